This is an optimization exercise on Yosys and OpenROAD, whose aim is a short achievable clock period and few clock cycles, not a production implementation.
Function was checked by simulation only, so behaviour that the tests miss may differ from the original.
The runs stand in the order in which they began. Some may have run side by side, so a run need not build on the results above it, and the first need not be the original design.
The series may have gaps, and a smaller design here may also do less where the tests do not look.

==> design.v <==
module adc16_tapcal (
    input  wire         clk,
    input  wire         rst,           
    input  wire         start,         
    input  wire [7:0]   cfg_deskew,    
    input  wire [15:0]  cfg_iter,      
    input  wire [15:0]  cfg_snaplen,   
    output wire         busy,
    output reg          done,          
    output reg          done_err,      
    output reg          ev_valid,
    input  wire         ev_ready,
    output reg  [1:0]   ev_op,         
    output reg  [4:0]   ev_tap,
    output reg  [7:0]   ev_mask,
    input  wire         smp_valid,
    input  wire [31:0]  smp_data,
    input  wire         cap_fail,
    output reg          err_valid,
    output reg  [4:0]   err_tap,
    output wire [255:0] err_count,     
    output wire [63:0]  cal_result,    
    output wire [255:0] good_map,      
    output reg          heur_slip
);
    localparam OP_SETTAP  = 2'd0;
    localparam OP_BITSLIP = 2'd1;
    localparam OP_CAPTURE = 2'd2;
    localparam K_NONE    = 2'd0;
    localparam K_TAP     = 2'd1;
    localparam K_EMPTY   = 2'd2;
    localparam K_WRAPPED = 2'd3;
    localparam WRAP_SPAN = 16;
    localparam S_IDLE   = 3'd0;
    localparam S_EVENT  = 3'd1;    
    localparam S_CAP    = 3'd2;    
    localparam S_DECIDE = 3'd3;
    localparam S_APPLY  = 3'd4;    
    localparam S_DONE   = 3'd5;
    localparam P_PROBE0  = 3'd0;
    localparam P_PROBE31 = 3'd1;
    localparam P_SLIP    = 3'd2;
    localparam P_SWEEP   = 3'd3;
    localparam P_APPLY   = 3'd4;
    reg [2:0]  state;
    reg [2:0]  phase;
    reg [7:0]  deskew;
    reg [15:0] iter;
    reg [15:0] snaplen;
    reg [15:0] itercnt;
    reg [15:0] beatcnt;
    reg [4:0]  tapcnt;
    reg [2:0]  lane;
    reg        straddle;
    reg [31:0] acc   [0:7];
    reg [31:0] gmap  [0:7];
    reg [7:0]  cres  [0:7];
    assign busy = (state != S_IDLE);
    genvar g;
    generate
        for (g = 0; g < 8; g = g + 1) begin : g_out
            assign err_count [32*g +: 32] = acc[g];
            assign good_map  [32*g +: 32] = gmap[g];
            assign cal_result[8*g  +: 8]  = cres[g];
        end
    endgenerate
    function [7:0] window;
        input [31:0] gm;
        integer i;
        reg [5:0] cnt;
        reg [5:0] seen;
        reg [4:0] lo, hi, mid;
        reg       found;
        begin
            cnt = 6'd0;
            for (i = 0; i < 32; i = i + 1)
                cnt = cnt + {5'd0, gm[i]};
            lo = 5'd0;
            found = 1'b0;
            for (i = 0; i < 32; i = i + 1)
                if (gm[i] && !found) begin
                    lo = i[4:0];
                    found = 1'b1;
                end
            hi = 5'd0;
            for (i = 0; i < 32; i = i + 1)
                if (gm[i])
                    hi = i[4:0];
            mid = 5'd0;
            seen = 6'd0;
            for (i = 0; i < 32; i = i + 1)
                if (gm[i]) begin
                    if (seen == (cnt >> 1))
                        mid = i[4:0];
                    seen = seen + 6'd1;
                end
            if (cnt == 6'd0)
                window = {K_EMPTY, 6'd0};
            else if ({1'b0, hi} - {1'b0, lo} > WRAP_SPAN)
                window = {K_WRAPPED, 6'd0};
            else
                window = {K_TAP, 1'b0, mid};
        end
    endfunction
    wire       last_beat  = (beatcnt == snaplen - 16'd1);
    wire       last_iter  = (itercnt == iter - 16'd1);
    integer    li;
    reg [31:0] acc_next [0:7];
    integer    ch;
    always @(*) begin
        for (li = 0; li < 8; li = li + 1)
            acc_next[li] = acc[li];
        for (ch = 0; ch < 4; ch = ch + 1)
            if (smp_data[8*ch +: 8] != deskew) begin
                if (beatcnt[0])
                    acc_next[4 + ch] = acc[4 + ch] + 32'd1;
                else
                    acc_next[ch] = acc[ch] + 32'd1;
            end
    end
    reg [7:0] next_zero;
    always @(*) begin
        for (li = 0; li < 8; li = li + 1)
            next_zero[li] = (acc_next[li] == 32'd0);
    end
    integer k;
    always @(posedge clk) begin
        done      <= 1'b0;
        done_err  <= 1'b0;
        err_valid <= 1'b0;
        if (rst) begin
            state     <= S_IDLE;
            phase     <= P_PROBE0;
            ev_valid  <= 1'b0;
            ev_op     <= OP_SETTAP;
            ev_tap    <= 5'd0;
            ev_mask   <= 8'd0;
            heur_slip <= 1'b0;
            err_tap   <= 5'd0;
            deskew    <= 8'd0;
            iter      <= 16'd1;
            snaplen   <= 16'd2;
            itercnt   <= 16'd0;
            beatcnt   <= 16'd0;
            tapcnt    <= 5'd0;
            lane      <= 3'd0;
            straddle  <= 1'b0;
            for (k = 0; k < 8; k = k + 1) begin
                acc[k]  <= 32'd0;
                gmap[k] <= 32'd0;
                cres[k] <= 8'd0;
            end
        end else begin
            case (state)
            S_IDLE: begin
                if (start) begin
                    deskew    <= cfg_deskew;
                    iter      <= cfg_iter;
                    snaplen   <= cfg_snaplen;
                    heur_slip <= 1'b0;
                    straddle  <= 1'b0;
                    for (k = 0; k < 8; k = k + 1) begin
                        gmap[k] <= 32'd0;
                        cres[k] <= {K_NONE, 6'd0};
                    end
                    phase    <= P_PROBE0;
                    tapcnt   <= 5'd0;
                    ev_valid <= 1'b1;
                    ev_op    <= OP_SETTAP;
                    ev_tap   <= 5'd0;
                    ev_mask  <= 8'hFF;
                    state    <= S_EVENT;
                end
            end
            S_EVENT: begin
                if (ev_ready) begin
                    ev_valid <= 1'b0;
                    if (ev_op == OP_CAPTURE) begin
                        beatcnt <= 16'd0;
                        state   <= S_CAP;
                    end else if (phase == P_APPLY) begin
                        lane  <= lane + 3'd1;
                        state <= (lane == 3'd7) ? S_DONE : S_APPLY;
                    end else if (phase == P_SLIP) begin
                        phase    <= P_SWEEP;
                        tapcnt   <= 5'd0;
                        ev_valid <= 1'b1;
                        ev_op    <= OP_SETTAP;
                        ev_tap   <= 5'd0;
                        ev_mask  <= 8'hFF;
                    end else begin
                        itercnt <= 16'd0;
                        for (k = 0; k < 8; k = k + 1)
                            acc[k] <= 32'd0;
                        ev_valid <= 1'b1;
                        ev_op    <= OP_CAPTURE;
                    end
                end
            end
            S_CAP: begin
                if (cap_fail) begin
                    done     <= 1'b1;
                    done_err <= 1'b1;
                    state    <= S_IDLE;
                end else if (smp_valid) begin
                    for (k = 0; k < 8; k = k + 1)
                        acc[k] <= acc_next[k];
                    beatcnt <= beatcnt + 16'd1;
                    if (last_beat) begin
                        if (!last_iter) begin
                            itercnt  <= itercnt + 16'd1;
                            ev_valid <= 1'b1;
                            ev_op    <= OP_CAPTURE;
                            state    <= S_EVENT;
                        end else begin
                            case (phase)
                            P_PROBE0: begin
                                straddle <= |next_zero;
                                phase    <= P_PROBE31;
                                tapcnt   <= 5'd31;
                                ev_valid <= 1'b1;
                                ev_op    <= OP_SETTAP;
                                ev_tap   <= 5'd31;
                                ev_mask  <= 8'hFF;
                                state    <= S_EVENT;
                            end
                            P_PROBE31: begin
                                if (straddle || (|next_zero)) begin
                                    phase     <= P_SLIP;
                                    heur_slip <= 1'b1;
                                    ev_valid  <= 1'b1;
                                    ev_op     <= OP_BITSLIP;
                                end else begin
                                    phase    <= P_SWEEP;
                                    tapcnt   <= 5'd0;
                                    ev_valid <= 1'b1;
                                    ev_op    <= OP_SETTAP;
                                    ev_tap   <= 5'd0;
                                    ev_mask  <= 8'hFF;
                                end
                                state <= S_EVENT;
                            end
                            default: begin  
                                err_valid <= 1'b1;
                                err_tap   <= tapcnt;
                                for (k = 0; k < 8; k = k + 1)
                                    gmap[k][tapcnt] <= next_zero[k];
                                if (tapcnt == 5'd31) begin
                                    state <= S_DECIDE;
                                end else begin
                                    tapcnt   <= tapcnt + 5'd1;
                                    ev_valid <= 1'b1;
                                    ev_op    <= OP_SETTAP;
                                    ev_tap   <= tapcnt + 5'd1;
                                    ev_mask  <= 8'hFF;
                                    state    <= S_EVENT;
                                end
                            end
                            endcase
                        end
                    end
                end
            end
            S_DECIDE: begin
                for (k = 0; k < 8; k = k + 1)
                    cres[k] <= window(gmap[k]);
                phase <= P_APPLY;
                lane  <= 3'd0;
                state <= S_APPLY;
            end
            S_APPLY: begin
                if (cres[lane][7:6] == K_TAP) begin
                    ev_valid <= 1'b1;
                    ev_op    <= OP_SETTAP;
                    ev_tap   <= cres[lane][4:0];
                    ev_mask  <= 8'd1 << lane;
                    state    <= S_EVENT;
                end else begin
                    lane  <= lane + 3'd1;
                    state <= (lane == 3'd7) ? S_DONE : S_APPLY;
                end
            end
            S_DONE: begin
                done  <= 1'b1;
                state <= S_IDLE;
            end
            default: state <= S_IDLE;
            endcase
        end
    end
endmodule
==> run.sh <==
#!/bin/bash
# synth_recipe.tcl (not shown) runs the flow's synth.tcl, then flattens the netlist and writes it again
# the make line also repeats each setting of config.mk as NAME=value (left out here)
make -C /OpenROAD-flow-scripts/flow DESIGN_CONFIG=/design/flow/config.mk WORK_HOME=/design/flow/orfs CLKGATE_MAP_FILE= SYNTH_SCRIPT=/design/flow/synth_recipe.tcl finish
==> config.mk <==
export PLATFORM = sky130hd
export DESIGN_NAME = adc16_tapcal
export DESIGN_NICKNAME = adc16_tapcal
export VERILOG_FILES = /design/flow/design.v
export SDC_FILE = /design/flow/constraint.sdc
export NUM_CORES = 4
export LEC_CHECK = 0
export CAP_MARGIN = 20
export CORE_MARGIN = 2
export CORE_UTILIZATION = 40
export SLEW_MARGIN = 20
==> constraint.sdc <==
create_clock -name core_clock -period 22.0 [get_ports {clk}]
set_input_delay 4.4000 -clock core_clock [delete_from_list [all_inputs] [get_ports {clk}]]
set_output_delay 4.4000 -clock core_clock [all_outputs]
set_load 0.01 [all_outputs]
==> results.tsv, run 1 <==
stage	metric	value	unit
status	status	complete, no violations	
final_layout	final_common_cell	nor2_1	
cts	clock_latency	0.80	ns
floorplanning	boundaryPins	680	
detailed_routing	wl_met2	176.6	mm
global_route	track_usage	0.3049	
worst_setup_path	crit_path_start	gmap[0][1]$_SDFFE_PP0P_	
cts	cts_buffers	86	
global_route	grt_overflow	0	
floorplanning	num_rows	186	
worst_setup_path	crit_path_end	cres[0][4]$_SDFFE_PP0P_	
cts	clkTransAtPathRegs	0.07	ns
final_layout	num-fill-cells	25990	
floorplanning	start_util	0.4012	
worst_setup_path	required	22.63	ns
worst_setup_path	worstSetupEndpointType	register	
yosys	synth_edf_count	0	
worst_setup_path	critPathArrivalTime	21.32	ns
sta	period_share	0.9401	
final_layout	final_cell_mix	nor2_1, nand2_1, xnor2_1, a21oi_1, o21ai_0	
worst_setup_path	slowest_delay	0.39	ns
detailed_routing	wl	416.7	mm
final_layout	multi_input_area	0.08469	sq mm
worst_setup_path	critical_path_depth	112	
final_layout	fin_cells	17780	
sta	skew	0.07990	ns
sta	fmax	48.35	MHz
detailed_routing	wl_met1	171.0	mm
yosys	syn_area	0.1028	sq mm
yosys	syn_inst	14010	
place	place_congestion	0.9945	
yosys	synthFlopType	dfxtp_1	
cts	h-tree-depth	3	
yosys	synth_area_leader_cell	dfxtp_1	
final_layout	syn_to_final_growth	14.08	%
worst_setup_path	cp_slowest_cell	or3_1	
worst_setup_path	cp_top_family	adder cells	
detailed_routing	wl_per_cell	23.44	um
yosys	ys_top_cells_by_area	dfxtp_1, xnor2_1, nor2_1, xor2_1, nand2_1	
sta	period_needed	20.68	ns
place	dp.cells	17570	
floorplanning	die_height	511.0	um
yosys	synth_seq_cells	680	
worst_setup_path	worst-path-max-fanout	7	
cts	cts_tree	built	
detailed_routing	ant_nets	0	
final_layout	drive_gt1_frac	0.08228	
detailed_routing	vias_per_cell	5.928	
worst_setup_path	path_class	register to register	
floorplanning	die_x	511.0	um
detailed_routing	drt_first_pass_iters	6	
yosys	synth_cell_type_count	144	
place	hpwl	321.6	mm
cts	clock_path_buffers	3	
worst_setup_path	worst-r2r-cell-count	112	
place	pre_cts_ws	0.3143	ns
sta	tightest_slew	1.310	ns
sta	layout_setup_ws	1.318	ns
yosys	yosysTopAreaCellShare	0.1324	
yosys	synth.avg_cell_area	7.338	sq um
worst_setup_path	rrSetupSlack	1.32	ns
worst_setup_path	timing.rr.end	cres[0][4]$_SDFFE_PP0P_	
detailed_routing	met3_wirelength	40.55	mm
detailed_routing	highest_layer	met5	
final_layout	fin_nets	14960	
cts	hold_buffers	0	
worst_setup_path	startpoint_type	register	
detailed_routing	drtIter0Drc	10000	
yosys	yosysWarnings	5	
sta	setup_viol	0	
global_route	grt_pass1_vias	96520	
place	io_buffers	671	
global_route	grt_pass1_wl	619.9	mm
worst_setup_path	timing.rr.start	gmap[0][1]$_SDFFE_PP0P_	
hold_path	hp-class	register to register	
cts	cts_sinks	680	
worst_setup_path	crit_buf_inv	10	
yosys	async_flop_share	0	
job	maxCapViolCount	0	
final_layout	seqCellArea	0.01363	sq mm
floorplanning	die_area	0.2611	sq mm
cts	clockRootBuffer	clkbuf_16	
detailed_routing	drc	0	
worst_setup_path	path_common_cell	ha_1	
sta	relSlewSlack	0.1266	
sta	hold_violations	0	
global_route	antenna_found_initial	26	
sta	slew_viol_final	0	
yosys	yosysSeqAreaShare	0.1324	
floorplanning	core-area	0.2562	sq mm
global_route	grt_max_degree	219	
detailed_routing	vias	105400	
==> metal layers <==
layer,GRT usage,vias up
met1,0.3888,50140
met2,0.4643,4163
met5,0,-
met4,0.1755,32
li1,-,50230
met3,0.07805,813
==> timing repair <==
action	4_1_cts	5_1_grt
setup buffers	0	29
setup endpoints to repair	0	40
gates resized for setup	0	120
==> through the flow <==
stage	utilization	TNS, ns	instance area, sq um	hold slack, ns
floorplan	-	0	102800	0.4493
finish	0.4577	0	117300	0.4823
global placement	0.4425	0	113400	0.4657
global route	0.4575	-0.07692	117200	0.5103
CTS	0.4547	0	116500	0.4873
detailed placement	0.4425	0	113400	0.4776
==> synthesized netlist by cell type, types with 61 or more instances <==
cell type / count
and3_1: 235
and2_1: 131
a21oi_1: 753
or4_1: 71
a21o_1: 81
o21ai_0: 688
o211ai_1: 80
ha_1: 375
dfxtp_1: 680
nor2b_1: 119
xnor2_1: 1400
nor2_1: 1569
buf_1: 72
nand3_1: 509
a31oi_1: 204
nand4_1: 233
o21ai_1: 70
a22oi_1: 351
nor4_1: 195
clkbuf_1: 624
xnor2_2: 88
mux2i_1: 144
o22ai_1: 61
nand2b_1: 129
o31ai_1: 126
fa_1: 200
nor3_1: 449
or3_1: 97
inv_1: 633
nand2_1: 1400
or2_2: 83
xnor3_1: 118
xor2_1: 663
a211oi_1: 74
==> state kept, by name (all words and copies together), names as in the netlist, 8 cells and up <==
register and count:
snaplen 16, itercnt 16, cres 56, deskew 8, ev_mask 8, gmap 256, beatcnt 16, iter 16
acc 256
==> kinds of logic (layout without fill, tap and decap cells) <==
group	after synthesis	after routing	synth area share
compound gates	3209	3209	0.2062
buf+inv	1441	1802	0.05442
other cells	1	23	0.00003648
flops	680	680	0.1324
fa+ha+maj	579	579	0.08498
simple gates	5505	5505	0.2584
mux	198	198	0.02031
xor+xnor	2396	2396	0.2432
==> final cells by class <==
cell class	instances	area share
well taps	3384	0.03610
clock buffers	113	0.02050
clock inverters	45	0.006092
repair buffers	977	0.07718
diodes	15	0.0003201
multi-input cells	11900	0.7222
flip-flops and latches	680	0.1163
inverters	667	0.02139
==> tightest hold or removal path, delay by kind of cell, from the launching register on <==
| kind | cells | cell delay [ns] |
|---|---|---|
| AO/OA/AOI/OAI | 1 | 0.05 |
| flip-flops | 1 | 0.33 |
| AND/OR/NAND/NOR | 1 | 0.06 |
==> worst min-delay path by stage <==
stage                                       start                      end  slack, ns  cells past startpoint
after floorplan              iter[1]$_SDFFE_PP0P_     iter[1]$_SDFFE_PP0P_       0.45                      2
after global placement       iter[1]$_SDFFE_PP0P_     iter[1]$_SDFFE_PP0P_       0.47                      2
after detailed placement    straddle$_SDFFE_PP0P_    straddle$_SDFFE_PP0P_       0.48                      2
after CTS                 snaplen[4]$_SDFFE_PP0P_  snaplen[4]$_SDFFE_PP0P_       0.49                      2
after global routing         iter[1]$_SDFFE_PP0P_     iter[1]$_SDFFE_PP0P_       0.51                      2
final                     snaplen[4]$_SDFFE_PP0P_  snaplen[4]$_SDFFE_PP0P_       0.48                      2
Testbench counts, summed over its fixed seeds: cycles 199,036.
Power of run 1 is not shown: the default activity estimate is doubtful for this run.
==> run 2: changes to the inputs <==
==> design.v (replaced) <==
module adc16_tapcal (
    input  wire         clk,
    input  wire         rst,           
    input  wire         start,         
    input  wire [7:0]   cfg_deskew,    
    input  wire [15:0]  cfg_iter,      
    input  wire [15:0]  cfg_snaplen,   
    output wire         busy,
    output reg          done,          
    output reg          done_err,      
    output reg          ev_valid,
    input  wire         ev_ready,
    output reg  [1:0]   ev_op,         
    output reg  [4:0]   ev_tap,
    output reg  [7:0]   ev_mask,
    input  wire         smp_valid,
    input  wire [31:0]  smp_data,
    input  wire         cap_fail,
    output reg          err_valid,
    output reg  [4:0]   err_tap,
    output wire [255:0] err_count,     
    output wire [63:0]  cal_result,    
    output wire [255:0] good_map,      
    output reg          heur_slip
);
    localparam OP_SETTAP  = 2'd0;
    localparam OP_BITSLIP = 2'd1;
    localparam OP_CAPTURE = 2'd2;
    localparam K_NONE    = 2'd0;
    localparam K_TAP     = 2'd1;
    localparam K_EMPTY   = 2'd2;
    localparam K_WRAPPED = 2'd3;
    localparam P_IDLE    = 3'd0;
    localparam P_PROBE0  = 3'd1;
    localparam P_PROBE31 = 3'd2;
    localparam P_SWEEP   = 3'd3;
    localparam P_DECIDE  = 3'd4;
    localparam P_APPLY   = 3'd5;
    reg        busy_r;
    reg [2:0]  phase;
    reg        started;      
    reg        incap;        
    reg [15:0] rem;          
    reg        lastb;        
    reg        par;          
    reg [15:0] itrem;        
    reg        lasti;        
    reg [7:0]  deskew;
    reg [15:0] iter;
    reg [15:0] snaplen;
    reg [4:0]  tapcnt;
    reg        straddle;
    reg        apply_first;
    reg [7:0]  pend;         
    reg        bv;
    reg        bpar;
    reg        bfin;         
    reg [31:0] bd;
    reg        clr_q;
    reg        capf;
    reg [31:0] acc  [0:7];
    reg [7:0]  z;            
    reg [31:0] gmap [0:7];
    reg [5:0]  ngood [0:7];
    reg [4:0]  lo   [0:7];
    reg [4:0]  hi   [0:7];
    reg [4:0]  mid  [0:7];
    reg [1:0]  ckind [0:7];
    reg [4:0]  ctap  [0:7];
    assign busy = busy_r;
    genvar g;
    generate
        for (g = 0; g < 8; g = g + 1) begin : g_out
            assign err_count [32*g +: 32] = acc[g];
            assign good_map  [32*g +: 32] = gmap[g];
            assign cal_result[8*g  +: 8]  = {ckind[g], 1'b0, ctap[g]};
        end
    endgenerate
    function [4:0] next_above;
        input [31:0] v;
        input [4:0]  m;
        integer i;
        reg found;
        begin
            next_above = 5'd0;
            found = 1'b0;
            for (i = 0; i < 32; i = i + 1)
                if (!found && v[i] && (i > m)) begin
                    next_above = i[4:0];
                    found = 1'b1;
                end
        end
    endfunction
    reg [7:0] inc;
    integer   ch;
    always @(*) begin
        for (ch = 0; ch < 4; ch = ch + 1) begin
            inc[ch]     = bv & ~bpar & (bd[8*ch +: 8] != deskew);
            inc[4 + ch] = bv &  bpar & (bd[8*ch +: 8] != deskew);
        end
    end
    wire [7:0] znext = z & ~inc;
    wire       clr   = clr_q | started;
    reg [7:0] low1;
    reg [4:0] low_tap;
    integer   j;
    always @(*) begin
        low1 = pend & (~pend + 8'd1);
        low_tap = 5'd0;
        for (j = 0; j < 8; j = j + 1)
            if (low1[j]) low_tap = low_tap | ctap[j];
    end
    wire taken   = ev_valid & ev_ready;
    wire cap_end = incap & smp_valid & lastb;
    integer k;
    always @(posedge clk) begin
        bv    <= smp_valid & incap;
        bd    <= smp_data;
        bpar  <= par;
        bfin  <= cap_end & lasti & ~rst;
        clr_q <= bfin;
        capf  <= cap_fail & incap & ~rst;
        for (k = 0; k < 8; k = k + 1)
            acc[k] <= clr ? 32'd0 : acc[k] + {31'd0, inc[k]};
        z <= clr ? 8'hFF : znext;
        done      <= 1'b0;
        done_err  <= 1'b0;
        err_valid <= 1'b0;
        started   <= 1'b0;
        if (!busy_r) begin
            deskew  <= cfg_deskew;
            iter    <= cfg_iter;
            snaplen <= cfg_snaplen;
            ev_op   <= OP_SETTAP;
            ev_tap  <= 5'd0;
            ev_mask <= 8'hFF;
        end
        if (!incap) begin
            rem   <= snaplen;
            lastb <= (snaplen == 16'd1);
            par   <= 1'b0;
        end else if (smp_valid) begin
            rem   <= rem - 16'd1;
            lastb <= (rem == 16'd2);
            par   <= ~par;
        end
        if (rst) begin
            busy_r    <= 1'b0;
            phase     <= P_IDLE;
            ev_valid  <= 1'b0;
            incap     <= 1'b0;
            heur_slip <= 1'b0;
            apply_first <= 1'b0;
            for (k = 0; k < 8; k = k + 1) begin
                gmap[k]  <= 32'd0;
                ckind[k] <= K_NONE;
                ctap[k]  <= 5'd0;
            end
        end else if (!busy_r) begin
            if (start) begin
                busy_r   <= 1'b1;
                started  <= 1'b1;
                ev_valid <= 1'b1;
                phase    <= P_PROBE0;
            end
        end else if (capf) begin
            busy_r   <= 1'b0;
            done     <= 1'b1;
            done_err <= 1'b1;
            phase    <= P_IDLE;
            ev_valid <= 1'b0;
            incap    <= 1'b0;
        end else begin
            if (started) begin
                itrem     <= iter;
                lasti     <= (iter == 16'd1);
                tapcnt    <= 5'd0;
                straddle  <= 1'b0;
                heur_slip <= 1'b0;
                pend      <= 8'd0;
                for (k = 0; k < 8; k = k + 1) begin
                    gmap[k]  <= 32'd0;
                    ckind[k] <= K_NONE;
                    ctap[k]  <= 5'd0;
                    ngood[k] <= 6'd0;
                    lo[k]    <= 5'd0;
                    hi[k]    <= 5'd0;
                    mid[k]   <= 5'd0;
                end
            end
            if (taken && phase != P_APPLY) begin
                case (ev_op)
                OP_CAPTURE: begin
                    ev_valid <= 1'b0;
                    incap    <= 1'b1;
                    if (!lasti) begin
                        ev_op <= OP_CAPTURE;
                    end else begin
                        ev_op   <= OP_SETTAP;
                        ev_mask <= 8'hFF;
                        ev_tap  <= (phase == P_PROBE0) ? 5'd31 : tapcnt + 5'd1;
                    end
                end
                OP_BITSLIP: begin
                    ev_op   <= OP_SETTAP;
                    ev_tap  <= 5'd0;
                    ev_mask <= 8'hFF;
                end
                default: begin
                    ev_op <= OP_CAPTURE;
                end
                endcase
            end
            if (cap_end) begin
                incap <= 1'b0;
                if (lasti) begin
                    itrem <= iter;
                    lasti <= (iter == 16'd1);
                end else begin
                    itrem <= itrem - 16'd1;
                    lasti <= (itrem == 16'd2);
                end
                if (!lasti || phase == P_PROBE0 ||
                    (phase == P_SWEEP && tapcnt != 5'd31))
                    ev_valid <= 1'b1;
            end
            if (bfin) begin
                case (phase)
                P_PROBE0: begin
                    straddle <= |znext;
                    phase    <= P_PROBE31;
                end
                P_PROBE31: begin
                    phase     <= P_SWEEP;
                    tapcnt    <= 5'd0;
                    heur_slip <= straddle | (|znext);
                    ev_valid  <= 1'b1;
                    ev_op     <= (straddle | (|znext)) ? OP_BITSLIP : OP_SETTAP;
                    ev_tap    <= 5'd0;
                    ev_mask   <= 8'hFF;
                end
                default: begin  
                    err_valid <= 1'b1;
                    err_tap   <= tapcnt;
                    tapcnt    <= tapcnt + 5'd1;
                    if (tapcnt == 5'd31)
                        phase <= P_DECIDE;
                    for (k = 0; k < 8; k = k + 1) begin
                        gmap[k][tapcnt] <= znext[k];
                        if (znext[k]) begin
                            hi[k]    <= tapcnt;
                            ngood[k] <= ngood[k] + 6'd1;
                            if (ngood[k] == 6'd0) begin
                                lo[k]  <= tapcnt;
                                mid[k] <= tapcnt;
                            end else if (ngood[k][0]) begin
                                mid[k] <= next_above(gmap[k] | (32'd1 << tapcnt), mid[k]);
                            end
                        end
                    end
                end
                endcase
            end
            if (phase == P_DECIDE) begin
                for (k = 0; k < 8; k = k + 1) begin
                    if (ngood[k] == 6'd0) begin
                        ckind[k] <= K_EMPTY;
                        ctap[k]  <= 5'd0;
                        pend[k]  <= 1'b0;
                    end else if (hi[k] - lo[k] > 5'd16) begin
                        ckind[k] <= K_WRAPPED;
                        ctap[k]  <= 5'd0;
                        pend[k]  <= 1'b0;
                    end else begin
                        ckind[k] <= K_TAP;
                        ctap[k]  <= mid[k];
                        pend[k]  <= 1'b1;
                    end
                end
                phase       <= P_APPLY;
                apply_first <= 1'b1;
            end
            if (phase == P_APPLY && (apply_first || taken)) begin
                apply_first <= 1'b0;
                if (pend != 8'd0) begin
                    ev_valid <= 1'b1;
                    ev_op    <= OP_SETTAP;
                    ev_tap   <= low_tap;
                    ev_mask  <= low1;
                    pend     <= pend & ~low1;
                end else begin
                    ev_valid <= 1'b0;
                    busy_r   <= 1'b0;
                    done     <= 1'b1;
                    phase    <= P_IDLE;
                end
            end
        end
    end
endmodule
==> run 2 against run 1 <==
  * Cell count is 55% lower
  * Critical endpoint is now gmap[0][1]$_SDFFE_PP0P_
  * Sequential cell count up 222
  * Synthesized cell count fell by 59%
  * Non-clock buffer count decreased by 174
  * Clock skew fell by 0.053 ns
  * Still clean
  * Maximum frequency grew to 2.7 times the previous value
  * First-iteration DRC count shrank 35%
  * Global-route usage up 7.5 points
==> results.tsv, run 2 <==
stage	metric	value	unit
status	status	complete, no violations	
job	maxCapViolCount	0	
place	place_congestion	1.032	
global_route	grt_max_degree	179	
cts	postCtsSetupBuffers	0	
sta	skew	0.02675	ns
place	hpwl	175.7	mm
sta	rsz0062_at_grt	no	
floorplanning	boundaryPins	680	
detailed_routing	highest_layer	met5	
sta	hold_violations	0	
yosys	yosysSeqAreaShare	0.4307	
floorplanning	core-area	0.1195	sq mm
place	io_buffers	671	
sta	slew_viol_final	0	
detailed_routing	vias_per_cell	6.224	
final_layout	fin_nets	6457	
detailed_routing	drt_first_pass_iters	7	
worst_setup_path	rrSetupSlack	16.74	ns
final_layout	reg_top3	acc: 256 flops, gmap: 256 flops, ngood: 48 flops	
detailed_routing	wl	242.0	mm
worst_setup_path	timing.rr.start	tapcnt[0]$_DFFE_PP_	
cts	cts-resized-gates	0	
worst_setup_path	path_class	primary input to register	
global_route	grt_pass1_vias	45370	
detailed_routing	ant_nets	0	
sta	finalSetupTns	0	ns
global_route	track_usage	0.3803	
worst_setup_path	crit_chain	buf_8 > or2_2 > inv_8 > nand2_1 > inv_1 > nand2_1 > nor2_1 > nor3_1 > o31ai_1	
yosys	synth_area_leader_cell	dfxtp_1	
final_layout	design_area	0.06015	sq mm
cts	cts_sinks	902	
detailed_routing	vias	49800	
place	placed_cell_area	0.05652	sq mm
detailed_routing	wl_met2	96.61	mm
detailed_routing	drtIter0Drc	6466	
worst_setup_path	timing.rr.end	gmap[1][20]$_SDFFE_PP0P_	
yosys	synth.avg_cell_area	8.377	sq um
hold_path	hp-class	register to register	
hold_path	hold-path-cell-count	0	
global_route	antenna_found_initial	18	
sta	fmax	132.8	MHz
cts	clock_latency	0.73	ns
yosys	ys_top_cells_by_area	dfxtp_1, edfxtp_1, nor2_1, o21ai_0, nand2_1	
sta	relSlewSlack	0.1032	
floorplanning	die_x	350.4	um
detailed_routing	met3_wirelength	32.62	mm
global_route	grt_pass1_wl	336.3	mm
final_layout	drive_gt1_frac	0.07023	
final_layout	final_util	0.5034	
detailed_routing	drc	0	
final_layout	final_cell_mix	nor2_1, clkdlybuf4s50_1, dfxtp_1, nand2_1, o21ai_0	
hold_path	hold_end	bpar$_DFF_P_	
global_route	grt_overflow	0	
floorplanning	num_rows	127	
yosys	synthTopCellsByCount	nor2_1, dfxtp_1, nand2_1	
yosys	synth_most_common_cell	nor2_1	
worst_setup_path	worst-r2r-cell-count	9	
cts	cts_tree	built	
yosys	synth_seq_cells	902	
sta	tightest_slew	1.338	ns
yosys	synth_edf_count	261	
yosys	synthFlopType	dfxtp_1	
yosys	yosysTopAreaCellShare	0.2674	
yosys	syn_inst	5729	
detailed_routing	wl_met1	94.27	mm
sta	period_share	0.3423	
cts	clock_path_buffers	3	
yosys	syn_area	0.04799	sq mm
worst_setup_path	worstSetupEndpointType	register	
final_layout	syn_to_final_growth	25.34	%
cts	clockRootBuffer	clkbuf_16	
cts	h-tree-depth	3	
worst_setup_path	critPathArrivalTime	8.17	ns
yosys	synth_cell_type_count	108	
worst_setup_path	worst-path-max-fanout	96	
worst_setup_path	startpoint_type	primary input	
sta	setup_viol	0	
cts	clkTransAtPathRegs	0.06	ns
cts	hold_buffers	0	
sta	period_needed	7.531	ns
worst_setup_path	required	22.64	ns
worst_setup_path	slowest_delay	0.86	ns
worst_setup_path	cp_slowest_cell	inv_1	
floorplanning	die_area	0.1228	sq mm
hold_path	min_from	par$_SDFFE_PN0P_	
final_layout	final_common_cell	nor2_1	
cts	cts_buffers	105	
yosys	yosysWarnings	9	
detailed_routing	wl_per_cell	30.24	um
worst_setup_path	path_common_cell	nand2_1	
floorplanning	die_height	350.4	um
floorplanning	start_util	0.4016	
yosys	async_flop_share	0	
run 2: cell types whose count changed after synthesis, moves of 425 or more:
cell     change
nor2_1     -682
a21oi_1    -425
nand2_1    -902
xnor2_1   -1281
inv_1      -480
xor2_1     -486
run 2: cell type report:
type | count | area (sq um)
sequential | 902 | 20670
clock buffer | 145 | 3095
tap | 1612 | 2017
timing repair buffer | 803 | 7735
multi-input combinational | 4320 | 25520
antenna | 11 | 27.53
clock inverter | 50 | 474.2
inverter | 159 | 604.3
fill | 11540 | 59340
run 2: worst max path at each step:
stage / to / startpoint / slack (ns) / cells past startpoint
after floorplan: ev_mask[3]$_DFF_P_ / rst / 11.04 / 7
after global placement: gmap[0][1]$_SDFFE_PP0P_ / rst / 13.94 / 9
after detailed placement: gmap[0][1]$_SDFFE_PP0P_ / rst / 13.86 / 9
after CTS: gmap[0][1]$_SDFFE_PP0P_ / rst / 14.63 / 9
after global routing: gmap[0][1]$_SDFFE_PP0P_ / rst / 14.40 / 9
final: gmap[0][1]$_SDFFE_PP0P_ / rst / 14.47 / 9
run 2: logic make-up after synthesis:
logic type	after synthesis	synth area share
AOI/OAI and AO/OA	1581	0.2127
xor gates and xnor gates	296	0.05402
adders and majority gates	89	0.02440
buffers and inverters	514	0.04372
DFF	902	0.4307
muxes	7	0.001486
other	1	0.00007814
and+or+nand+nor	2339	0.2329
run 2: stage by stage:
| stage | worst slack [ns] | cells | hold WS, ns |
|---|---|---|---|
| 2_1_floorplan | 11.04 | 5736 | 0.3489 |
| 3_3_place_gp | 13.94 | 7794 | 0.3737 |
| 3_5_place_dp | 13.86 | 7795 | 0.3687 |
| 4_1_cts | 14.63 | 7990 | 0.3774 |
| 5_1_grt | 14.40 | 7992 | 0.3883 |
| 6_report | 14.47 | 8002 | 0.3805 |
run 2: layer usage:
metal | track usage | vias up
met5 | 0.007064 | -
met4 | 0.2353 | 16
met3 | 0.1417 | 713
met2 | 0.5358 | 3213
met1 | 0.4891 | 23870
li1 | - | 21990
run 2: critical path: cells and delay by family:
family                 cells  cell delay, ns
AND/OR/NAND/NOR            5            1.79
buffers and inverters      3            1.64
AO/OA/AOI/OAI              1            0.23
Testbench counts for the RTL of run 2, summed over its fixed seeds: cycles 198,242.
Power of run 2 is not shown: the default activity estimate is doubtful for this run.
==> run 3: changes to the inputs <==
==> flow/run.sh (new file) <==
#!/bin/bash
set -euo pipefail
bash standard.sh SETUP_SLACK_MARGIN=17 finish > flow_make.log 2>&1
==> standard.sh (new file) <==
#!/bin/bash
# synth_recipe.tcl (not shown) runs the flow's synth.tcl, then flattens the netlist and writes it again
# the make line also repeats each setting of config.mk as NAME=value (left out here)
make -C /OpenROAD-flow-scripts/flow DESIGN_CONFIG=/design/flow/config.mk WORK_HOME=/design/flow/orfs CLKGATE_MAP_FILE= SYNTH_SCRIPT=/design/flow/synth_recipe.tcl "${@:-finish}"
removed: run.sh
==> run 3 against run 2 <==
  * Register-to-register slack better by 0.20 ns
  * Maximum frequency is 26% higher
  * Worst hold slack worse by 0.010 ns
  * Highest routed layer unchanged
  * Utilization grew 7.6 points
  * Critical path type is now register to output port
  * Sequential share of layout area fell by 2.3 points
  * Synthesized area unchanged
  * Synthesized cell count is the same
  * Critical endpoint is now err_tap[4]
  * Routed wire length is 3.9% higher
  * Critical path depth shrank 8
  * Die area stayed put
  * Largest cell class unchanged
  * Cell count is 8.6% higher
  * Still clean
==> results.tsv, run 3 <==
stage	metric	value	unit
status	status	complete, no violations	
final_layout	fin_cells	8693	
hold_path	hold-path-cell-count	0	
floorplanning	die_x	350.4	um
detailed_routing	drtIter0Drc	7204	
cts	h-tree-depth	3	
detailed_routing	vias	53880	
detailed_routing	wl	251.4	mm
global_route	grt_overflow	0	
worst_setup_path	worst-path-max-fanout	1	
worst_setup_path	cp_slowest_cell	edfxtp_1	
global_route	gr-usage-met1	0.4790	
final_layout	final_common_cell	nor2_1	
floorplanning	start_util	0.4016	
yosys	synthFlopType	dfxtp_1	
sta	period_needed	5.994	ns
yosys	yosysSeqAreaShare	0.4307	
cts	clockRootBuffer	clkbuf_16	
sta	period_share	0.2725	
yosys	ys_top_cells_by_area	dfxtp_1, edfxtp_1, nor2_1, o21ai_0, nand2_1	
hold_path	hp-class	register to register	
global_route	antenna_found_initial	16	
yosys	async_flop_share	0	
yosys	yosysTopAreaCellShare	0.2674	
place	dp.cells	7766	
yosys	synth_edf_count	261	
global_route	grt_pass1_vias	49140	
sta	skew	0.07094	ns
detailed_routing	wl_per_cell	28.92	um
yosys	synth_area_leader_cell	dfxtp_1	
global_route	grt_use_met3	0.1194	
cts	clock_path_buffers	3	
floorplanning	num_rows	127	
cts	cts_buffers	104	
sta	fmax	166.8	MHz
place	placed_cell_area	0.05648	sq mm
worst_setup_path	slowest_delay	0.61	ns
final_layout	syn_to_final_growth	44.24	%
worst_setup_path	required	17.60	ns
worst_setup_path	cp_top_family	flip-flops	
worst_setup_path	critPathArrivalTime	1.59	ns
worst_setup_path	path_class	register to output port	
yosys	syn_area	0.04799	sq mm
yosys	synthTopCellsByCount	nor2_1, dfxtp_1, nand2_1	
worst_setup_path	crit_chain	buf_2	
worst_setup_path	critical_path_depth	1	
detailed_routing	ant_nets	0	
cts	clock_latency	0.77	ns
yosys	synth_cell_type_count	108	
final_layout	final_cell_mix	nor2_1, buf_4, buf_6, nand2_1, o21ai_0	
final_layout	reg_top3	acc: 256 flops, gmap: 256 flops, ngood: 48 flops	
place	io_buffers	671	
floorplanning	core-area	0.1195	sq mm
worst_setup_path	worst-r2r-cell-count	9	
place	place_congestion	1.061	
sta	slew_viol_final	0	
global_route	grt_max_degree	95	
cts	hold_buffers	0	
sta	finalSetupTns	0	ns
cts	cts_tree	built	
cts	clkTransAtPathRegs	0.06	ns
global_route	track_usage	0.3905	
sta	rsz0062_at_grt	yes	
final_layout	design_area	0.06923	sq mm
global_route	grt_most_used_layer	met2	
sta	hold_violations	0	
detailed_routing	vias_per_cell	6.198	
global_route	grt_pass1_wl	349.9	mm
floorplanning	die_area	0.1228	sq mm
worst_setup_path	rrSetupSlack	16.94	ns
place	hpwl	168.6	mm
floorplanning	die_height	350.4	um
yosys	syn_inst	5729	
detailed_routing	drt_first_pass_iters	6	
yosys	yosysWarnings	9	
detailed_routing	drc	0	
cts	cts_sinks	902	
worst_setup_path	startpoint_type	register	
worst_setup_path	crit_buf_inv	1	
global_route	grt.met2_usage	0.5653	
sta	relSlewSlack	0.08316	
final_layout	drive_gt1_frac	0.3400	
yosys	synth.avg_cell_area	8.377	sq um
final_layout	fin_nets	7143	
yosys	synth_most_common_cell	nor2_1	
job	maxCapViolCount	0	
worst_setup_path	worstSetupEndpointType	output port	
floorplanning	boundaryPins	680	
yosys	synth_seq_cells	902	
sta	setup_viol	0	
sta	tightest_slew	1.375	ns
[run 3: cell counts after synthesis]
No cell type changed its count.
[run 3: routing by layer]
layer,part of all wire,vias to the layer above,routed length [um]
met5,0.00032,-,81
met4,0.097,12,24460
met3,0.13,1026,32050
met2,0.41,3841,102800
met1,0.37,25610,92090
li1,-,23390,-
[run 3: worst paths after layout]
| kind | start | to |
|---|---|---|
| worst max-delay path | err_tap[4]$_DFFE_PP_ | err_tap[4] |
| worst min-delay path | par$_SDFFE_PN0P_ | bpar$_DFF_P_ |
| worst max register to register | tapcnt[0]$_DFFE_PP_ | gmap[3][30]$_SDFFE_PP0P_ |
| worst min register to register | par$_SDFFE_PN0P_ | bpar$_DFF_P_ |
[run 3: cell families after synthesis]
group	after synthesis	share of synthesized area
AOI/OAI and AO/OA	1581	0.2127
xor gates and xnor gates	296	0.05402
adders and majority gates	89	0.02440
buffers and inverters	514	0.04372
DFF	902	0.4307
muxes	7	0.001486
other	1	0.00007814
and+or+nand+nor	2339	0.2329
[run 3: final cells by class]
class                      count  area, sq um
fill                       10580        50270
multi-input combinational   4327        26240
sequential                   902        22190
timing repair buffer        1480        14590
clock buffer                 147         3009
tap                         1612         2017
inverter                     159        625.6
clock inverter                49        491.7
antenna                       14        35.03
timing repair inverter         3        23.77
[run 3: what timing repair did]
action,4_1_cts,5_1_grt
setup buffers,580,97
gates resized for setup,4159,111
hold endpoints to repair,0,0
pin swaps,19,37
cloned,35,5
endpoints found under the setup margin,1091,907
[run 3: per-stage QoR]
stage	utilization	setup slack [ns]	hold WS, ns
after floorplan	-	16.19	0.3489
after global placement	0.4725	14.33	0.3606
after detailed placement	0.4727	14.28	0.3605
after CTS	0.5674	15.98	0.3701
after global routing	0.5790	15.98	0.3831
final	0.5793	16.01	0.3703
Power of run 3 is not shown: the default activity estimate is doubtful for this run.
==> run 4: changes to the inputs <==
--- a/config.mk
+++ b/config.mk
@@ -5,7 +5,8 @@
 export SDC_FILE = /design/flow/constraint.sdc
 export NUM_CORES = 4
 export LEC_CHECK = 0
+export ABC_CLOCK_PERIOD_IN_PS = 3000
 export CAP_MARGIN = 20
 export CORE_MARGIN = 2
-export CORE_UTILIZATION = 40
+export CORE_UTILIZATION = 55
 export SLEW_MARGIN = 20
==> run 4 against run 3 <==
  * The run now fails in 5_1_grt
  * Synthesized cell count unchanged
  * Synthesized area is the same
==> results.tsv, run 4 <==
stage	metric	value	unit
cts	h-tree-depth	3	
yosys	synth_edf_count	261	
global_route	track_usage	0.8017	
status	stop_error	[ERROR GRT-0232] Routing congestion too high. Check the congestion heatmap in the GUI.	
cts	clockRootBuffer	clkbuf_16	
yosys	syn_area	0.04799	sq mm
cts	clock_path_buffers	3	
yosys	synth_area_leader_cell	dfxtp_1	
floorplanning	boundaryPins	680	
yosys	synth_cell_type_count	108	
cts	cts_sinks	902	
yosys	synth_seq_cells	902	
yosys	ys_top_cells_by_area	dfxtp_1, edfxtp_1, nor2_1, o21ai_0, nand2_1	
global_route	antenna_found_initial	60	
floorplanning	die_x	299.4	um
status	status	aborted with a tool error	
yosys	yosysSeqAreaShare	0.4307	
floorplanning	die_height	299.4	um
floorplanning	start_util	0.5541	
floorplanning	num_rows	108	
place	placed_cell_area	0.05588	sq mm
global_route	grt_overflow	22	
cts	cts_buffers	96	
place	hpwl	158.0	mm
yosys	yosysWarnings	9	
yosys	synth.avg_cell_area	8.377	sq um
sta	worstEndpointGrtRepair	err_tap[2]	
yosys	syn_inst	5729	
place	pre_cts_ws	14.50	ns
status	failing_step	5_1_grt	
yosys	synth_most_common_cell	nor2_1	
sta	endpoint_type	primary output	
yosys	synthTopCellsByCount	nor2_1, dfxtp_1, nand2_1	
place	io_buffers	671	
global_route	grt_max_degree	104	
yosys	async_flop_share	0	
place	place_congestion	1.097	
yosys	synthFlopType	dfxtp_1	
yosys	yosysTopAreaCellShare	0.2674	
run 4: logic make-up after synthesis:
kind of cell | synth area share
other | 0.00007814
and+or+nand+nor | 0.2329
adders and majority gates | 0.02440
AOI/OAI and AO/OA | 0.2127
buffers and inverters | 0.04372
muxes | 0.001486
xor gates and xnor gates | 0.05402
DFF | 0.4307
run 4: worst max-delay path by stage:
stage                                    start               endpoint  slack, ns  cells after the start
after floorplan                            rst     ev_mask[3]$_DFF_P_      16.19                      7
after global placement                     rst  ngood[2][3]$_DFFE_PP_      14.51                      5
after detailed placement                   rst  ngood[2][2]$_DFFE_PP_      14.50                      5
after CTS                 err_tap[4]$_DFFE_PP_             err_tap[4]      16.27                      1
run 4: timing repair:
item	CTS
endpoints found under the hold margin	0
setup endpoints to repair	1026
resized for setup	4179
pin swaps	28
setup buffers	616
gates cloned	49
hold buffers	0
run 4: through the flow:
stage / hold WS (ns) / cells
after CTS: 0.3698 / 8154
after detailed placement: 0.3613 / 7310
after global placement: 0.3641 / 7310
after floorplan: 0.3489 / 5736
run 4: per-layer routing:
metal	GRT overflow	global-route usage
met3	6	0.7202
met5	0	0.4778
met4	10	0.7373
met1	0	0.8102
met2	6	0.9172
==> run 5: changes to the inputs <==
--- a/design.v
+++ b/design.v
@@ -49,6 +49,7 @@
     reg [15:0] iter;
     reg [15:0] snaplen;
     reg [4:0]  tapcnt;
+    reg [31:0] tapoh;        
     reg        straddle;
     reg        apply_first;
     reg [7:0]  pend;         
@@ -123,6 +124,7 @@
         for (k = 0; k < 8; k = k + 1)
             acc[k] <= clr ? 32'd0 : acc[k] + {31'd0, inc[k]};
         z <= clr ? 8'hFF : znext;
+        err_tap   <= tapcnt;    
         done      <= 1'b0;
         done_err  <= 1'b0;
         err_valid <= 1'b0;
@@ -175,6 +177,7 @@
                 itrem     <= iter;
                 lasti     <= (iter == 16'd1);
                 tapcnt    <= 5'd0;
+                tapoh     <= 32'd1;
                 straddle  <= 1'b0;
                 heur_slip <= 1'b0;
                 pend      <= 8'd0;
@@ -233,6 +236,7 @@
                 P_PROBE31: begin
                     phase     <= P_SWEEP;
                     tapcnt    <= 5'd0;
+                    tapoh     <= 32'd1;
                     heur_slip <= straddle | (|znext);
                     ev_valid  <= 1'b1;
                     ev_op     <= (straddle | (|znext)) ? OP_BITSLIP : OP_SETTAP;
@@ -241,12 +245,12 @@
                 end
                 default: begin  
                     err_valid <= 1'b1;
-                    err_tap   <= tapcnt;
                     tapcnt    <= tapcnt + 5'd1;
+                    tapoh     <= {tapoh[30:0], tapoh[31]};
                     if (tapcnt == 5'd31)
                         phase <= P_DECIDE;
                     for (k = 0; k < 8; k = k + 1) begin
-                        gmap[k][tapcnt] <= znext[k];
+                        gmap[k] <= gmap[k] | (tapoh & {32{znext[k]}});
                         if (znext[k]) begin
                             hi[k]    <= tapcnt;
                             ngood[k] <= ngood[k] + 6'd1;
@@ -254,7 +258,7 @@
                                 lo[k]  <= tapcnt;
                                 mid[k] <= tapcnt;
                             end else if (ngood[k][0]) begin
-                                mid[k] <= next_above(gmap[k] | (32'd1 << tapcnt), mid[k]);
+                                mid[k] <= next_above(gmap[k] | tapoh, mid[k]);
                             end
                         end
                     end
--- a/config.mk
+++ b/config.mk
@@ -8,5 +8,5 @@
 export ABC_CLOCK_PERIOD_IN_PS = 3000
 export CAP_MARGIN = 20
 export CORE_MARGIN = 2
-export CORE_UTILIZATION = 55
+export CORE_UTILIZATION = 40
 export SLEW_MARGIN = 20
==> run 5 against run 4 <==
  * The run now finishes clean
  * Synthesized area rose by 2.9%
  * Synthesized cell count rose by 1.0%
==> results.tsv, run 5 <==
stage	metric	value	unit
yosys	yosysWarnings	9	
detailed_routing	drt_first_pass_iters	6	
sta	skew	0.04076	ns
hold_path	min_from	par$_SDFFE_PN0P_	
cts	h-tree-depth	3	
worst_setup_path	timing.rr.end	lo[7][0]$_DFFE_PP_	
cts	cts_sinks	934	
detailed_routing	ant_nets	0	
global_route	grt_overflow	0	
worst_setup_path	slowest_delay	0.43	ns
sta	period_needed	5.665	ns
global_route	grt_pass1_wl	302.0	mm
yosys	synth_area_leader_cell	dfxtp_1	
worst_setup_path	required	17.60	ns
hold_path	hold-path-cell-count	0	
detailed_routing	drtIter0Drc	5204	
cts	clock_path_buffers	3	
place	hpwl	135.6	mm
floorplanning	die_area	0.1263	sq mm
yosys	synth_cell_type_count	97	
global_route	grt_max_degree	214	
yosys	synthFlopType	dfxtp_1	
detailed_routing	vias	50520	
global_route	grt_pass1_vias	46830	
sta	tightest_slew	1.339	ns
floorplanning	die_height	355.4	um
cts	clock_latency	0.72	ns
worst_setup_path	cp_slowest_cell	dfxtp_4	
detailed_routing	vias_per_cell	5.853	
sta	relSlewSlack	0.1076	
detailed_routing	wl_per_cell	24.24	um
yosys	syn_inst	5789	
yosys	yosysSeqAreaShare	0.4370	
worst_setup_path	critPathArrivalTime	1.26	ns
cts	cts_tree	built	
yosys	ys_top_cells_by_area	dfxtp_1, edfxtp_1, nand2_1, nor2_1, a21oi_1	
worst_setup_path	path_class	register to output port	
global_route	track_usage	0.3124	
global_route	antenna_found_initial	3	
sta	fmax	176.5	MHz
final_layout	final_util	0.5658	
worst_setup_path	rrSetupSlack	17.63	ns
sta	finalSetupTns	0	ns
sta	slew_viol_final	0	
yosys	synthTopCellsByCount	dfxtp_1, nand2_1, nor2_1	
final_layout	final_cell_mix	buf_4, nand2_1, buf_6, nor2_1, a21oi_1	
place	place_congestion	0.9397	
floorplanning	start_util	0.4041	
cts	cts_buffers	109	
place	pre_cts_ws	14.39	ns
hold_path	hold_end	bpar$_DFF_P_	
final_layout	num-fill-cells	10880	
worst_setup_path	timing.rr.start	bfin$_DFF_P_	
sta	layout_setup_ws	16.34	ns
floorplanning	die_x	355.4	um
sta	setup_viol	0	
yosys	syn_area	0.04938	sq mm
worst_setup_path	crit_buf_inv	1	
final_layout	fin_nets	7067	
worst_setup_path	startpoint_type	register	
detailed_routing	wl	209.3	mm
hold_path	hp-class	register to register	
cts	clockRootBuffer	clkbuf_16	
detailed_routing	drc	0	
yosys	synth_seq_cells	934	
worst_setup_path	worstSetupEndpointType	output port	
final_layout	syn_to_final_growth	40.01	%
sta	rsz0062_at_grt	yes	
yosys	synth.avg_cell_area	8.530	sq um
sta	hold_violations	0	
worst_setup_path	worst-r2r-cell-count	6	
worst_setup_path	worst-path-max-fanout	2	
sta	period_share	0.2575	
final_layout	drive_gt1_frac	0.3270	
floorplanning	core-area	0.1222	sq mm
final_layout	final_common_cell	buf_4	
yosys	synth_most_common_cell	dfxtp_1	
floorplanning	boundaryPins	680	
job	maxCapViolCount	0	
yosys	synth_edf_count	288	
worst_setup_path	cp_top_family	flip-flops	
final_layout	reg_top3	acc: 256 flops, gmap: 256 flops, ngood: 48 flops	
yosys	yosysTopAreaCellShare	0.2619	
place	io_buffers	671	
cts	clkTransAtPathRegs	0.06	ns
yosys	async_flop_share	0	
worst_setup_path	crit_chain	buf_6	
floorplanning	num_rows	128	
status	status	complete, no violations	
[run 5: worst max-delay path by stage]
stage / start / to / cells after the start
after global routing: busy_r$_SDFF_PP0_ / busy / 2
after global placement: rst / gmap[4][25]$_SDFFE_PP0P_ / 6
after CTS: busy_r$_SDFF_PP0_ / busy / 2
final: ctap[3][3]$_SDFFE_PP0P_ / cal_result[27] / 1
after floorplan: rst / phase[1]$_SDFFE_PP0P_ / 6
after detailed placement: rst / gmap[4][13]$_SDFFE_PP0P_ / 6
[run 5: kinds of logic (layout without fill, tap and decap cells)]
| group | count (synthesis) | in the layout | share of synthesized area |
|---|---|---|---|
| xor gates and xnor gates | 298 | 298 | 0.05286 |
| AOI/OAI and AO/OA | 1694 | 1694 | 0.2272 |
| muxes | 8 | 8 | 0.001672 |
| buffers and inverters | 586 | 1793 | 0.04708 |
| other | 1 | 11 | 0.00007594 |
| DFF | 934 | 934 | 0.4370 |
| adders and majority gates | 80 | 80 | 0.02149 |
| and+or+nand+nor | 2188 | 2189 | 0.2126 |
[run 5: area by class of cell]
cell class	instances	area [sq um]	share of cell area
sequential	934	22890	0.3311
antenna	3	7.507	0.0001086
tap	1625	2033	0.02941
multi-input combinational	4277	25820	0.3734
clock buffer	166	3276	0.04738
inverter	135	510.5	0.007384
timing repair buffer	1452	14270	0.2064
clock inverter	40	332.8	0.004814
[run 5: metrics by stage]
stage / std cells / instance area [sq um] / hold WS (ns)
after floorplan: 5796 / 49910 / 0.3290
after global placement: 7732 / 57250 / 0.3610
after detailed placement: 7733 / 57260 / 0.3624
after CTS: 8510 / 67760 / 0.3716
after global routing: 8629 / 69130 / 0.3802
final: 8632 / 69140 / 0.3654
[run 5: metal layers]
metal / track usage / up-vias / routed length [um] / share of wire
li1: - / 23180 / - / -
met1: 0.4039 / 24310 / 83900 / 0.40
met2: 0.4923 / 2551 / 93600 / 0.45
met3: 0.06800 / 476 / 20330 / 0.097
met4: 0.1558 / 2 / 11430 / 0.055
met5: 0 / - / 13 / 0.000062
[run 5: what timing repair did]
action,in CTS,in global routing
cloned,19,20
setup endpoints to repair,1128,887
resized for setup,4044,46
hold buffers,0,0
pin swaps,8,12
setup buffers,552,98
Testbench counts for the RTL of run 5, summed over its fixed seeds: cycles 198,242.
Power of run 5 is not shown: the default activity estimate is doubtful for this run.
==> run 6: changes to the inputs <==
--- a/design.v
+++ b/design.v
@@ -30,6 +30,7 @@
     localparam K_TAP     = 2'd1;
     localparam K_EMPTY   = 2'd2;
     localparam K_WRAPPED = 2'd3;
+    localparam WRAP_SPAN = 5'd16;
     localparam P_IDLE    = 3'd0;
     localparam P_PROBE0  = 3'd1;
     localparam P_PROBE31 = 3'd2;
@@ -62,9 +63,10 @@
     reg [31:0] acc  [0:7];
     reg [7:0]  z;            
     reg [31:0] gmap [0:7];
-    reg [5:0]  ngood [0:7];
+    reg [7:0]  anyg;         
+    reg [7:0]  oddg;         
+    reg [7:0]  wrap;         
     reg [4:0]  lo   [0:7];
-    reg [4:0]  hi   [0:7];
     reg [4:0]  mid  [0:7];
     reg [1:0]  ckind [0:7];
     reg [4:0]  ctap  [0:7];
@@ -181,13 +183,14 @@
                 straddle  <= 1'b0;
                 heur_slip <= 1'b0;
                 pend      <= 8'd0;
+                anyg      <= 8'd0;
+                oddg      <= 8'd0;
+                wrap      <= 8'd0;
                 for (k = 0; k < 8; k = k + 1) begin
                     gmap[k]  <= 32'd0;
                     ckind[k] <= K_NONE;
                     ctap[k]  <= 5'd0;
-                    ngood[k] <= 6'd0;
                     lo[k]    <= 5'd0;
-                    hi[k]    <= 5'd0;
                     mid[k]   <= 5'd0;
                 end
             end
@@ -252,13 +255,16 @@
                     for (k = 0; k < 8; k = k + 1) begin
                         gmap[k] <= gmap[k] | (tapoh & {32{znext[k]}});
                         if (znext[k]) begin
-                            hi[k]    <= tapcnt;
-                            ngood[k] <= ngood[k] + 6'd1;
-                            if (ngood[k] == 6'd0) begin
+                            anyg[k] <= 1'b1;
+                            oddg[k] <= ~oddg[k];
+                            if (!anyg[k]) begin
                                 lo[k]  <= tapcnt;
                                 mid[k] <= tapcnt;
-                            end else if (ngood[k][0]) begin
-                                mid[k] <= next_above(gmap[k] | tapoh, mid[k]);
+                            end else begin
+                                if (tapcnt - lo[k] > WRAP_SPAN)
+                                    wrap[k] <= 1'b1;
+                                if (oddg[k])
+                                    mid[k] <= next_above(gmap[k] | tapoh, mid[k]);
                             end
                         end
                     end
@@ -267,11 +273,11 @@
             end
             if (phase == P_DECIDE) begin
                 for (k = 0; k < 8; k = k + 1) begin
-                    if (ngood[k] == 6'd0) begin
+                    if (!anyg[k]) begin
                         ckind[k] <= K_EMPTY;
                         ctap[k]  <= 5'd0;
                         pend[k]  <= 1'b0;
-                    end else if (hi[k] - lo[k] > 5'd16) begin
+                    end else if (wrap[k]) begin
                         ckind[k] <= K_WRAPPED;
                         ctap[k]  <= 5'd0;
                         pend[k]  <= 1'b0;
==> run 6 against run 5 <==
  * Utilization increased by 0.47 points
  * Synthesized cell count decreased by 12%
  * Count of clock-buffer cells in the layout decreased by 13
  * Setup slack improved by 0.029 ns
  * Critical path type unchanged
==> results.tsv, run 6 <==
stage	metric	value	unit
status	status	complete, no violations	
worst_setup_path	critPathArrivalTime	1.24	ns
yosys	synth_cell_type_count	115	
final_layout	design_area	0.06322	sq mm
global_route	track_usage	0.3157	
place	place_congestion	0.9302	
global_route	grt_max_degree	99	
sta	period_needed	5.636	ns
detailed_routing	drt_first_pass_iters	8	
detailed_routing	ant_nets	0	
final_layout	syn_to_final_growth	41.19	%
hold_path	hold-path-cell-count	0	
yosys	ys_top_cells_by_area	dfxtp_1, edfxtp_1, nor2_1, a32oi_1, xor2_1	
place	hpwl	124.3	mm
yosys	yosysTopAreaCellShare	0.2888	
floorplanning	die_x	338.6	um
job	maxCapViolCount	0	
final_layout	reg_top3	acc: 256 flops, gmap: 256 flops	
yosys	synth_edf_count	224	
detailed_routing	wl_per_cell	24.66	um
floorplanning	num_rows	122	
final_layout	final_cell_mix	nor2_1, buf_4, buf_6, dfxtp_2, nand2_1	
worst_setup_path	cp_slowest_cell	dfxtp_4	
floorplanning	boundaryPins	680	
worst_setup_path	slowest_delay	0.40	ns
yosys	async_flop_share	0	
global_route	grt_pass1_wl	280.1	mm
yosys	synthFlopType	dfxtp_1	
sta	skew	0.03276	ns
worst_setup_path	crit_buf_inv	1	
place	placed_cell_area	0.05247	sq mm
sta	relSlewSlack	0.1793	
yosys	synth-compound-area-share	0.2233	
floorplanning	die_area	0.1146	sq mm
place	io_buffers	671	
yosys	synth_seq_cells	870	
worst_setup_path	startpoint_type	register	
detailed_routing	wl	191.6	mm
yosys	synth_fa_ha_area_frac	0.01923	
yosys	synth_simple_gate_area_frac	0.2094	
yosys	synth_most_common_cell	nor2_1	
yosys	synth_comb_area_leader	compound AO/OA/AOI/OAI gates	
worst_setup_path	path_class	register to output port	
sta	hold_violations	0	
cts	cts_tree	built	
cts	clkTransAtPathRegs	0.06	ns
sta	rsz0062_at_grt	yes	
detailed_routing	drc	0	
sta	period_share	0.2562	
yosys	synth_xor_area_frac	0.05633	
floorplanning	start_util	0.4040	
yosys	syn_inst	5098	
sta	setup_viol	0	
yosys	synth_area_leader_cell	dfxtp_1	
worst_setup_path	timing.rr.start	phase[1]$_SDFFE_PP0P_	
yosys	yosysWarnings	7	
hold_path	hp-class	register to register	
sta	tightest_slew	1.231	ns
floorplanning	die_height	338.6	um
yosys	synth.avg_cell_area	8.783	sq um
worst_setup_path	required	17.60	ns
global_route	grt_overflow	0	
sta	slew_viol_final	0	
cts	h-tree-depth	3	
detailed_routing	vias_per_cell	5.999	
worst_setup_path	rrSetupSlack	18.21	ns
yosys	yosysSeqAreaShare	0.4391	
yosys	syn_area	0.04478	sq mm
yosys	synthTopCellsByCount	nor2_1, dfxtp_1, nand2_1	
worst_setup_path	crit_chain	buf_6	
sta	finalSetupTns	0	ns
worst_setup_path	worst-r2r-cell-count	9	
final_layout	fin_nets	6339	
worst_setup_path	worstSetupEndpointType	output port	
worst_setup_path	worst-path-max-fanout	2	
detailed_routing	vias	46600	
detailed_routing	drtIter0Drc	4792	
yosys	synth_mux_area_frac	0.002711	
worst_setup_path	cp_top_family	flip-flops	
cts	cts_buffers	99	
sta	fmax	177.4	MHz
global_route	antenna_found_initial	2	
final_layout	diodes	0	
worst_setup_path	timing.rr.end	gmap[1][7]$_SDFFE_PP0P_	
global_route	grt_pass1_vias	43710	
cts	clock_latency	0.72	ns
hold_path	min_from	par$_SDFFE_PN0P_	
cts	clock_path_buffers	3	
hold_path	hold_end	bpar$_DFF_P_	
cts	cts_sinks	870	
floorplanning	core-area	0.1108	sq mm
cts	clockRootBuffer	clkbuf_16	
final_layout	final_common_cell	nor2_1	
final_layout	drive_gt1_frac	0.3497	
final_layout	final_util	0.5705	
## run 6: cell count changes in the layout (fill, tap and decap cells not counted), moves of 31 or more
cell and delta:
a21oi_1 -250, a32oi_1 +254, edfxtp_1 -64, nand2_1 -309
nand3_1 -50, nor2_1 +245, o21a_1 -259, o21ai_0 -65
o31ai_1 -31
## run 6: cell type report
type / count / area, sq um
multi-input cells: 3714 / 23220
clock inverters: 31 / 417.9
repair inverters: 1 / 7.507
clock buffers: 153 / 3007
fillers: 9805 / 47600
well taps: 1488 / 1862
flip-flops and latches: 870 / 21030
inverters: 128 / 484.2
repair buffers: 1383 / 13190
## run 6: logic make-up after synthesis
kind of cell	Yosys count
buffers and inverters	525
and+or+nand+nor	1967
xor gates and xnor gates	288
AOI/OAI and AO/OA	1371
adders and majority gates	64
other	1
DFF	870
muxes	12
## run 6: per-layer routing
layer  track usage  up-vias  share of wire  wire (um)
met5             0        -              0          0
met4        0.1837        0          0.064      12220
met3       0.06651      496          0.091      17450
met2        0.4989     2408           0.45      86720
met1        0.3983    22610           0.39      75190
li1              -    21090              -          -
## run 6: worst max path at each step
stage	from	end	slack, ns	cells past startpoint
after floorplan	rst	ev_op[0]$_DFF_P_	14.74	5
after global placement	rst	gmap[4][2]$_SDFFE_PP0P_	14.28	5
after detailed placement	rst	gmap[4][2]$_SDFFE_PP0P_	14.24	5
after CTS	gmap[7][31]$_SDFFE_PP0P_	good_map[255]	16.35	1
after global routing	gmap[4][1]$_SDFFE_PP0P_	good_map[129]	16.35	1
final	gmap[4][1]$_SDFFE_PP0P_	good_map[129]	16.36	1
## run 6: through the flow
stage               hold slack [ns]  instances  setup WS, ns
floorplan                    0.3489       5105         14.74
CTS                          0.3715       7694         16.35
detailed placement           0.3661       6952         14.24
global placement             0.3644       6952         14.28
finish                       0.3725       7768         16.36
global route                 0.3814       7768         16.35
## run 6: what timing repair did
item                       in CTS  in global routing
pin swaps                       4                 13
setup buffers                 547                 68
gates resized for setup      4012                 35
setup endpoints to repair    1054                741
hold buffers                    0                  0
hold endpoints to repair        0                  0
cloned                         11                  6
Testbench counts for the RTL of run 6, summed over its fixed seeds: cycles 198,242.
Power of run 6 is not shown: the default activity estimate is doubtful for this run.
==> run 7: changes to the inputs <==
==> design.v (replaced) <==
module adc16_tapcal (
    input  wire         clk,
    input  wire         rst,           
    input  wire         start,         
    input  wire [7:0]   cfg_deskew,    
    input  wire [15:0]  cfg_iter,      
    input  wire [15:0]  cfg_snaplen,   
    output wire         busy,
    output reg          done,          
    output reg          done_err,      
    output reg          ev_valid,
    input  wire         ev_ready,
    output reg  [1:0]   ev_op,         
    output reg  [4:0]   ev_tap,
    output reg  [7:0]   ev_mask,
    input  wire         smp_valid,
    input  wire [31:0]  smp_data,
    input  wire         cap_fail,
    output reg          err_valid,
    output reg  [4:0]   err_tap,
    output wire [255:0] err_count,     
    output wire [63:0]  cal_result,    
    output wire [255:0] good_map,      
    output reg          heur_slip
);
    localparam OP_SETTAP  = 2'd0;
    localparam OP_BITSLIP = 2'd1;
    localparam OP_CAPTURE = 2'd2;
    localparam K_NONE    = 2'd0;
    localparam K_TAP     = 2'd1;
    localparam K_EMPTY   = 2'd2;
    localparam K_WRAPPED = 2'd3;
    localparam WRAP_SPAN = 5'd16;
    localparam P_IDLE    = 3'd0;
    localparam P_PROBE0  = 3'd1;
    localparam P_PROBE31 = 3'd2;
    localparam P_SWEEP   = 3'd3;
    localparam P_DECIDE  = 3'd4;
    localparam P_APPLY   = 3'd5;
    reg        busy_r;
    reg [2:0]  phase;
    reg        started;      
    reg        incap;        
    reg [15:0] rem;          
    reg        lastb;        
    reg        par;          
    reg [15:0] itrem;        
    reg        lasti;        
    reg [7:0]  deskew;
    reg [15:0] iter;
    reg [15:0] snaplen;
    reg [4:0]  tapcnt;       
    reg [31:0] tapoh;        
    reg        straddle;
    reg        apply_first;
    reg [7:0]  pend;         
    reg        bv;
    reg        bpar;
    reg        bfin;         
    reg [31:0] bd;
    reg        clr_q;
    reg        capf;
    reg [31:0] acc  [0:7];
    reg [7:0]  z;            
    reg [31:0] gmap [0:7];
    reg [7:0]  anyg;         
    reg [7:0]  oddg;         
    reg [7:0]  wrap;         
    reg [4:0]  lo   [0:7];   
    reg [4:0]  mid  [0:7];   
    reg [1:0]  ckind [0:7];
    reg [4:0]  ctap  [0:7];
    assign busy = busy_r;
    genvar g;
    generate
        for (g = 0; g < 8; g = g + 1) begin : g_out
            assign err_count [32*g +: 32] = acc[g];
            assign good_map  [32*g +: 32] = gmap[g];
            assign cal_result[8*g  +: 8]  = {ckind[g], 1'b0, ctap[g]};
        end
    endgenerate
    function [4:0] next_above;
        input [31:0] v;
        input [4:0]  m;
        integer i;
        reg found;
        begin
            next_above = 5'd0;
            found = 1'b0;
            for (i = 0; i < 32; i = i + 1)
                if (!found && v[i] && (i > m)) begin
                    next_above = i[4:0];
                    found = 1'b1;
                end
        end
    endfunction
    reg [7:0] inc;
    integer   ch;
    always @(*) begin
        for (ch = 0; ch < 4; ch = ch + 1) begin
            inc[ch]     = bv & ~bpar & (bd[8*ch +: 8] != deskew);
            inc[4 + ch] = bv &  bpar & (bd[8*ch +: 8] != deskew);
        end
    end
    wire [7:0] znext = z & ~inc;
    wire       clr   = clr_q | started;
    reg [7:0] low1;
    reg [4:0] low_tap;
    integer   j;
    always @(*) begin
        low1 = pend & (~pend + 8'd1);
        low_tap = 5'd0;
        for (j = 0; j < 8; j = j + 1)
            if (low1[j]) low_tap = low_tap | ctap[j];
    end
    wire taken    = ev_valid & ev_ready;
    wire cap_end  = incap & smp_valid & lastb;
    wire sweep_fin = bfin & (phase == P_SWEEP);
    wire decide   = (phase == P_DECIDE);
    wire apply_go = (phase == P_APPLY) & (apply_first | taken);
    integer k;
    always @(posedge clk) begin
        bv    <= smp_valid & incap;
        bd    <= smp_data;
        bpar  <= par;
        clr_q <= bfin;
        for (k = 0; k < 8; k = k + 1)
            acc[k] <= clr ? 32'd0 : acc[k] + {31'd0, inc[k]};
        z <= clr ? 8'hFF : znext;
        err_tap <= tapcnt;    
        if (!busy_r) begin
            deskew  <= cfg_deskew;
            iter    <= cfg_iter;
            snaplen <= cfg_snaplen;
        end
        if (!incap) begin
            rem   <= snaplen;
            lastb <= (snaplen == 16'd1);
            par   <= 1'b0;
        end else if (smp_valid) begin
            rem   <= rem - 16'd1;
            lastb <= (rem == 16'd2);
            par   <= ~par;
        end
        if (started) begin
            itrem <= iter;
            lasti <= (iter == 16'd1);
        end else if (cap_end) begin
            if (lasti) begin
                itrem <= iter;
                lasti <= (iter == 16'd1);
            end else begin
                itrem <= itrem - 16'd1;
                lasti <= (itrem == 16'd2);
            end
        end
        if (bfin && phase == P_PROBE0)
            straddle <= |znext;
        if (started || (bfin && phase == P_PROBE31)) begin
            tapcnt <= 5'd0;
            tapoh  <= 32'd1;
        end else if (sweep_fin) begin
            tapcnt <= tapcnt + 5'd1;
            tapoh  <= {tapoh[30:0], tapoh[31]};
        end
        if (started) begin
            anyg <= 8'd0;
            oddg <= 8'd0;
            wrap <= 8'd0;
        end
        for (k = 0; k < 8; k = k + 1) begin
            if (started) begin
                lo[k]  <= 5'd0;
                mid[k] <= 5'd0;
            end else if (sweep_fin && znext[k]) begin
                anyg[k] <= 1'b1;
                oddg[k] <= ~oddg[k];
                if (!anyg[k]) begin
                    lo[k]  <= tapcnt;
                    mid[k] <= tapcnt;
                end else begin
                    if (tapcnt - lo[k] > WRAP_SPAN)
                        wrap[k] <= 1'b1;
                    if (oddg[k])
                        mid[k] <= next_above(gmap[k] | tapoh, mid[k]);
                end
            end
        end
        if (decide) begin
            for (k = 0; k < 8; k = k + 1)
                pend[k] <= anyg[k] & ~wrap[k];
        end else if (apply_go) begin
            pend <= pend & ~low1;
        end
    end
    always @(posedge clk) begin
        for (k = 0; k < 8; k = k + 1) begin
            if (rst || started) begin
                gmap[k]  <= 32'd0;
                ckind[k] <= K_NONE;
                ctap[k]  <= 5'd0;
            end else begin
                if (sweep_fin)
                    gmap[k] <= gmap[k] | (tapoh & {32{znext[k]}});
                if (decide) begin
                    if (!anyg[k]) begin
                        ckind[k] <= K_EMPTY;
                        ctap[k]  <= 5'd0;
                    end else if (wrap[k]) begin
                        ckind[k] <= K_WRAPPED;
                        ctap[k]  <= 5'd0;
                    end else begin
                        ckind[k] <= K_TAP;
                        ctap[k]  <= mid[k];
                    end
                end
            end
        end
        if (rst || started)
            heur_slip <= 1'b0;
        else if (bfin && phase == P_PROBE31)
            heur_slip <= straddle | (|znext);
    end
    always @(posedge clk) begin
        bfin      <= cap_end & lasti & ~rst;
        capf      <= cap_fail & incap & ~rst;
        started   <= start & ~busy_r & ~rst;
        done      <= 1'b0;
        done_err  <= 1'b0;
        err_valid <= sweep_fin & ~rst;
        if (!busy_r) begin
            ev_op   <= OP_SETTAP;
            ev_tap  <= 5'd0;
            ev_mask <= 8'hFF;
            incap   <= 1'b0;
        end
        if (rst) begin
            busy_r      <= 1'b0;
            phase       <= P_IDLE;
            ev_valid    <= 1'b0;
            apply_first <= 1'b0;
        end else if (!busy_r) begin
            if (start) begin
                busy_r   <= 1'b1;
                ev_valid <= 1'b1;
                phase    <= P_PROBE0;
            end
        end else if (capf) begin
            busy_r   <= 1'b0;
            done     <= 1'b1;
            done_err <= 1'b1;
            phase    <= P_IDLE;
            ev_valid <= 1'b0;
        end else begin
            if (taken && phase != P_APPLY) begin
                case (ev_op)
                OP_CAPTURE: begin
                    ev_valid <= 1'b0;
                    incap    <= 1'b1;
                    if (!lasti) begin
                        ev_op <= OP_CAPTURE;
                    end else begin
                        ev_op   <= OP_SETTAP;
                        ev_mask <= 8'hFF;
                        ev_tap  <= (phase == P_PROBE0) ? 5'd31 : tapcnt + 5'd1;
                    end
                end
                OP_BITSLIP: begin
                    ev_op   <= OP_SETTAP;
                    ev_tap  <= 5'd0;
                    ev_mask <= 8'hFF;
                end
                default: begin
                    ev_op <= OP_CAPTURE;
                end
                endcase
            end
            if (cap_end) begin
                incap <= 1'b0;
                if (!lasti || phase == P_PROBE0 ||
                    (phase == P_SWEEP && tapcnt != 5'd31))
                    ev_valid <= 1'b1;
            end
            if (bfin) begin
                case (phase)
                P_PROBE0: phase <= P_PROBE31;
                P_PROBE31: begin
                    phase    <= P_SWEEP;
                    ev_valid <= 1'b1;
                    ev_op    <= (straddle | (|znext)) ? OP_BITSLIP : OP_SETTAP;
                    ev_tap   <= 5'd0;
                    ev_mask  <= 8'hFF;
                end
                default: begin  
                    if (tapcnt == 5'd31)
                        phase <= P_DECIDE;
                end
                endcase
            end
            if (decide) begin
                phase       <= P_APPLY;
                apply_first <= 1'b1;
            end
            if (apply_go) begin
                apply_first <= 1'b0;
                if (pend != 8'd0) begin
                    ev_valid <= 1'b1;
                    ev_op    <= OP_SETTAP;
                    ev_tap   <= low_tap;
                    ev_mask  <= low1;
                end else begin
                    ev_valid <= 1'b0;
                    busy_r   <= 1'b0;
                    done     <= 1'b1;
                    phase    <= P_IDLE;
                end
            end
        end
    end
endmodule
==> flow/run.sh (replaced) <==
#!/bin/bash
set -euo pipefail
bash standard.sh SETUP_SLACK_MARGIN=17 \
  "GLOBAL_PLACEMENT_ARGS=-timing_driven_net_weight_max 4 -timing_driven_nets_percentage 10" \
  finish > flow_make.log 2>&1
==> run 7 against run 6 <==
  * Synthesized cell count up 1.2%
  * First-iteration DRC count down 6.1%
  * Die area down 5.4%
  * Non-clock buffer count down 21
  * Critical path type unchanged
  * Still clean on timing, DRC and antenna
  * Via count down 3.7%
  * Clock skew up 0.013 ns
  * Sequential cell count unchanged
  * Count of clock-buffer cells in the layout down 18
  * Synthesized area down 5.5%
  * Sequential share of layout area down 0.94 points
  * Setup slack better by 0.0056 ns
==> results.tsv, run 7 <==
stage	metric	value	unit
yosys	syn_area	0.04233	sq mm
yosys	synth_comb_area_leader	simple AND/OR/NAND/NOR gates	
job	maxCapViolCount	0	
yosys	synth_simple_gate_area_frac	0.2325	
final_layout	final_cell_mix	nor2_1, buf_4, buf_6, a21oi_1, nand2_1	
worst_setup_path	crit_buf_inv	1	
global_route	grt_pass1_wl	276.5	mm
global_route	grt.met2_usage	0.5131	
place	hpwl	128.9	mm
global_route	grt_most_used_layer	met2	
final_layout	reg_top3	acc: 256 flops, gmap: 256 flops	
worst_setup_path	cp_top_family	flip-flops	
cts	cts_tree	built	
hold_path	hp-class	register to register	
global_route	grt_use_met3	0.07545	
worst_setup_path	path_class	register to output port	
floorplanning	start_util	0.4027	
yosys	synth_seq_cells	870	
floorplanning	die_height	329.3	um
place	placed_cell_area	0.05008	sq mm
global_route	grt_overflow	0	
sta	slew_viol_final	0	
cts	h-tree-depth	3	
yosys	synth_edf_count	83	
cts	clkTransAtPathRegs	0.06	ns
floorplanning	die_x	329.3	um
yosys	yosysSeqAreaShare	0.4311	
yosys	synthFlopType	dfxtp_1	
floorplanning	boundaryPins	680	
sta	period_needed	5.630	ns
yosys	yosysTopAreaCellShare	0.3722	
global_route	grt_pass1_vias	41440	
yosys	async_flop_share	0	
floorplanning	die_area	0.1084	sq mm
status	status	complete, no violations	
yosys	yosysWarnings	7	
worst_setup_path	cp_slowest_cell	dfxtp_4	
place	place_congestion	0.9939	
cts	clockRootBuffer	clkbuf_16	
worst_setup_path	rrSetupSlack	17.80	ns
sta	relSlewSlack	0.09867	
sta	finalSetupTns	0	ns
worst_setup_path	worst-path-max-fanout	2	
worst_setup_path	critPathArrivalTime	1.23	ns
global_route	antenna_found_initial	6	
sta	fmax	177.6	MHz
cts	hold_buffers	0	
cts	clock_latency	0.72	ns
final_layout	syn_to_final_growth	42.94	%
final_layout	seqCellArea	0.01956	sq mm
yosys	synthTopCellsByCount	nor2_1, dfxtp_1, a21oi_1	
worst_setup_path	crit_chain	buf_6	
global_route	grt_max_degree	97	
detailed_routing	vias	44860	
floorplanning	core-area	0.1051	sq mm
yosys	synth_cell_type_count	103	
yosys	syn_inst	5161	
detailed_routing	vias_per_cell	5.793	
worst_setup_path	startpoint_type	register	
detailed_routing	wl_per_cell	24.95	um
yosys	synth_area_leader_cell	dfxtp_1	
final_layout	drive_gt1_frac	0.3528	
sta	tightest_slew	1.352	ns
worst_setup_path	slowest_delay	0.41	ns
worst_setup_path	required	17.60	ns
detailed_routing	ant_nets	0	
yosys	synth_most_common_cell	nor2_1	
yosys	synth_fa_ha_area_frac	0.02034	
final_layout	multi_input_area	0.02264	sq mm
sta	rsz0062_at_grt	yes	
sta	setup_viol	0	
final_layout	design_area	0.06051	sq mm
cts	cts_buffers	98	
detailed_routing	drt_first_pass_iters	5	
worst_setup_path	worstSetupEndpointType	output port	
detailed_routing	drtIter0Drc	4502	
global_route	track_usage	0.3411	
final_layout	fin_cells	7744	
cts	clock_path_buffers	3	
sta	period_share	0.2559	
sta	hold_violations	0	
cts	cts_sinks	870	
sta	skew	0.04596	ns
floorplanning	num_rows	119	
yosys	synth-compound-area-share	0.2046	
yosys	ys_top_cells_by_area	dfxtp_1, nor2_1, a21oi_1, edfxtp_1, xor2_1	
global_route	gr-usage-met1	0.4429	
detailed_routing	drc	0	
place	io_buffers	671	
final_layout	final_common_cell	nor2_1	
place	dp.cells	6935	
yosys	synth_xor_area_frac	0.06104	
detailed_routing	wl	193.2	mm
final_layout	fin_nets	6414	
yosys	synth.avg_cell_area	8.202	sq um
final_layout	num-fill-cells	9438	
yosys	synth_mux_area_frac	0.004256	
## run 7: cell types whose count changed after synthesis, moves of 17 or more
cell	before	now
and2_1	50	102
o31ai_1	40	17
a21oi_1	180	577
o21ai_0	240	223
nand3_1	145	179
a32oi_1	268	1
edfxtp_1	224	83
a22o_1	40	3
nand2_1	317	378
a22oi_1	73	18
dfxtp_1	646	787
## run 7: cells by family after synthesis
group / count (synthesis)
adder cells (fa/ha/maj): 64
other: 1
multiplexers: 18
flip-flops: 870
buffers and inverters: 478
XOR/XNOR: 295
AND/OR/NAND/NOR: 2078
AO/OA/AOI/OAI: 1357
## run 7: layer usage
metal / vias up / part of all wire
li1: 20570 / -
met1: 21420 / 0.40
met2: 2367 / 0.43
met3: 505 / 0.10
met4: 2 / 0.071
met5: - / 0.000062
## run 7: cell type report
cell class              instances  share of cell area
repair buffers               1362              0.2109
inverters                     117            0.007258
flip-flops and latches        870              0.3233
clock buffers                 135             0.04682
clock inverters                43            0.008768
diodes                          3           0.0001241
well taps                    1391             0.02876
multi-input cells            3823              0.3741
## run 7: worst paths after layout
| path | from | to | cells past startpoint |
|---|---|---|---|
| setup / recovery | gmap[0][24]$_SDFFE_PP0P_ | good_map[24] | 1 |
| hold / removal | par$_SDFFE_PN0P_ | bpar$_DFF_P_ | 0 |
| setup reg to reg | deskew[0]$_DFFE_PN_ | mid[4][0]$_SDFFE_PP0P_ | 8 |
| hold reg to reg | par$_SDFFE_PN0P_ | bpar$_DFF_P_ | 0 |
## run 7: through the flow
stage / worst slack, ns / utilization / hold WS [ns]
floorplan: 16.48 / - / 0.3489
global placement: 13.94 / 0.4764 / 0.3797
detailed placement: 13.84 / 0.4765 / 0.3784
CTS: 16.35 / 0.5686 / 0.3863
global route: 16.35 / 0.5755 / 0.3866
finish: 16.37 / 0.5756 / 0.3844
## run 7: repair_timing
action                                  4_1_cts  5_1_grt
pin swaps                                    15       14
endpoints found under the setup margin      935      680
endpoints found under the hold margin         0        0
gates cloned                                  5        0
gates resized for setup                    4003       33
setup buffers                               542       81
Testbench counts for the RTL of run 7, summed over its fixed seeds: cycles 198,242.
Power of run 7 is not shown: the default activity estimate is doubtful for this run.
==> run 8: changes to the inputs <==
--- a/design.v
+++ b/design.v
@@ -38,6 +38,8 @@
     localparam P_DECIDE  = 3'd4;
     localparam P_APPLY   = 3'd5;
     reg        busy_r;
+    reg        idle;         
+    reg        evn;          
     reg [2:0]  phase;
     reg        started;      
     reg        incap;        
@@ -111,9 +113,9 @@
         low1 = pend & (~pend + 8'd1);
         low_tap = 5'd0;
         for (j = 0; j < 8; j = j + 1)
-            if (low1[j]) low_tap = low_tap | ctap[j];
+            if (low1[j]) low_tap = low_tap | mid[j];
     end
-    wire taken    = ev_valid & ev_ready;
+    wire taken    = ~evn & ev_ready;
     wire cap_end  = incap & smp_valid & lastb;
     wire sweep_fin = bfin & (phase == P_SWEEP);
     wire decide   = (phase == P_DECIDE);
@@ -128,7 +130,7 @@
             acc[k] <= clr ? 32'd0 : acc[k] + {31'd0, inc[k]};
         z <= clr ? 8'hFF : znext;
         err_tap <= tapcnt;    
-        if (!busy_r) begin
+        if (idle) begin
             deskew  <= cfg_deskew;
             iter    <= cfg_iter;
             snaplen <= cfg_snaplen;
@@ -224,11 +226,11 @@
     always @(posedge clk) begin
         bfin      <= cap_end & lasti & ~rst;
         capf      <= cap_fail & incap & ~rst;
-        started   <= start & ~busy_r & ~rst;
+        started   <= start & idle & ~rst;
         done      <= 1'b0;
         done_err  <= 1'b0;
         err_valid <= sweep_fin & ~rst;
-        if (!busy_r) begin
+        if (idle) begin
             ev_op   <= OP_SETTAP;
             ev_tap  <= 5'd0;
             ev_mask <= 8'hFF;
@@ -236,26 +238,33 @@
         end
         if (rst) begin
             busy_r      <= 1'b0;
+            idle        <= 1'b1;
             phase       <= P_IDLE;
             ev_valid    <= 1'b0;
+            evn         <= 1'b1;
             apply_first <= 1'b0;
-        end else if (!busy_r) begin
+        end else if (idle) begin
             if (start) begin
                 busy_r   <= 1'b1;
+                idle     <= 1'b0;
                 ev_valid <= 1'b1;
+                evn      <= 1'b0;
                 phase    <= P_PROBE0;
             end
         end else if (capf) begin
             busy_r   <= 1'b0;
+            idle     <= 1'b1;
             done     <= 1'b1;
             done_err <= 1'b1;
             phase    <= P_IDLE;
             ev_valid <= 1'b0;
+            evn      <= 1'b1;
         end else begin
             if (taken && phase != P_APPLY) begin
                 case (ev_op)
                 OP_CAPTURE: begin
                     ev_valid <= 1'b0;
+                    evn      <= 1'b1;
                     incap    <= 1'b1;
                     if (!lasti) begin
                         ev_op <= OP_CAPTURE;
@@ -278,8 +287,10 @@
             if (cap_end) begin
                 incap <= 1'b0;
                 if (!lasti || phase == P_PROBE0 ||
-                    (phase == P_SWEEP && tapcnt != 5'd31))
+                    (phase == P_SWEEP && tapcnt != 5'd31)) begin
                     ev_valid <= 1'b1;
+                    evn      <= 1'b0;
+                end
             end
             if (bfin) begin
                 case (phase)
@@ -287,6 +298,7 @@
                 P_PROBE31: begin
                     phase    <= P_SWEEP;
                     ev_valid <= 1'b1;
+                    evn      <= 1'b0;
                     ev_op    <= (straddle | (|znext)) ? OP_BITSLIP : OP_SETTAP;
                     ev_tap   <= 5'd0;
                     ev_mask  <= 8'hFF;
@@ -305,12 +317,15 @@
                 apply_first <= 1'b0;
                 if (pend != 8'd0) begin
                     ev_valid <= 1'b1;
+                    evn      <= 1'b0;
                     ev_op    <= OP_SETTAP;
                     ev_tap   <= low_tap;
                     ev_mask  <= low1;
                 end else begin
                     ev_valid <= 1'b0;
+                    evn      <= 1'b1;
                     busy_r   <= 1'b0;
+                    idle     <= 1'b1;
                     done     <= 1'b1;
                     phase    <= P_IDLE;
                 end
==> run 8 against run 7 <==
  * Synthesized area is essentially flat
  * Synthesized cell count grew 0.39%
  * Non-clock buffer count shrank 20
  * Routed wire length shrank 2.4%
  * Maximum frequency shrank 0.13%
  * Sequential cell count grew 2
  * Critical path depth is the same
  * Count of clock-buffer cells in the layout grew 3
  * Clock skew shrank 0.027 ns
  * Utilization is essentially flat
  * Critical endpoint is now good_map[254]
  * Via count grew 0.42%
  * Still clean
==> results.tsv, run 8 <==
stage	metric	value	unit
sta	relSlewSlack	0.1388	
place	place_congestion	0.9695	
worst_setup_path	crit_chain	buf_6	
worst_setup_path	crit_buf_inv	1	
detailed_routing	wl_per_cell	24.39	um
worst_setup_path	path_class	register to output port	
global_route	grt_overflow	0	
sta	skew	0.01854	ns
cts	clock_path_buffers	3	
floorplanning	die_area	0.1084	sq mm
yosys	ys_top_cells_by_area	dfxtp_1, nor2_1, a21oi_1, edfxtp_1, nand2_1	
worst_setup_path	critPathArrivalTime	1.24	ns
yosys	synthFlopType	dfxtp_1	
place	io_buffers	671	
status	status	complete, no violations	
yosys	synth_area_leader_cell	dfxtp_1	
cts	clockRootBuffer	clkbuf_16	
floorplanning	num_rows	119	
place	hpwl	125.9	mm
sta	hold_violations	0	
final_layout	reg_top3	acc: 256 flops, gmap: 256 flops	
global_route	grt_pass1_vias	41740	
final_layout	syn_to_final_growth	42.84	%
cts	clock_latency	0.71	ns
final_layout	seqCellArea	0.01965	sq mm
yosys	synth_most_common_cell	nor2_1	
yosys	synth_edf_count	83	
floorplanning	core-area	0.1051	sq mm
worst_setup_path	critical_path_depth	1	
final_layout	multi_input_area	0.02255	sq mm
final_layout	fin_nets	6407	
hold_path	hold-path-cell-count	0	
floorplanning	die_height	329.3	um
yosys	syn_area	0.04233	sq mm
floorplanning	die_x	329.3	um
worst_setup_path	slowest_delay	0.41	ns
detailed_routing	drtIter0Drc	4764	
cts	hold_buffers	0	
sta	period_share	0.2563	
global_route	track_usage	0.3314	
detailed_routing	drt_first_pass_iters	6	
worst_setup_path	required	17.60	ns
cts	cts_tree	built	
detailed_routing	drc	0	
yosys	yosysSeqAreaShare	0.4321	
sta	slew_viol_final	0	
worst_setup_path	worst-r2r-cell-count	7	
final_layout	num-fill-cells	9454	
sta	period_needed	5.638	ns
detailed_routing	vias_per_cell	5.824	
sta	tightest_slew	1.292	ns
cts	clkTransAtPathRegs	0.06	ns
sta	fmax	177.4	MHz
sta	setup_viol	0	
yosys	yosysTopAreaCellShare	0.3732	
yosys	synth_seq_cells	872	
detailed_routing	vias	45050	
global_route	grt_pass1_wl	271.2	mm
worst_setup_path	startpoint_type	register	
detailed_routing	ant_nets	0	
worst_setup_path	worstSetupEndpointType	output port	
cts	h-tree-depth	3	
floorplanning	boundaryPins	680	
hold_path	hp-class	register to register	
sta	finalSetupTns	0	ns
cts	cts_sinks	872	
detailed_routing	wl	188.7	mm
yosys	synthTopCellsByCount	nor2_1, dfxtp_1, a21oi_1	
floorplanning	start_util	0.4026	
final_layout	final_cell_mix	nor2_1, buf_4, buf_6, a21oi_1, nand2_1	
job	maxCapViolCount	0	
global_route	grt_max_degree	90	
cts	cts_buffers	98	
yosys	synth.avg_cell_area	8.169	sq um
final_layout	drive_gt1_frac	0.3455	
yosys	yosysWarnings	7	
global_route	antenna_found_initial	7	
final_layout	final_common_cell	nor2_1	
yosys	async_flop_share	0	
worst_setup_path	cp_top_family	flip-flops	
worst_setup_path	worst-path-max-fanout	2	
yosys	syn_inst	5181	
yosys	synth_cell_type_count	101	
sta	rsz0062_at_grt	yes	
worst_setup_path	cp_slowest_cell	dfxtp_4	
[run 8: cell count changes in the layout (fill, tap and decap cells not counted), sizes merged, moves of 11 or more]
cell | before | now
o21bai | 26 | 37
a21oi | 577 | 565
a31oi | 20 | 31
buf | 1286 | 1266
nor4 | 57 | 82
xor2 | 178 | 156
nor2 | 846 | 834
nor3b | 10 | 22
o211ai | 25 | 38
xnor2 | 117 | 137
[run 8: cells by family (layout without fill, tap and decap cells)]
kind of cell    after synthesis  after routing  share of synthesized area
simple gates               2107           2108                     0.2370
xor+xnor                    293            293                    0.06063
compound gates             1340           1341                     0.1993
mux                          18             18                   0.004316
flops                       872            872                     0.4321
other cells                   1              9                 0.00008860
fa+ha+maj                    64             64                    0.02034
buf+inv                     486           1640                    0.04620
[run 8: stage by stage]
step	hold WS, ns	std cells	util	cell area (sq um)	setup WS (ns)
6_report	0.3723	7736	0.5752	60460	16.36
5_1_grt	0.3854	7735	0.5751	60460	16.34
4_1_cts	0.3762	7663	0.5691	59820	16.35
3_5_place_dp	0.3677	6960	0.4779	50240	15.35
3_3_place_gp	0.3641	6959	0.4777	50210	15.42
2_1_floorplan	0.3489	5188	-	43090	16.54
[run 8: layer usage]
| layer | track usage | vias up | wire length (um) |
|---|---|---|---|
| li1 | - | 20590 | - |
| met3 | 0.06166 | 546 | 17670 |
| met4 | 0.1884 | 10 | 12210 |
| met5 | 0 | - | 64 |
| met1 | 0.4212 | 21610 | 73330 |
| met2 | 0.5284 | 2304 | 85390 |
[run 8: layout make-up]
| class | instances | area share |
|---|---|---|
| Timing Repair Buffer | 1342 | 0.2106 |
| Sequential cell | 872 | 0.3250 |
| Antenna cell | 1 | 0.00004139 |
| Inverter | 119 | 0.007388 |
| Multi-Input combinational cell | 3832 | 0.3730 |
| Clock buffer | 138 | 0.04673 |
| Tap cell | 1391 | 0.02879 |
| Clock inverter | 41 | 0.008485 |
[run 8: what timing repair did]
action	in CTS	in global routing
setup buffers	516	71
endpoints found under the setup margin	919	757
pin swaps	9	10
resized for setup	4031	27
cloned	8	1
[run 8: path summary, 6_finish.rpt]
| kind | from | end | slack [ns] |
|---|---|---|---|
| setup / recovery | gmap[7][30]$_SDFFE_PP0P_ | good_map[254] | 16.36 |
| hold / removal | par$_SDFFE_PN0P_ | bpar$_DFF_P_ | 0.37 |
| setup reg to reg | mid[3][4]$_SDFFE_PP0P_ | mid[3][2]$_SDFFE_PP0P_ | 18.42 |
| hold reg to reg | par$_SDFFE_PN0P_ | bpar$_DFF_P_ | 0.37 |
Testbench counts for the RTL of run 8, summed over its fixed seeds: cycles 198,242.
Power of run 8 is not shown: the default activity estimate is doubtful for this run.
==> run 9: changes to the inputs <==
--- a/config.mk
+++ b/config.mk
@@ -9,4 +9,6 @@
 export CAP_MARGIN = 20
 export CORE_MARGIN = 2
 export CORE_UTILIZATION = 40
+export CTS_CLUSTER_DIAMETER = 100
+export CTS_CLUSTER_SIZE = 20
 export SLEW_MARGIN = 20
==> run 9 against run 8 <==
  * Critical path type unchanged
  * Still clean
  * Register-to-register slack barely moved
  * Die area unchanged
  * Setup slack improved by 0.0015 ns
  * Routed wire length down 0.32%
  * Utilization is 1.8 points lower
  * Critical endpoint unchanged
  * Synthesized area unchanged
==> results.tsv, run 9 <==
stage	metric	value	unit
status	status	complete, no violations	
sta	finalSetupTns	0	ns
cts	cts_tree	built	
sta	hold_ws	0.3748	ns
sta	hold_violations	0	
global_route	grt_pass1_wl	268.4	mm
cts	clockRootBuffer	clkbuf_16	
place	io_buffers	671	
floorplanning	die_area	0.1084	sq mm
detailed_routing	drt_first_pass_iters	6	
detailed_routing	drc	0	
detailed_routing	ant_nets	0	
yosys	synth_edf_count	83	
detailed_routing	wl_met2	83.99	mm
worst_setup_path	cp_slowest_cell	dfxtp_4	
detailed_routing	vias_per_cell	5.851	
yosys	yosysTopAreaCellShare	0.3732	
floorplanning	start_util	0.4026	
yosys	async_flop_share	0	
final_layout	final_cell_mix	nor2_1, buf_4, buf_6, a21oi_1, nand2_1	
cts	cts_buffers	51	
global_route	grt_pass1_vias	41140	
final_layout	fin_nets	6356	
floorplanning	boundaryPins	680	
yosys	ys_top_cells_by_area	dfxtp_1, nor2_1, a21oi_1, edfxtp_1, nand2_1	
floorplanning	die_height	329.3	um
cts	cts_sinks	872	
floorplanning	core-area	0.1051	sq mm
yosys	synth_area_leader_cell	dfxtp_1	
cts	h-tree-depth	2	
global_route	grt_max_degree	90	
hold_path	hp-class	register to register	
detailed_routing	highest_layer	met4	
worst_setup_path	path_class	register to output port	
yosys	syn_inst	5181	
yosys	synth_seq_cells	872	
cts	clkTransAtPathRegs	0.09	ns
detailed_routing	wl_met1	73.62	mm
final_layout	reg_top3	acc: 256 flops, gmap: 256 flops	
final_layout	final_common_cell	nor2_1	
yosys	yosysWarnings	7	
worst_setup_path	worstSetupEndpointType	output port	
sta	rsz0062_at_grt	yes	
sta	tightest_slew	1.302	ns
job	maxCapViolCount	0	
worst_setup_path	crit_chain	buf_6	
yosys	yosysSeqAreaShare	0.4321	
detailed_routing	wl	188.0	mm
floorplanning	num_rows	119	
cts	hold_buffers	0	
detailed_routing	wl_per_cell	24.66	um
detailed_routing	drtIter0Drc	4755	
yosys	synth_cell_type_count	101	
sta	setup_viol	0	
sta	relSlewSlack	0.1317	
sta	slew_viol_final	0	
detailed_routing	met3_wirelength	17.53	mm
yosys	syn_area	0.04233	sq mm
yosys	synthFlopType	dfxtp_1	
worst_setup_path	crit_buf_inv	1	
worst_setup_path	cp_top_family	flip-flops	
yosys	synth.avg_cell_area	8.169	sq um
detailed_routing	vias	44610	
place	hpwl	125.9	mm
yosys	synthTopCellsByCount	nor2_1, dfxtp_1, a21oi_1	
cts	clock_latency	0.71	ns
yosys	synth_most_common_cell	nor2_1	
global_route	grt_overflow	0	
final_layout	syn_to_final_growth	38.40	%
worst_setup_path	slowest_delay	0.42	ns
sta	skew	0.02802	ns
final_layout	drive_gt1_frac	0.3360	
worst_setup_path	required	17.60	ns
worst_setup_path	startpoint_type	register	
worst_setup_path	critPathArrivalTime	1.24	ns
sta	period_needed	5.636	ns
global_route	antenna_found_initial	4	
sta	fmax	177.4	MHz
place	place_congestion	0.9695	
global_route	track_usage	0.3281	
worst_setup_path	worst-path-max-fanout	2	
sta	period_share	0.2562	
floorplanning	die_x	329.3	um
cts	clock_path_buffers	3	
## run 9: final timing paths
kind	startpoint	endpoint	slack (ns)	cells past startpoint
worst min register to register	par$_SDFFE_PN0P_	bpar$_DFF_P_	0.37	0
worst min-delay path	par$_SDFFE_PN0P_	bpar$_DFF_P_	0.37	0
worst max register to register	mid[3][4]$_SDFFE_PP0P_	mid[3][2]$_SDFFE_PP0P_	18.41	7
worst max-delay path	gmap[7][30]$_SDFFE_PP0P_	good_map[254]	16.36	1
## run 9: layer usage
metal,vias to the layer above,GRT usage
met3,531,0.06130
met2,2239,0.5189
met1,21450,0.4180
met5,-,0
met4,0,0.1921
li1,20390,-
## run 9: layout make-up
| class | instances | area (sq um) |
|---|---|---|
| fill | 9686 | 46540 |
| tap | 1391 | 1740 |
| antenna | 1 | 2.502 |
| clock buffer | 65 | 1360 |
| timing repair buffer | 1338 | 12780 |
| sequential | 872 | 19610 |
| inverter | 119 | 446.7 |
| multi-input combinational | 3832 | 22550 |
| clock inverter | 7 | 92.59 |
## run 9: through the flow
stage / instance area [sq um] / util / cells / setup WS [ns]
3_3_place_gp: 50210 / 0.4777 / 6959 / 15.42
5_1_grt: 58580 / 0.5573 / 7624 / 16.33
4_1_cts: 57880 / 0.5506 / 7553 / 16.35
2_1_floorplan: 43090 / - / 5188 / 16.54
3_5_place_dp: 50240 / 0.4779 / 6960 / 15.35
6_report: 58580 / 0.5573 / 7625 / 16.36
## run 9: cells by family (layout without fill, tap and decap cells)
logic type,after synthesis,after routing,synth area share
multiplexers,18,18,0.004316
adder cells (fa/ha/maj),64,64,0.02034
other,1,9,0.00008860
AND/OR/NAND/NOR,2107,2108,0.2370
XOR/XNOR,293,293,0.06063
AO/OA/AOI/OAI,1340,1341,0.1993
flip-flops,872,872,0.4321
buffers and inverters,486,1529,0.04620
## run 9: repair_timing
action,in CTS,in global routing
pin swaps,10,10
gates resized for setup,4019,23
setup endpoints to repair,919,752
cloned,8,5
setup buffers,513,66
Power of run 9 is not shown: the default activity estimate is doubtful for this run.
==> run 10: changes to the inputs <==
==> flow/run.sh (replaced) <==
#!/bin/bash
# Standard ORFS layout, with three changes to how it is made:
#  - timing repair aims well below the design's clock period
#    (SETUP_SLACK_MARGIN 17), so the resizer works on the IO paths too;
#  - heavier timing-driven net weights in global placement;
#  - before detailed placement, flow/move_outflops.tcl puts each flip-flop
#    that drives an output port's buffer next to that buffer.
# The make output goes to flow_make.log; ORFS keeps each step's log under orfs/logs.
set -euo pipefail
here=$(pwd)
bash standard.sh SETUP_SLACK_MARGIN=17 \
  "GLOBAL_PLACEMENT_ARGS=-timing_driven_net_weight_max 4 -timing_driven_nets_percentage 10" \
  "PRE_DETAIL_PLACE_TCL=$here/flow/move_outflops.tcl" \
  finish > flow_make.log 2>&1
==> flow/move_outflops.tcl (new file) <==
# Before detailed placement: put each flip-flop that drives an output
# port's buffer at that buffer's spot (next to the pin), so the
# register-to-output path has a short wire. Detailed placement then
# legalizes the moved cells.
set block [ord::get_db_block]
set moved 0
foreach bterm [$block getBTerms] {
  if {[$bterm getIoType] != "OUTPUT"} { continue }
  set net [$bterm getNet]
  if {$net == "NULL"} { continue }
  set buf ""
  foreach it [$net getITerms] {
    if {[$it isOutputSignal]} { set buf [$it getInst] }
  }
  if {$buf == ""} { continue }
  set inet ""
  foreach it [$buf getITerms] {
    if {[$it isInputSignal]} { set inet [$it getNet] }
  }
  if {$inet == "" || $inet == "NULL"} { continue }
  set drv ""
  foreach it [$inet getITerms] {
    if {[$it isOutputSignal]} { set drv [$it getInst] }
  }
  if {$drv == ""} { continue }
  if {![[$drv getMaster] isSequential]} { continue }
  set loc [$buf getLocation]
  $drv setLocation [lindex $loc 0] [lindex $loc 1]
  $drv setPlacementStatus PLACED
  incr moved
}
utl::info FLW 901 "Moved $moved output flip-flops next to their port buffers."
--- a/config.mk
+++ b/config.mk
@@ -9,6 +9,4 @@
 export CAP_MARGIN = 20
 export CORE_MARGIN = 2
 export CORE_UTILIZATION = 40
-export CTS_CLUSTER_DIAMETER = 100
-export CTS_CLUSTER_SIZE = 20
 export SLEW_MARGIN = 20
==> run 10 against run 9 <==
  * Still clean on timing, DRC and antenna
  * Maximum frequency is 0.34% higher
  * Cell area is 5.0% higher
  * Count of clock-buffer cells in the layout is 63 higher
  * Worst hold slack worse by 0.0035 ns
  * Setup slack better by 0.019 ns
  * Synthesized area stayed put
  * Sequential share of layout area is 1.5 points lower
  * Non-clock buffer count is 90 higher
  * Utilization is 2.8 points higher
  * Largest cell class unchanged
==> results.tsv, run 10 <==
stage	metric	value	unit
yosys	synthFlopType	dfxtp_1	
cts	hold_buffers	0	
worst_setup_path	crit_chain	buf_6	
sta	period_share	0.2553	
sta	hold_violations	0	
yosys	synth_seq_cells	872	
floorplanning	die_area	0.1084	sq mm
sta	setup_viol	0	
global_route	grt_pass1_wl	298.7	mm
final_layout	final_cell_mix	nor2_1, buf_4, buf_6, a21oi_1, nand2_1	
worst_setup_path	timing.rr.end	mid[3][2]$_SDFFE_PP0P_	
cts	cts_sinks	872	
worst_setup_path	worstSetupEndpointType	output port	
cts	clock_path_buffers	3	
cts	clock_latency	0.72	ns
final_layout	syn_to_final_growth	45.36	%
floorplanning	die_x	329.3	um
worst_setup_path	path_class	register to output port	
global_route	grt_max_degree	89	
sta	period_needed	5.617	ns
floorplanning	boundaryPins	680	
detailed_routing	wl_per_cell	26.97	um
final_layout	seqCellArea	0.01965	sq mm
hold_path	hold-path-cell-count	0	
yosys	synth_area_leader_cell	dfxtp_1	
final_layout	fin_cells	7831	
worst_setup_path	crit_buf_inv	1	
sta	fmax	178.0	MHz
final_layout	num-fill-cells	8795	
sta	skew	0.02825	ns
detailed_routing	drtIter0Drc	5661	
job	maxCapViolCount	0	
detailed_routing	drt_first_pass_iters	6	
floorplanning	die_height	329.3	um
final_layout	drive_gt1_frac	0.3632	
yosys	synth_edf_count	83	
cts	clockRootBuffer	clkbuf_16	
place	hpwl	135.0	mm
worst_setup_path	timing.rr.start	mid[3][4]$_SDFFE_PP0P_	
worst_setup_path	cp_top_family	flip-flops	
global_route	antenna_found_initial	16	
cts	cts_buffers	95	
final_layout	multi_input_area	0.02275	sq mm
detailed_routing	wl	211.2	mm
yosys	ys_top_cells_by_area	dfxtp_1, nor2_1, a21oi_1, edfxtp_1, nand2_1	
hold_path	min_from	par$_SDFFE_PN0P_	
global_route	grt_overflow	0	
yosys	async_flop_share	0	
floorplanning	start_util	0.4026	
worst_setup_path	required	17.60	ns
detailed_routing	vias_per_cell	6.021	
place	dp.cells	6960	
worst_setup_path	startpoint_type	register	
status	status	complete, no violations	
yosys	yosysSeqAreaShare	0.4321	
sta	finalSetupTns	0	ns
floorplanning	core-area	0.1051	sq mm
floorplanning	num_rows	119	
final_layout	reg_top3	acc: 256 flops, gmap: 256 flops	
yosys	synthTopCellsByCount	nor2_1, dfxtp_1, a21oi_1	
global_route	grt_pass1_vias	44260	
worst_setup_path	worst-r2r-cell-count	7	
hold_path	hold_end	bpar$_DFF_P_	
yosys	syn_area	0.04233	sq mm
worst_setup_path	cp_slowest_cell	dfxtp_4	
yosys	synth_cell_type_count	101	
worst_setup_path	worst-path-max-fanout	2	
detailed_routing	ant_nets	0	
place	place_congestion	0.9695	
cts	cts_tree	built	
yosys	synth_most_common_cell	nor2_1	
sta	rsz0062_at_grt	yes	
final_layout	fin_nets	6492	
global_route	track_usage	0.3695	
yosys	syn_inst	5181	
yosys	yosysWarnings	7	
sta	relSlewSlack	0.1060	
cts	clkTransAtPathRegs	0.07	ns
worst_setup_path	slowest_delay	0.36	ns
worst_setup_path	critPathArrivalTime	1.22	ns
sta	slew_viol_final	0	
sta	tightest_slew	1.341	ns
final_layout	final_common_cell	nor2_1	
yosys	yosysTopAreaCellShare	0.3732	
hold_path	hp-class	register to register	
cts	h-tree-depth	3	
worst_setup_path	rrSetupSlack	18.37	ns
detailed_routing	drc	0	
place	io_buffers	671	
yosys	synth.avg_cell_area	8.169	sq um
detailed_routing	vias	47150	
## run 10: cell count changes in the layout (fill, tap and decap cells not counted), moves of 18 or more
cell	previous run	this run
buf_4	649	730
clkbuf_16	57	97
nor2_1	824	784
nor2_2	4	34
clkbuf_8	1	19
clkinv_2	0	18
## run 10: final cells by class
type	instances	share of cell area
clock buffers	128	0.04374
flip-flops and latches	872	0.3193
repair buffers	1428	0.2206
clock inverters	51	0.01057
multi-input cells	3834	0.3698
inverters	119	0.007260
diodes	8	0.0003254
well taps	1391	0.02829
## run 10: metrics by stage
| step | hold WS, ns | utilization | area (sq um) | worst slack [ns] |
|---|---|---|---|---|
| 6_report | 0.3713 | 0.5853 | 61530 | 16.38 |
| 5_1_grt | 0.3878 | 0.5851 | 61510 | 16.37 |
| 4_1_cts | 0.3740 | 0.5748 | 60430 | 16.37 |
| 3_5_place_dp | 0.3646 | 0.4779 | 50240 | 15.17 |
| 3_3_place_gp | 0.3641 | 0.4777 | 50210 | 15.42 |
| 2_1_floorplan | 0.3489 | - | 43090 | 16.54 |
## run 10: timing repair
item | in CTS | in global routing
resized for setup | 4101 | 43
pin swaps | 16 | 12
cloned | 17 | 2
setup buffers | 551 | 114
endpoints found under the hold margin | 0 | 0
endpoints found under the setup margin | 923 | 625
## run 10: routing by layer
layer	vias up	track usage	part of all wire
li1	20730	-	-
met1	22490	0.4518	0.37
met2	3049	0.5724	0.44
met3	864	0.09996	0.11
met4	18	0.2410	0.076
met5	-	0.002609	0.00068
## run 10: logic make-up after synthesis
family | share of synthesized area
AO/OA/AOI/OAI | 0.1993
adder cells (fa/ha/maj) | 0.02034
multiplexers | 0.004316
other | 0.00008860
AND/OR/NAND/NOR | 0.2370
XOR/XNOR | 0.06063
flip-flops | 0.4321
buffers and inverters | 0.04620
## run 10: worst max-delay path by stage
| stage | start | endpoint | slack, ns | cells past startpoint |
|---|---|---|---|---|
| floorplan | ev_ready | ev_mask[1]$_DFF_P_ | 16.54 | 6 |
| CTS | gmap[7][31]$_SDFFE_PP0P_ | good_map[255] | 16.37 | 1 |
| global route | acc[7][9]$_SDFF_PP0_ | err_count[233] | 16.37 | 1 |
| finish | gmap[3][26]$_SDFFE_PP0P_ | good_map[122] | 16.38 | 1 |
| detailed placement | rst | gmap[5][4]$_SDFFE_PP0P_ | 15.17 | 5 |
| global placement | rst | gmap[3][11]$_SDFFE_PP0P_ | 15.42 | 5 |
Power of run 10 is not shown: the default activity estimate is doubtful for this run.
==> run 11: changes to the inputs <==
--- a/config.mk
+++ b/config.mk
@@ -9,4 +9,6 @@
 export CAP_MARGIN = 20
 export CORE_MARGIN = 2
 export CORE_UTILIZATION = 40
+export CTS_CLUSTER_DIAMETER = 100
+export CTS_CLUSTER_SIZE = 20
 export SLEW_MARGIN = 20
==> run 11 against run 10 <==
  * Routed wire length shrank 2.9%
  * Via count shrank 1.9%
  * Clock skew grew 0.011 ns
  * Sequential cell count is the same
  * Cell area shrank 3.8%
  * Setup slack gained 0.0097 ns
  * First-iteration DRC count shrank 10%
  * Sequential share of layout area grew 1.2 points
  * Critical endpoint is now err_count[235]
  * Maximum frequency grew 0.17%
  * Synthesized cell count is the same
  * Cell count shrank 1.7%
  * Critical path depth is the same
==> results.tsv, run 11 <==
stage	metric	value	unit
status	status	complete, no violations	
final_layout	syn_to_final_growth	39.88	%
final_layout	final_common_cell	nor2_1	
yosys	synth_edf_count	83	
sta	period_needed	5.607	ns
yosys	syn_area	0.04233	sq mm
yosys	syn_inst	5181	
place	hpwl	135.0	mm
place	dp.cells	6960	
sta	period_share	0.2549	
yosys	yosysSeqAreaShare	0.4321	
hold_path	hp-class	register to register	
final_layout	final_cell_mix	nor2_1, buf_4, buf_6, a21oi_1, nand2_1	
detailed_routing	ant_nets	0	
worst_setup_path	critPathArrivalTime	1.21	ns
floorplanning	start_util	0.4026	
cts	hold_buffers	0	
global_route	grt_max_degree	103	
cts	clockRootBuffer	clkbuf_16	
hold_path	min_from	par$_SDFFE_PN0P_	
sta	layout_setup_ws	16.39	ns
worst_setup_path	path_class	register to output port	
final_layout	design_area	0.05920	sq mm
floorplanning	core-area	0.1051	sq mm
floorplanning	boundaryPins	680	
cts	clock_path_buffers	3	
yosys	synth_most_common_cell	nor2_1	
floorplanning	die_x	329.3	um
worst_setup_path	timing.rr.start	mid[3][4]$_SDFFE_PP0P_	
global_route	grt_overflow	0	
final_layout	fin_nets	6418	
yosys	yosysWarnings	7	
detailed_routing	drt_first_pass_iters	6	
sta	tightest_slew	1.293	ns
cts	clock_latency	0.72	ns
yosys	synth_area_leader_cell	dfxtp_1	
detailed_routing	vias	46240	
detailed_routing	wl_per_cell	26.63	um
sta	hold_violations	0	
worst_setup_path	cp_slowest_cell	dfxtp_2	
cts	cts_sinks	872	
sta	rsz0062_at_grt	yes	
worst_setup_path	startpoint_type	register	
worst_setup_path	required	17.60	ns
place	place_congestion	0.9695	
job	maxCapViolCount	0	
place	pre_cts_ws	15.17	ns
place	io_buffers	671	
yosys	ys_top_cells_by_area	dfxtp_1, nor2_1, a21oi_1, edfxtp_1, nand2_1	
worst_setup_path	crit_chain	buf_6	
global_route	antenna_found_initial	13	
floorplanning	die_area	0.1084	sq mm
yosys	synthTopCellsByCount	nor2_1, dfxtp_1, a21oi_1	
sta	setup_viol	0	
worst_setup_path	worst-path-max-fanout	2	
worst_setup_path	crit_buf_inv	1	
sta	relSlewSlack	0.1381	
final_layout	fin_cells	7700	
floorplanning	num_rows	119	
cts	cts_tree	built	
sta	finalSetupTns	0	ns
cts	h-tree-depth	2	
worst_setup_path	crit_path_start	acc[7][11]$_SDFF_PP0_	
final_layout	reg_top3	acc: 256 flops, gmap: 256 flops	
yosys	synth.avg_cell_area	8.169	sq um
floorplanning	die_height	329.3	um
global_route	grt_pass1_wl	289.2	mm
detailed_routing	drc	0	
yosys	async_flop_share	0	
global_route	track_usage	0.3563	
global_route	grt_pass1_vias	43160	
sta	fmax	178.3	MHz
yosys	synthFlopType	dfxtp_1	
detailed_routing	drtIter0Drc	5092	
detailed_routing	vias_per_cell	6.005	
worst_setup_path	worstSetupEndpointType	output port	
cts	clkTransAtPathRegs	0.09	ns
sta	slew_viol_final	0	
yosys	synth_seq_cells	872	
yosys	yosysTopAreaCellShare	0.3732	
cts	cts_buffers	54	
detailed_routing	wl	205.1	mm
worst_setup_path	slowest_delay	0.38	ns
place	placed_cell_area	0.05024	sq mm
yosys	synth_cell_type_count	101	
worst_setup_path	cp_top_family	flip-flops	
final_layout	drive_gt1_frac	0.3477	
sta	skew	0.03885	ns
-- run 11: cell counts after synthesis --
No cell type changed its count.
-- run 11: final timing paths --
kind	to	slack (ns)	cells past startpoint
min reg2reg	bpar$_DFF_P_	0.37	0
min	bpar$_DFF_P_	0.37	0
max	err_count[235]	16.39	1
max reg2reg	mid[3][2]$_SDFFE_PP0P_	18.37	7
-- run 11: what timing repair did --
action,4_1_cts,5_1_grt
gates resized for setup,4055,47
setup endpoints to repair,925,648
setup buffers,543,97
pin swaps,12,13
gates cloned,8,3
-- run 11: per-stage QoR --
| step | hold slack, ns | utilization |
|---|---|---|
| CTS | 0.3758 | 0.5540 |
| global placement | 0.3641 | 0.4777 |
| floorplan | 0.3489 | - |
| detailed placement | 0.3646 | 0.4779 |
| global route | 0.3911 | 0.5630 |
| finish | 0.3729 | 0.5632 |
-- run 11: logic make-up (layout without fill, tap and decap cells) --
family | after synthesis | in the layout | synth area share
compound gates | 1340 | 1341 | 0.1993
xor+xnor | 293 | 293 | 0.06063
fa+ha+maj | 64 | 64 | 0.02034
buf+inv | 486 | 1592 | 0.04620
flops | 872 | 872 | 0.4321
mux | 18 | 18 | 0.004316
other cells | 1 | 19 | 0.00008860
simple gates | 2107 | 2110 | 0.2370
-- run 11: area by class of cell --
type | instances | area (sq um)
clock inverter | 13 | 163.9
tap | 1391 | 1740
antenna | 11 | 27.53
sequential | 872 | 19590
clock buffer | 65 | 1424
inverter | 119 | 446.7
timing repair buffer | 1395 | 13120
fill | 9114 | 45910
multi-input combinational | 3834 | 22690
-- run 11: routing by layer --
metal  up-vias  track usage  wire length [um]
met3       782      0.08750             20960
met2      2864       0.5566             91550
li1      20520            -                 -
met4        12       0.2325             15670
met1     22070       0.4374             76810
met5         -            0                92
Power of run 11 is not shown: the default activity estimate is doubtful for this run.
==> run 12: changes to the inputs <==
==> flow/run.sh (replaced) <==
#!/bin/bash
set -euo pipefail
bash standard.sh SETUP_SLACK_MARGIN=17 \
  "GLOBAL_PLACEMENT_ARGS=-timing_driven_net_weight_max 4 -timing_driven_nets_percentage 10" \
  finish > flow_make.log 2>&1
--- a/config.mk
+++ b/config.mk
@@ -8,7 +8,7 @@
 export ABC_CLOCK_PERIOD_IN_PS = 3000
 export CAP_MARGIN = 20
 export CORE_MARGIN = 2
-export CORE_UTILIZATION = 40
+export CORE_UTILIZATION = 46
 export CTS_CLUSTER_DIAMETER = 100
 export CTS_CLUSTER_SIZE = 20
 export SLEW_MARGIN = 20
removed: flow/move_outflops.tcl
==> run 12 against run 11 <==
  * Sequential share of layout area increased by 0.64 points
  * Synthesized cell count is the same
  * Worst hold slack got worse by 0.0030 ns
  * Routed wire length fell by 11%
  * Die area is 13% lower
  * Critical path type unchanged
  * Utilization is 7.1 points higher
  * Via count shrank 4.1%
  * Global-route usage is 1.3 points higher
  * Maximum frequency shrank 0.31%
  * Largest cell class unchanged
  * Cell area shrank 2.0%
==> results.tsv, run 12 <==
stage	metric	value	unit
global_route	grt_max_degree	91	
final_layout	reg_top3	acc: 256 flops, gmap: 256 flops	
worst_setup_path	cp_slowest_cell	dfxtp_4	
final_layout	final_common_cell	nor2_1	
yosys	ys_top_cells_by_area	dfxtp_1, nor2_1, a21oi_1, edfxtp_1, nand2_1	
yosys	synth_edf_count	83	
worst_setup_path	crit_path_end	good_map[246]	
yosys	syn_area	0.04233	sq mm
yosys	synth_area_leader_cell	dfxtp_1	
floorplanning	die_area	0.09445	sq mm
yosys	yosysTopAreaCellShare	0.3732	
worst_setup_path	critPathArrivalTime	1.22	ns
yosys	yosysWarnings	7	
yosys	syn_inst	5181	
final_layout	num-fill-cells	7977	
worst_setup_path	cp_top_family	flip-flops	
yosys	synth_most_common_cell	nor2_1	
cts	cts_tree	built	
final_layout	seqCellArea	0.01956	sq mm
final_layout	drive_gt1_frac	0.3350	
worst_setup_path	rrSetupSlack	18.31	ns
final_layout	multi_input_area	0.02252	sq mm
worst_setup_path	crit_chain	buf_6	
sta	period_needed	5.625	ns
yosys	synth_seq_cells	872	
cts	h-tree-depth	2	
sta	slew_viol_final	0	
worst_setup_path	startpoint_type	register	
job	maxCapViolCount	0	
sta	tightest_slew	1.318	ns
detailed_routing	vias_per_cell	5.981	
sta	skew	0.01914	ns
place	hpwl	124.2	mm
detailed_routing	drc	0	
sta	setup_viol	0	
hold_path	hold-path-cell-count	0	
global_route	grt_pass1_wl	263.1	mm
sta	period_share	0.2557	
detailed_routing	drt_first_pass_iters	6	
cts	clock_latency	0.69	ns
floorplanning	die_x	307.3	um
worst_setup_path	crit_path_start	gmap[7][22]$_SDFFE_PP0P_	
sta	relSlewSlack	0.1211	
final_layout	final_cell_mix	nor2_1, buf_4, buf_6, a21oi_1, dfxtp_2	
global_route	antenna_found_initial	4	
floorplanning	die_height	307.3	um
sta	finalSetupTns	0	ns
cts	cts_buffers	50	
floorplanning	num_rows	111	
detailed_routing	vias	44330	
cts	clockRootBuffer	clkbuf_16	
worst_setup_path	critical_path_depth	1	
floorplanning	boundaryPins	680	
detailed_routing	drtIter0Drc	4599	
cts	clkTransAtPathRegs	0.09	ns
global_route	grt_overflow	0	
yosys	synth.avg_cell_area	8.169	sq um
worst_setup_path	slowest_delay	0.42	ns
worst_setup_path	worstSetupEndpointType	output port	
floorplanning	start_util	0.4632	
sta	hold_violations	0	
cts	clock_path_buffers	3	
final_layout	syn_to_final_growth	37.04	%
floorplanning	core-area	0.09139	sq mm
place	place_congestion	0.9824	
detailed_routing	ant_nets	0	
worst_setup_path	required	17.60	ns
worst_setup_path	crit_buf_inv	1	
cts	cts_sinks	872	
place	io_buffers	671	
worst_setup_path	path_class	register to output port	
sta	rsz0062_at_grt	yes	
hold_path	hp-class	register to register	
detailed_routing	wl	183.4	mm
worst_setup_path	worst-path-max-fanout	3	
worst_setup_path	timing.rr.start	deskew[0]$_DFFE_PP_	
cts	hold_buffers	0	
detailed_routing	wl_per_cell	24.75	um
yosys	synthFlopType	dfxtp_1	
yosys	async_flop_share	0	
yosys	yosysSeqAreaShare	0.4321	
sta	fmax	177.8	MHz
final_layout	fin_nets	6347	
global_route	grt_pass1_vias	40460	
worst_setup_path	worst-r2r-cell-count	7	
worst_setup_path	timing.rr.end	mid[7][3]$_SDFFE_PP0P_	
global_route	track_usage	0.3693	
status	status	complete, no violations	
yosys	synth_cell_type_count	101	
yosys	synthTopCellsByCount	nor2_1, dfxtp_1, a21oi_1	
run 12: changes by cell type in the layout (fill, tap and decap cells not counted), sizes merged:
cell / before / now
buf: 1316 / 1255
diode: 11 / 4
clkbuf: 68 / 64
clkinv: 10 / 6
inv: 121 / 118
or2: 60 / 57
bufbuf: 2 / 1
o21ai: 231 / 230
run 12: how the worst min path moves through the flow:
stage | startpoint | end
finish | par$_SDFFE_PN0P_ | bpar$_DFF_P_
global route | par$_SDFFE_PN0P_ | bpar$_DFF_P_
CTS | par$_SDFFE_PN0P_ | bpar$_DFF_P_
detailed placement | par$_SDFFE_PN0P_ | bpar$_DFF_P_
global placement | par$_SDFFE_PN0P_ | bpar$_DFF_P_
floorplan | par$_SDFFE_PN0P_ | bpar$_DFF_P_
run 12: routing by layer:
metal	global-route usage	vias up	wire, um	share of wire
li1	-	20370	-	-
met1	0.4684	21130	71420	0.39
met2	0.5827	2292	81450	0.44
met3	0.07818	531	18200	0.099
met4	0.2109	2	12340	0.067
met5	0	-	13	0.000071
run 12: kinds of logic after synthesis:
group           share of synthesized area
flops                              0.4321
simple gates                       0.2370
fa+ha+maj                         0.02034
compound gates                     0.1993
xor+xnor                          0.06063
other cells                    0.00008860
mux                              0.004316
buf+inv                           0.04620
run 12: through the flow:
step / setup slack [ns] / hold slack, ns / cell area, sq um / utilization / instances
after floorplan: 16.54 / 0.3489 / 43090 / - / 5188
after global placement: 14.24 / 0.3626 / 49960 / 0.5467 / 6756
after detailed placement: 14.17 / 0.3607 / 49960 / 0.5467 / 6756
after CTS: 16.36 / 0.3736 / 57300 / 0.6270 / 7327
after global routing: 16.34 / 0.3813 / 57990 / 0.6346 / 7407
final: 16.38 / 0.3699 / 58000 / 0.6347 / 7411
run 12: cell type report:
class | count | area share
diodes | 4 | 0.0001726
clock buffers | 62 | 0.02289
clock inverters | 6 | 0.001122
inverters | 119 | 0.007701
multi-input cells | 3830 | 0.3883
flip-flops and latches | 872 | 0.3373
well taps | 1186 | 0.02558
repair buffers | 1332 | 0.2169
run 12: timing repair:
action / in CTS / in global routing
setup buffers: 500 / 79
pin swaps: 6 / 7
resized for setup: 3992 / 22
setup endpoints to repair: 953 / 652
cloned: 3 / 1
Power of run 12 is not shown: the default activity estimate is doubtful for this run.
==> run 13: changes to the inputs <==
==> flow/run.sh (replaced) <==
#!/bin/bash
# Standard ORFS layout, with three changes to how it is made:
#  - timing repair aims well below the design's clock period
#    (SETUP_SLACK_MARGIN 17), so the resizer works on the IO paths too;
#  - heavier timing-driven net weights in global placement;
#  - before detailed placement, flow/move_outbufs.tcl puts each output
#    port's buffer next to the flip-flop that drives it.
# The make output goes to flow_make.log; ORFS keeps each step's log under orfs/logs.
set -euo pipefail
here=$(pwd)
bash standard.sh SETUP_SLACK_MARGIN=17 \
  "GLOBAL_PLACEMENT_ARGS=-timing_driven_net_weight_max 4 -timing_driven_nets_percentage 10" \
  "PRE_DETAIL_PLACE_TCL=$here/flow/move_outbufs.tcl" \
  finish > flow_make.log 2>&1
==> flow/move_outbufs.tcl (new file) <==
# Before detailed placement: put each output port's buffer next to the
# flip-flop that drives it, so the flip-flop sees a short wire and the
# (sized-up) buffer drives the wire to the pin. Detailed placement then
# legalizes the moved cells.
set block [ord::get_db_block]
set moved 0
foreach bterm [$block getBTerms] {
  if {[$bterm getIoType] != "OUTPUT"} { continue }
  set net [$bterm getNet]
  if {$net == "NULL"} { continue }
  set buf ""
  foreach it [$net getITerms] {
    if {[$it isOutputSignal]} { set buf [$it getInst] }
  }
  if {$buf == ""} { continue }
  set inet ""
  foreach it [$buf getITerms] {
    if {[$it isInputSignal]} { set inet [$it getNet] }
  }
  if {$inet == "" || $inet == "NULL"} { continue }
  set drv ""
  foreach it [$inet getITerms] {
    if {[$it isOutputSignal]} { set drv [$it getInst] }
  }
  if {$drv == ""} { continue }
  if {![[$drv getMaster] isSequential]} { continue }
  set loc [$drv getLocation]
  $buf setLocation [lindex $loc 0] [lindex $loc 1]
  $buf setPlacementStatus PLACED
  incr moved
}
utl::info FLW 902 "Moved $moved output buffers next to their flip-flops."
--- a/config.mk
+++ b/config.mk
@@ -8,7 +8,7 @@
 export ABC_CLOCK_PERIOD_IN_PS = 3000
 export CAP_MARGIN = 20
 export CORE_MARGIN = 2
-export CORE_UTILIZATION = 46
+export CORE_UTILIZATION = 40
 export CTS_CLUSTER_DIAMETER = 100
 export CTS_CLUSTER_SIZE = 20
 export SLEW_MARGIN = 20
==> run 13 against run 12 <==
  * Cell area grew 0.64%
  * Via count up 0.11%
  * Count of clock-buffer cells in the layout grew 2
  * Clock skew is 0.0022 ns lower
  * First-iteration DRC count rose by 0.17%
  * Maximum frequency up 0.63%
  * Worst hold slack improved by 0.0066 ns
  * Sequential cell count did not move
  * Synthesized cell count is the same
  * Global-route usage shrank 3.6 points
  * Critical path depth stayed put
  * Still clean
==> results.tsv, run 13 <==
stage	metric	value	unit
worst_setup_path	worstSetupEndpointType	output port	
sta	tightest_slew	1.251	ns
floorplanning	die_area	0.1084	sq mm
yosys	synthFlopType	dfxtp_1	
floorplanning	core-area	0.1051	sq mm
yosys	synth_seq_cells	872	
detailed_routing	ant_nets	0	
global_route	grt_pass1_wl	272.6	mm
sta	period_needed	5.590	ns
detailed_routing	wl_per_cell	24.84	um
cts	cts_buffers	51	
yosys	synth_cell_type_count	101	
final_layout	drive_gt1_frac	0.3396	
sta	skew	0.01691	ns
job	maxCapViolCount	0	
worst_setup_path	critPathArrivalTime	1.19	ns
floorplanning	die_x	329.3	um
yosys	synthTopCellsByCount	nor2_1, dfxtp_1, a21oi_1	
final_layout	final_common_cell	nor2_1	
floorplanning	num_rows	119	
sta	fmax	178.9	MHz
global_route	grt_max_degree	103	
detailed_routing	wl	189.7	mm
worst_setup_path	startpoint_type	register	
global_route	grt_pass1_vias	41240	
sta	hold_ws	0.3765	ns
yosys	synth_area_leader_cell	dfxtp_1	
cts	cts_tree	built	
sta	finalSetupTns	0	ns
cts	h-tree-depth	2	
detailed_routing	drc	0	
cts	cts_sinks	872	
yosys	synth.avg_cell_area	8.169	sq um
place	place_congestion	0.9695	
global_route	grt_overflow	0	
worst_setup_path	crit_buf_inv	1	
worst_setup_path	path_class	register to output port	
yosys	async_flop_share	0	
final_layout	fin_cells	7637	
detailed_routing	drt_first_pass_iters	6	
sta	hold_violations	0	
yosys	ys_top_cells_by_area	dfxtp_1, nor2_1, a21oi_1, edfxtp_1, nand2_1	
yosys	yosysSeqAreaShare	0.4321	
worst_setup_path	crit_chain	buf_6	
worst_setup_path	slowest_delay	0.36	ns
floorplanning	boundaryPins	680	
status	status	complete, no violations	
yosys	yosysWarnings	7	
yosys	yosysTopAreaCellShare	0.3732	
cts	hold_buffers	0	
sta	setup_viol	0	
yosys	syn_inst	5181	
global_route	track_usage	0.3334	
detailed_routing	vias	44370	
final_layout	syn_to_final_growth	37.91	%
cts	clock_path_buffers	3	
yosys	synth_edf_count	83	
yosys	syn_area	0.04233	sq mm
cts	clock_latency	0.70	ns
worst_setup_path	cp_top_family	flip-flops	
place	hpwl	129.0	mm
place	io_buffers	671	
floorplanning	die_height	329.3	um
worst_setup_path	worst-path-max-fanout	2	
worst_setup_path	cp_slowest_cell	dfxtp_4	
worst_setup_path	required	17.60	ns
sta	period_share	0.2541	
floorplanning	start_util	0.4026	
cts	clockRootBuffer	clkbuf_16	
cts	clkTransAtPathRegs	0.10	ns
yosys	synth_most_common_cell	nor2_1	
sta	slew_viol_final	0	
sta	relSlewSlack	0.1658	
place	dp.cells	6960	
detailed_routing	drtIter0Drc	4607	
hold_path	hp-class	register to register	
global_route	antenna_found_initial	8	
detailed_routing	vias_per_cell	5.810	
final_layout	fin_nets	6367	
final_layout	final_cell_mix	nor2_1, buf_4, buf_6, a21oi_1, dfxtp_2	
sta	rsz0062_at_grt	yes	
final_layout	reg_top3	acc: 256 flops, gmap: 256 flops	
## run 13: cell type report
type	instances	area, sq um
Tap cell	1391	1740
Timing Repair Buffer	1350	12810
Clock buffer	64	1366
Sequential cell	872	19340
Inverter	119	446.7
Clock inverter	7	80.08
Antenna cell	3	7.507
Fill cell	9668	46750
Multi-Input combinational cell	3831	22580
## run 13: worst paths after layout
kind | from | endpoint | slack, ns | cells after the start
worst max-delay path | gmap[7][18]$_SDFFE_PP0P_ | good_map[242] | 16.41 | 1
worst min-delay path | par$_SDFFE_PN0P_ | bpar$_DFF_P_ | 0.38 | 0
worst max register to register | mid[3][4]$_SDFFE_PP0P_ | mid[3][2]$_SDFFE_PP0P_ | 18.37 | 7
worst min register to register | par$_SDFFE_PN0P_ | bpar$_DFF_P_ | 0.38 | 0
## run 13: per-layer routing
metal / share of wire / routed length (um) / track usage
met1: 0.38 / 72160 / 0.4072
met2: 0.45 / 84960 / 0.5306
met3: 0.10 / 19860 / 0.09039
met5: 0.000042 / 8 / 0
met4: 0.067 / 12730 / 0.1878
## run 13: cells by family after synthesis
kind of cell / synth area share
mux: 0.004316
fa+ha+maj: 0.02034
buf+inv: 0.04620
simple gates: 0.2370
flops: 0.4321
compound gates: 0.1993
other cells: 0.00008860
xor+xnor: 0.06063
## run 13: per-stage QoR
stage / utilization / worst slack, ns / area, sq um
after floorplan: - / 16.54 / 43090
after global placement: 0.4777 / 15.42 / 50210
after detailed placement: 0.4779 / 15.35 / 50240
after CTS: 0.5485 / 16.37 / 57660
after global routing: 0.5552 / 16.37 / 58360
final: 0.5553 / 16.41 / 58370
## run 13: repair_timing
| action | 4_1_cts | 5_1_grt |
|---|---|---|
| gates cloned | 7 | 1 |
| endpoints found under the setup margin | 919 | 766 |
| setup buffers | 516 | 79 |
| gates resized for setup | 4135 | 32 |
| pin swaps | 9 | 7 |
Power of run 13 is not shown: the default activity estimate is doubtful for this run.
==> run 14: changes to the inputs <==
--- a/config.mk
+++ b/config.mk
@@ -9,6 +9,6 @@
 export CAP_MARGIN = 20
 export CORE_MARGIN = 2
 export CORE_UTILIZATION = 40
-export CTS_CLUSTER_DIAMETER = 100
-export CTS_CLUSTER_SIZE = 20
+export CTS_CLUSTER_DIAMETER = 120
+export CTS_CLUSTER_SIZE = 24
 export SLEW_MARGIN = 20
==> run 14 against run 13 <==
  * Register-to-register slack improved by 0.02 ns
  * Maximum frequency decreased by 0.15%
  * Still clean on timing, DRC and antenna
  * Via count decreased by 0.14%
  * Routed wire length decreased by 0.40%
  * Highest routed layer is now met4
  * Clock skew increased by 0.018 ns
==> results.tsv, run 14 <==
stage	metric	value	unit
yosys	ys_top_cells_by_area	dfxtp_1, nor2_1, a21oi_1, edfxtp_1, nand2_1	
yosys	syn_area	0.04233	sq mm
yosys	yosysSeqAreaShare	0.4321	
place	placed_cell_area	0.05024	sq mm
global_route	grt_overflow	0	
worst_setup_path	slowest_delay	0.36	ns
worst_setup_path	crit_chain	buf_6	
global_route	grt_pass1_wl	271.1	mm
floorplanning	num_rows	119	
final_layout	reg_top3	acc: 256 flops, gmap: 256 flops	
sta	slew_viol_final	0	
sta	rsz0062_at_grt	yes	
global_route	grt_pass1_vias	41160	
yosys	synth_edf_count	83	
yosys	yosysTopAreaCellShare	0.3732	
cts	cts_tree	built	
worst_setup_path	cp_top_family	flip-flops	
yosys	synthFlopType	dfxtp_1	
floorplanning	die_area	0.1084	sq mm
final_layout	drive_gt1_frac	0.3393	
sta	tightest_slew	1.285	ns
cts	clock_path_buffers	3	
final_layout	design_area	0.05807	sq mm
yosys	synth_area_leader_cell	dfxtp_1	
sta	relSlewSlack	0.1434	
final_layout	syn_to_final_growth	37.21	%
global_route	grt_max_degree	103	
final_layout	fin_nets	6360	
cts	clkTransAtPathRegs	0.11	ns
cts	cts_sinks	872	
yosys	synth_xor_area_frac	0.06063	
floorplanning	boundaryPins	680	
sta	fmax	178.6	MHz
cts	cts_buffers	43	
detailed_routing	wl	189.0	mm
sta	skew	0.03510	ns
worst_setup_path	startpoint_type	register	
status	status	complete, no violations	
cts	clock_latency	0.69	ns
worst_setup_path	worst-path-max-fanout	2	
yosys	synth_cell_type_count	101	
cts	hold_buffers	0	
detailed_routing	drt_first_pass_iters	9	
yosys	synth_simple_gate_area_frac	0.2370	
detailed_routing	vias_per_cell	5.810	
final_layout	final_cell_mix	nor2_1, buf_4, buf_6, a21oi_1, dfxtp_2	
cts	clockRootBuffer	clkbuf_16	
yosys	yosysWarnings	7	
worst_setup_path	crit_buf_inv	1	
hold_path	hp-class	register to register	
sta	hold_violations	0	
detailed_routing	drtIter0Drc	4550	
worst_setup_path	path_class	register to output port	
job	maxCapViolCount	0	
final_layout	final_common_cell	nor2_1	
yosys	syn_inst	5181	
sta	period_needed	5.598	ns
detailed_routing	vias	44310	
yosys	synth_fa_ha_area_frac	0.02034	
cts	h-tree-depth	2	
floorplanning	die_height	329.3	um
place	io_buffers	671	
detailed_routing	drc	0	
worst_setup_path	critPathArrivalTime	1.20	ns
worst_setup_path	cp_slowest_cell	dfxtp_2	
global_route	track_usage	0.3314	
place	hpwl	129.0	mm
floorplanning	core-area	0.1051	sq mm
worst_setup_path	required	17.60	ns
sta	finalSetupTns	0	ns
detailed_routing	ant_nets	0	
yosys	synth-compound-area-share	0.1993	
final_layout	final_util	0.5525	
floorplanning	die_x	329.3	um
yosys	synth_seq_cells	872	
place	place_congestion	0.9695	
sta	period_share	0.2545	
yosys	synth_mux_area_frac	0.004316	
yosys	synth_comb_area_leader	simple AND/OR/NAND/NOR gates	
sta	setup_viol	0	
yosys	synth_most_common_cell	nor2_1	
yosys	synth.avg_cell_area	8.169	sq um
floorplanning	start_util	0.4026	
yosys	async_flop_share	0	
worst_setup_path	worstSetupEndpointType	output port	
global_route	antenna_found_initial	6	
yosys	synthTopCellsByCount	nor2_1, dfxtp_1, a21oi_1	
detailed_routing	wl_per_cell	24.78	um
==> run 14: cell counts after synthesis <==
No cell type changed its count.
==> run 14: final timing paths <==
kind              cells after the start                endpoint  slack, ns                startpoint
setup / recovery                      1           good_map[254]      16.40  gmap[7][30]$_SDFFE_PP0P_
setup reg to reg                      7  mid[3][2]$_SDFFE_PP0P_      18.39    mid[3][4]$_SDFFE_PP0P_
hold / removal                        0            bpar$_DFF_P_       0.38          par$_SDFFE_PN0P_
hold reg to reg                       0            bpar$_DFF_P_       0.38          par$_SDFFE_PN0P_
==> run 14: logic make-up after synthesis <==
kind of cell | after synthesis
buffers and inverters | 486
AO/OA/AOI/OAI | 1340
adder cells (fa/ha/maj) | 64
flip-flops | 872
other | 1
multiplexers | 18
AND/OR/NAND/NOR | 2107
XOR/XNOR | 293
==> run 14: per-layer routing <==
layer,part of all wire,vias to the layer above,wire length (um),GRT usage
met5,0,-,0,0
met4,0.062,0,11750,0.1794
met3,0.11,482,20450,0.08997
met2,0.45,2231,85700,0.5303
met1,0.38,21180,71060,0.4053
li1,-,20420,-,-
==> run 14: repair_timing <==
item / CTS / global route
gates resized for setup: 4121 / 39
setup buffers: 517 / 80
endpoints found under the setup margin: 926 / 675
pin swaps: 8 / 12
cloned: 6 / 1
==> run 14: area by class of cell <==
class,instances,area [sq um]
fillers,9700,47050
multi-input cells,3831,22580
clock inverters,5,75.07
diodes,4,10.01
repair buffers,1351,12790
inverters,119,446.7
well taps,1391,1740
flip-flops and latches,872,19320
clock buffers,53,1114
==> run 14: stage by stage <==
| step | worst slack [ns] | hold slack [ns] | instances |
|---|---|---|---|
| after floorplan | 16.54 | 0.3489 | 5188 |
| after global placement | 15.42 | 0.3641 | 6959 |
| after detailed placement | 15.35 | 0.3656 | 6960 |
| after CTS | 16.37 | 0.3809 | 7541 |
| after global routing | 16.39 | 0.3948 | 7622 |
| final | 16.40 | 0.3796 | 7626 |
Power of run 14 is not shown: the default activity estimate is doubtful for this run.

[port drivers added, routing unchanged]
The results above use ideal ports. As a check the final layouts listed here were re-extracted and re-timed, cells and wires unchanged.
Step 1 sets driving cells, clkbuf_16 on the clock port and buf_2 on the other inputs (assumed; they add their load-dependent delay and slew).
Step 2, shift: input delay + t, output delay - t, t = (earliest + latest rising clock arrival at the registers) / 2. This alone moves slack from input paths to output paths.
Slacks: no drivers / after step 1 / after step 2; pairs: no drivers / after step 1.
| run | t, ns | setup slack, ns | clock arrival spread, ns |
|---|---|---|---|
| run 1 | 0.859 | 1.318 / 1.318 / 1.318 | 0.081 / 0.081 |
| run 2 | 0.798 | 14.469 / 14.517 / 13.719 | 0.030 / 0.030 |
| run 3 | 0.814 | 16.006 / 15.923 / 15.729 | 0.074 / 0.074 |
| run 5 | 0.776 | 16.335 / 16.254 / 16.193 | 0.041 / 0.041 |
| run 6 | 0.770 | 16.364 / 16.290 / 16.093 | 0.043 / 0.044 |
| run 7 | 0.774 | 16.370 / 16.285 / 16.125 | 0.054 / 0.054 |
| run 8 | 0.774 | 16.362 / 16.284 / 16.296 | 0.022 / 0.021 |
| run 9 | 0.774 | 16.364 / 16.281 / 16.296 | 0.028 / 0.028 |
| run 10 | 0.789 | 16.383 / 16.300 / 16.232 | 0.034 / 0.034 |
| run 11 | 0.779 | 16.393 / 16.313 / 16.101 | 0.039 / 0.040 |
| run 12 | 0.758 | 16.375 / 16.298 / 16.316 | 0.022 / 0.022 |
| run 13 | 0.768 | 16.410 / 16.328 / 16.259 | 0.025 / 0.025 |
| run 14 | 0.758 | 16.402 / 16.318 / 16.302 | 0.041 / 0.041 |
After both steps setup and hold are still met in every run listed. For run 2, which loses most, drivers alone change the setup slack by +0.048 ns; drivers and shift together by -0.750 ns.
